Source: an optimization exercise on an open RTL-to-GDS flow (aim: small area and a short achievable clock period). Production flows keep margins and buffers that such runs may drop.
At most, simulation tests tie the RTL to the original design; equivalence was not proved.
The runs stand in the order in which they began. Some may have run side by side, so a run need not build on the results above it, and the first need not be the original design.
Some runs may be left out. An edit can pass the tests and still lose a function that they never use.
No functional check of the RTL was part of runs 2 and 3.
The clock port is modelled as an ideal driver; clocking choices that lean on that would not hold on a real chip.
Power is estimated from default activity; no workload was simulated.

## design/flow/design.v

```verilog
module fpconv_classify (
    input  wire [127:0] v,
    input  wire [1:0]   w,
    output reg  [2:0]   cls
);
    localparam [2:0] C_NORMAL   = 3'd0;
    localparam [2:0] C_DENORMAL = 3'd1;
    localparam [2:0] C_INFINITY = 3'd2;
    localparam [2:0] C_NAN      = 3'd3;
    localparam [2:0] C_UNREC    = 3'd4;
    wire [7:0]   e32 = v[30:23];
    wire [22:0]  f32 = v[22:0];
    wire [10:0]  e64 = v[62:52];
    wire [51:0]  f64 = v[51:0];
    wire [14:0]  e80 = v[78:64];
    wire         j80 = v[63];
    wire [62:0]  m80 = v[62:0];
    wire [14:0]  e128 = v[126:112];
    wire [111:0] f128 = v[111:0];
    always @(*) begin
        case (w)
            2'd0: begin
                if (e32 == 8'h00)       cls = C_DENORMAL;
                else if (e32 == 8'hFF)  cls = (f32 == 23'd0) ? C_INFINITY : C_NAN;
                else                    cls = C_NORMAL;
            end
            2'd1: begin
                if (e64 == 11'h000)      cls = C_DENORMAL;
                else if (e64 == 11'h7FF) cls = (f64 == 52'd0) ? C_INFINITY : C_NAN;
                else                     cls = C_NORMAL;
            end
            2'd2: begin
                if (e80 == 15'h0000)      cls = C_DENORMAL;
                else if (!j80)            cls = C_UNREC;
                else if (e80 == 15'h7FFF) cls = (m80 == 63'd0) ? C_INFINITY : C_NAN;
                else                      cls = C_NORMAL;
            end
            default: begin
                if (e128 == 15'h0000)      cls = C_DENORMAL;
                else if (e128 == 15'h7FFF) cls = (f128 == 112'd0) ? C_INFINITY : C_NAN;
                else                       cls = C_NORMAL;
            end
        endcase
    end
endmodule
module fpconv_core (
    input  wire [2:0]  op,
    input  wire [1:0]  wsel,
    input  wire [63:0] x0,
    input  wire [63:0] x1,
    input  wire [1:0]  layout,
    input  wire        host_le,
    output reg  [63:0] y0,
    output reg  [63:0] y1,
    output reg  [2:0]  cls,
    output reg  [1:0]  err
);
    localparam [2:0] OP_ENCX     = 3'd0;
    localparam [2:0] OP_DECX     = 3'd1;
    localparam [2:0] OP_ENCF32   = 3'd2;
    localparam [2:0] OP_DECF32   = 3'd3;
    localparam [2:0] OP_ENCF64   = 3'd4;
    localparam [2:0] OP_DECF64   = 3'd5;
    localparam [2:0] OP_CLASSIFY = 3'd6;
    localparam [1:0] L_DOUBLE = 2'd0;
    localparam [1:0] L_X87    = 2'd1;
    localparam [1:0] L_QUAD   = 2'd2;
    localparam [1:0] L_NONE   = 2'd3;
    localparam [2:0] C_NORMAL   = 3'd0;
    localparam [2:0] C_DENORMAL = 3'd1;
    localparam [2:0] C_UNREC    = 3'd4;
    localparam [1:0] E_NONE    = 2'd0;
    localparam [1:0] E_PATTERN = 2'd1;
    localparam [1:0] E_LAYOUT  = 2'd2;
    wire [2:0] cls_req;
    fpconv_classify u_cls_req (.v({x1, x0}), .w(wsel), .cls(cls_req));
    wire [63:0] nh = host_le ? x1 : x0;
    wire [63:0] nl = host_le ? x0 : x1;
    reg  [127:0] enc_v;
    reg  [1:0]   enc_w;
    always @(*) begin
        case (layout)
            L_DOUBLE: begin enc_v = {64'd0, x0};               enc_w = 2'd1; end
            L_X87:    begin enc_v = {48'd0, nh[15:0], nl};     enc_w = 2'd2; end
            default:  begin enc_v = {nh, nl};                  enc_w = 2'd3; end
        endcase
    end
    wire [2:0] cls_enc;
    fpconv_classify u_cls_enc (.v(enc_v), .w(enc_w), .cls(cls_enc));
    wire [10:0] d_e = x0[62:52];
    reg  [14:0] enc_e;
    always @(*) begin
        if (cls_enc == C_NORMAL)        enc_e = {4'd0, d_e} + 15'd15360;
        else if (cls_enc == C_DENORMAL) enc_e = 15'h0000;
        else                            enc_e = 15'h7FFF;
    end
    reg [63:0] enc_hi, enc_lo;
    reg [1:0]  enc_err;
    always @(*) begin
        enc_hi  = 64'd0;
        enc_lo  = 64'd0;
        enc_err = E_NONE;
        case (layout)
            L_DOUBLE: begin
                enc_hi = {x0[63], enc_e, x0[51:4]};
                enc_lo = {x0[3:0], 60'd0};
            end
            L_X87: begin
                enc_hi = (nh << 48) | (nl >> 16);
                enc_lo = nl << 48;
            end
            L_QUAD: begin
                enc_hi = nh;
                enc_lo = nl;
            end
            default: enc_err = E_LAYOUT;
        endcase
        if (enc_err == E_NONE && cls_enc == C_UNREC)
            enc_err = E_PATTERN;
    end
    wire [63:0] p_hi = x0;
    wire [63:0] p_lo = x1;
    wire [2:0] cls_dec;
    fpconv_classify u_cls_dec (.v({p_hi, p_lo}), .w(2'd3), .cls(cls_dec));
    wire [14:0] p_e      = p_hi[62:48];
    wire [14:0] p_e_diff = p_e - 15'd15360;
    reg  [10:0] dec_e;
    always @(*) begin
        if (cls_dec == C_NORMAL)        dec_e = p_e_diff[10:0];
        else if (cls_dec == C_DENORMAL) dec_e = 11'h000;
        else                            dec_e = 11'h7FF;
    end
    wire [63:0] x87_nh = p_hi >> 48;
    wire [63:0] x87_nl = (p_hi << 16) | (p_lo >> 48);
    reg [63:0] dec_y0, dec_y1;
    reg [1:0]  dec_err;
    always @(*) begin
        dec_y0  = 64'd0;
        dec_y1  = 64'd0;
        dec_err = E_NONE;
        case (layout)
            L_DOUBLE: begin
                dec_y0 = {p_hi[63], dec_e, p_hi[47:0], p_lo[63:60]};
                dec_y1 = 64'd0;
            end
            L_X87: begin
                dec_y0 = host_le ? x87_nl : x87_nh;
                dec_y1 = host_le ? x87_nh : x87_nl;
            end
            L_QUAD: begin
                dec_y0 = host_le ? p_lo : p_hi;
                dec_y1 = host_le ? p_hi : p_lo;
            end
            default: dec_err = E_LAYOUT;
        endcase
        if (dec_err == E_NONE && cls_dec == C_UNREC)
            dec_err = E_PATTERN;
    end
    always @(*) begin
        y0  = 64'd0;
        y1  = 64'd0;
        cls = 3'd0;
        err = E_NONE;
        case (op)
            OP_ENCX: begin
                err = enc_err;
                if (enc_err == E_NONE) begin
                    y0 = enc_hi;
                    y1 = enc_lo;
                end
            end
            OP_DECX: begin
                err = dec_err;
                if (dec_err == E_NONE) begin
                    y0 = dec_y0;
                    y1 = dec_y1;
                end
            end
            OP_ENCF32, OP_DECF32: y0 = {32'd0, x0[31:0]};
            OP_ENCF64, OP_DECF64: y0 = x0;
            OP_CLASSIFY:          cls = cls_req;
            default: ;             
        endcase
    end
endmodule
module fpconv (
    input  wire        clk,
    input  wire [2:0]  op,
    input  wire [1:0]  wsel,
    input  wire [63:0] x0,
    input  wire [63:0] x1,
    input  wire [1:0]  layout,
    input  wire        host_le,
    output reg  [63:0] y0,
    output reg  [63:0] y1,
    output reg  [2:0]  cls,
    output reg  [1:0]  err
);
    wire [63:0] y0_d, y1_d;
    wire [2:0]  cls_d;
    wire [1:0]  err_d;
    fpconv_core u_core (
        .op(op), .wsel(wsel), .x0(x0), .x1(x1),
        .layout(layout), .host_le(host_le),
        .y0(y0_d), .y1(y1_d), .cls(cls_d), .err(err_d)
    );
    always @(posedge clk) begin
        y0  <= y0_d;
        y1  <= y1_d;
        cls <= cls_d;
        err <= err_d;
    end
endmodule
```

## design/flow/run.sh

```bash
#!/bin/bash
# synth_recipe.tcl (not shown) runs the flow's synth.tcl, then flattens the netlist and writes it again
# the make line also repeats each setting of config.mk as NAME=value (left out here)
make -C /OpenROAD-flow-scripts/flow DESIGN_CONFIG=/design/flow/config.mk WORK_HOME=/design/flow/orfs CLKGATE_MAP_FILE= SYNTH_SCRIPT=/design/flow/synth_recipe.tcl finish
```

## design/flow/config.mk

```make
export PLATFORM = sky130hd
export DESIGN_NAME = fpconv
export DESIGN_NICKNAME = fpconv
export VERILOG_FILES = /design/flow/design.v
export SDC_FILE = /design/flow/constraint.sdc
export NUM_CORES = 4
export LEC_CHECK = 0
export CAP_MARGIN = 20
export CORE_MARGIN = 2
export CORE_UTILIZATION = 30
export SLEW_MARGIN = 20
```

## design/flow/constraint.sdc

```tcl
create_clock -name core_clock -period 5.0 [get_ports {clk}]
set_input_delay 1.0000 -clock core_clock [delete_from_list [all_inputs] [get_ports {clk}]]
set_output_delay 1.0000 -clock core_clock [all_outputs]
set_load 0.01 [all_outputs]
```

==> results of run 1 <==
==> Yosys cell counts (5+ instances only) <==
cell	number	area, um^2
buf_2	13	65.1
o22ai_1	22	138
a31oi_1	48	300
a22o_1	7	61.3
a21o_1	5	37.5
nand4_1	24	150
mux2_2	95	1070
nor2_1	101	379
dfxtp_1	133	2660
or2_2	6	37.5
nand2b_1	9	56.3
o31ai_1	9	67.6
o21ai_0	32	160
nor2b_1	14	87.6
a221oi_1	17	149
and3_1	18	113
a21oi_1	47	235
or4_1	7	52.6
a22oi_1	50	375
buf_1	8	30.0
o221ai_1	21	184
nor3_1	32	160
mux2i_1	22	220
ha_1	6	75.1
nor4_1	26	163
a222oi_1	37	370
nand2_1	187	702
o211ai_1	14	105
inv_1	12	45.0
clkbuf_1	132	495
a221o_1	50	500
nand3_1	38	190
and2_1	13	81.3
==> power groups by stage <==
stage	clock (mW)	combinational [mW]	sequential (mW)
finish	1.31	1.15	1.15
global route	1.36	1.18	1.15
CTS	1.31	1.10	1.15
detailed placement	0	1.09	1.17
global placement	0	1.10	1.18
floorplan	0	0.467	1.19
==> routing by layer <==
layer / wire, um / vias to the layer above / part of all wire, %
li1: - / 5656 / -
met1: 24900 / 6346 / 38
met2: 27500 / 1258 / 42
met3: 8450 / 282 / 13
met4: 4830 / 0 / 7.4
met5: 0 / - / 0
==> registers in the layout (all words and copies together), names as in the netlist <==
name,count
err,2
y0,64
cls,3
y1,64
==> final cells by class <==
type,count,area (um^2),share of cell area [%]
Multi-Input combinational cell,1020,6840,47.0
Timing Repair Buffer,414,3860,26.5
Sequential cell,133,2660,18.3
Tap cell,448,561,3.85
Clock buffer,20,457,3.14
Clock inverter,12,129,0.885
Inverter,13,48.8,0.335
Antenna cell,1,2.50,0.0172
==> cells in the final DEF (no fill, tap or decap), types with 17 or more instances in the layout <==
cell / n
o221ai_1: 21
a222oi_1: 37
nor3_1: 32
a221o_1: 50
o21ai_0: 32
a221oi_1: 17
a21oi_1: 47
nor2_1: 99
and3_1: 18
o22ai_1: 22
nor4_1: 26
mux2_2: 95
nand4_1: 24
buf_4: 139
nand2_1: 187
clkdlybuf4s50_1: 268
clkbuf_16: 17
mux2i_1: 22
a22oi_1: 50
dfxtp_1: 133
nand3_1: 38
a31oi_1: 48
==> how the worst max path moves through the flow <==
stage | start | to | slack (ns) | cells past startpoint
6_report | x0[37] | y0[50] | 0.19 | 12
5_1_grt | x0[37] | y0[50] | 0.16 | 13
4_1_cts | layout[1] | y0[49] | 0.55 | 14
3_5_place_dp | layout[1] | y0[49] | 0.12 | 14
3_3_place_gp | layout[1] | y1[14] | 0.15 | 15
2_1_floorplan | layout[0] | y1[37] | 0.79 | 13
==> tightest hold or removal path, delay by kind of cell <==
kind / cells / cell delay (ns)
AO/OA/AOI/OAI: 1 / 0.12
buffers and inverters: 1 / 0.23
multiplexers: 1 / 0.19
==> cell families after synthesis <==
logic type                 share of synthesized area [%]
AOI/OAI and AO/OA                                   30.7
xor gates and xnor gates                          0.0866
adders and majority gates                          0.742
DFF                                                 26.3
buffers and inverters                               6.52
muxes                                               12.8
and+or+nand+nor                                     22.9
==> stage by stage <==
step / utilization [%] / hold slack [ns]
CTS: 43.6 / 1.14
floorplan: - / 1.07
detailed placement: 41.9 / 1.60
global placement: 41.9 / 1.60
finish: 43.6 / 1.14
global route: 43.6 / 1.16
==> summary.md, run 1 <==
| Metric | Value |
|---|---|
| Crit. End Element | `register` |
| Post-Route WL | `between 60,000 and 70,000 um` |
| Slowest-stage cell, CP | `nor4_1` |
| Hold Path Cell Cnt | `3` |
| FP Rows | `67` |
| Sequential-to-total area share from yosys stat | `approximately a quarter` |
| Synth cell types | `just over 70` |
| Area grow syn2layout | `43.9%` |
| Worst path cell trace | `clkdlybuf4s50_1, nor4_1, and2_1, and2_1, a211oi_1, a2111o_1, o31ai_4, buf_4, o31ai_4, buf_4, a221oi_1, o31ai_1` |
| Post-CTS Setup Bufs | `0` |
| Sequential share of power | `31.9%` |
| GR peak layer | `met2` |
| CP Max Fanout | `11` |
| Final Max Tran Viols | `0` |
| Final layout net count | `1,742` |
| CP bufs+invs | `3` |
| Pre-CTS setup slack | `between 0.1 and 0.15 ns` |
| Non-filler instance count after layout | `about 2,000` |
| Final worst setup slack | `around 0.19 ns` |
| Final HPWL DP | `about 49,000 um` |
| Setup Viol. Count Final | `0` |
| Share of layout cells above drive strength 1 | `18.2%` |
| # clock sinks | `between 100 and 150` |
| CTS tree | `done` |
| Gr usage total | `between 30% and 40%` |
| DR vias | `roughly 14,000` |
| CP top delay family | `simple AND/OR/NAND/NOR gates` |
| Vias in the first global route | `~13,000` |
| Initial antenna violation count | `3` |
| # Max-Cap Violations | `0` |
| Primary FF master, synth | `dfxtp_1` |
| Peak supply drop | `around 0.27 mV` |
| Final-layout fill cell count | `approximately 3,400` |
| IO buf count | `between 200 and 300` |
| Clk network pwr share | `about 36%` |
| Overall power | `3.61 mW` |
| Leakage power | `about 5.3 nW` |
| M3 GR Usage | `between 10% and 20%` |
| Largest net degree at the start of global routing | `84` |
| Met1 usage in global routing | `~46%` |
| Fin crit share | `96.2%` |
| Average size of a mapped cell | `about 7.7 um^2` |
| Met2 usage | `between 50% and 60%` |
| Fraction of registers with async set/reset | `0%` |
| Remaining design rule violation count | `0` |
| Synth Net Count | `between 1,000 and 1,500` |
| Switching Share | `about a third` |
| Hold bufs inserted after CTS | `0` |
| DRT Pass-1 Iters | `9` |
| H-tree depth | `4` |
| First-pass GRT wire length | `93,200 um` |
| Comb power frac | `between 30% and 40%` |
| Fmax | `slightly above 200 MHz` |
| Die H | `around 190 um` |
| GRT overflow | `0` |
| CTS resizes | `0` |
| Drt wl/cell | `around 32 um` |
| Worst rel slew slack | `19.0%` |
| Status | `timing/DRC/antenna clean` |
| Sw power | `between 1 and 1.5 mW` |
| Post-route cell area | `14,600 um^2` |
| Worst Hold Class | `input pin to register` |
| Syn Inst Count | `1,322` |
| Boundary Pins | `270` |
| Int Power | `around 2.4 mW` |
| Die area | `approximately 35,000 um^2` |
| Fin Setup TNS | `0 ns` |
| Number of flops mapped to enable cells by yosys | `0` |
| Area of the core | `around 33,000 um^2` |
| RSZ-0062 raised after global routing | `false` |
| Worst-path clk slew | `0.06 ns` |
| Pwr/cell area | `between 200 and 250 nW/um^2` |
| Post-DP Area | `14,000 um^2` |
| Inserted Clock Buffers | `17` |
| Placed cells | `slightly above 2,000` |
| Largest stage delay on the critical path | `about 1.1 ns` |
| Worst Hold End | `y1[11]` |
| Initial Util | `around 30%` |
| Yosys reg bits | `133` |
| Die Wd | `188 um` |
| RD Place Congestion | `about 1.0` |
| Hold Violations, Final | `0` |
| Final min period | `around 4.8 ns` |
| DRT iter0 DRCs | `2,386` |
| Synth Warn # | `3` |
| Clock root buffer master | `clkbuf_16` |
| Worst-Margin Slew | `roughly 1.2 ns` |
| CP arrival | `5.14 ns` |
| Hold wc startpoint | `host_le` |
| Vias/cell | `between 6 and 7` |
| Critical Path RT | `around 5.3 ns` |
| Crit path kind | `input pin to register` |
| Clk buf depth | `2` |
| Critical path launch point type | `input pin` |
| Antenna-violating nets left | `0` |
| Post-Syn Area | `between 10,000 and 15,000 um^2` |
==> run 2, diff against run 1 <==
==> design/flow/design.v (replaced) <==
module fpconv_classify (
    input  wire [127:0] v,
    input  wire [1:0]   w,
    input  wire         en,
    output wire [2:0]   cls
);
    wire ez32  = ~|v[30:23];
    wire eo32  =  &v[30:23];
    wire fn32  =  |v[22:0];
    wire ez64  = ~|v[62:52];
    wire eo64  =  &v[62:52];
    wire fn64  =  |v[51:0];
    wire ez80  = ~|v[78:64];
    wire eo80  =  &v[78:64];
    wire j80   =  v[63];
    wire fn80  =  |v[62:0];
    wire ez128 = ~|v[126:112];
    wire eo128 =  &v[126:112];
    wire fn128 =  |v[111:0];
    reg ez, eo, fn, un;
    always @(*) begin
        case (w)
            2'd0:    begin ez = ez32;  eo = eo32;  fn = fn32;  un = 1'b0; end
            2'd1:    begin ez = ez64;  eo = eo64;  fn = fn64;  un = 1'b0; end
            2'd2:    begin ez = ez80;  eo = eo80;  fn = fn80;  un = ~j80; end
            default: begin ez = ez128; eo = eo128; fn = fn128; un = 1'b0; end
        endcase
    end
    assign cls[2] = en & ~ez & un;
    assign cls[1] = en & ~ez & ~un & eo;
    assign cls[0] = en & (ez | (~un & eo & fn));
endmodule
module fpconv_core (
    input  wire [2:0]  op,
    input  wire [1:0]  wsel,
    input  wire [63:0] x0,
    input  wire [63:0] x1,
    input  wire [1:0]  layout,
    input  wire        host_le,
    output wire [63:0] y0,
    output wire [63:0] y1,
    output wire [2:0]  cls,
    output wire [1:0]  err
);
    wire le = host_le;
    wire op_encx = (op == 3'd0);
    wire op_decx = (op == 3'd1);
    wire op_f32  = (op[2:1] == 2'b01);
    wire op_f64  = (op[2:1] == 2'b10);
    wire op_cls  = (op == 3'd6);
    wire l_dbl  = (layout == 2'd0);
    wire l_x87  = (layout == 2'd1);
    wire l_quad = (layout == 2'd2);
    wire l_none = (layout == 2'd3);
    wire [14:0] x87_e = le ? x1[14:0] : x0[14:0];
    wire        x87_j = le ? x0[63]   : x1[63];
    wire        unrec = (|x87_e) & ~x87_j;
    assign err[1] = (op_encx | op_decx) & l_none;
    assign err[0] = op_encx & l_x87 & unrec;
    wire s_a    = op_encx & l_dbl;                    
    wire s_b_le = op_encx & l_x87 & ~unrec &  le;     
    wire s_b_be = op_encx & l_x87 & ~unrec & ~le;
    wire s_q_le = (op_encx | op_decx) & l_quad &  le;  
    wire s_q_be = (op_encx | op_decx) & l_quad & ~le;  
    wire s_d    = op_decx & l_dbl;                    
    wire s_e_le = op_decx & l_x87 &  le;              
    wire s_e_be = op_decx & l_x87 & ~le;
    wire s_hi   = s_q_be | op_f64;                    
    wire s_lo   = s_hi | op_f32;                      
    wire x_a = x0[62] ? (&x0[61:52]) : (|x0[61:52]);
    wire x_d = x0[58] ? (&x0[62:48]) : (|x0[62:48]);
    genvar i;
    generate
        for (i = 0; i < 64; i = i + 1) begin : g_y
            wire a0 = (i >= 58 && i <= 61) ? x_a :
                      (i >= 62)            ? 1'b0 : x0[(i + 4) % 64];
            wire a1 = (i >= 60) ? x0[(i + 4) % 64] : 1'b0;
            wire bl0 = (i >= 48) ? x1[(i + 16) % 64] : x0[(i + 16) % 64];
            wire bb0 = (i >= 48) ? x0[(i + 16) % 64] : x1[(i + 16) % 64];
            wire bl1 = (i >= 48) ? x0[(i + 16) % 64] : 1'b0;
            wire bb1 = (i >= 48) ? x1[(i + 16) % 64] : 1'b0;
            wire d0 = (i == 62) ? x_d :
                      (i == 63) ? 1'b0 :
                      (i < 4)   ? x1[(i + 60) % 64] : x0[(i + 60) % 64];
            wire nl  = (i < 16) ? x1[(i + 48) % 64] : x0[(i + 48) % 64];
            wire nh  = (i < 16) ? x0[(i + 48) % 64] : 1'b0;
            wire h0 = (i < 32) ? s_lo :
                      (i == 63) ? (s_hi | s_a | s_d) :
                      (i == 62) ? (s_hi | s_a) : s_hi;
            assign y0[i] = (s_a    & a0)
                         | (s_b_le & bl0)
                         | (s_b_be & bb0)
                         | (s_q_le & x1[i])
                         | (h0     & x0[i])
                         | (s_d    & d0)
                         | (s_e_le & nl)
                         | (s_e_be & nh);
            assign y1[i] = (s_a    & a1)
                         | (s_b_le & bl1)
                         | (s_b_be & bb1)
                         | (s_q_le & x0[i])
                         | (s_q_be & x1[i])
                         | (s_e_le & nh)
                         | (s_e_be & nl);
        end
    endgenerate
    fpconv_classify u_cls (.v({x1, x0}), .w(wsel), .en(op_cls), .cls(cls));
endmodule
module fpconv (
    input  wire        clk,
    input  wire [2:0]  op,
    input  wire [1:0]  wsel,
    input  wire [63:0] x0,
    input  wire [63:0] x1,
    input  wire [1:0]  layout,
    input  wire        host_le,
    output reg  [63:0] y0,
    output reg  [63:0] y1,
    output reg  [2:0]  cls,
    output reg  [1:0]  err
);
    wire [63:0] y0_d, y1_d;
    wire [2:0]  cls_d;
    wire [1:0]  err_d;
    fpconv_core u_core (
        .op(op), .wsel(wsel), .x0(x0), .x1(x1),
        .layout(layout), .host_le(host_le),
        .y0(y0_d), .y1(y1_d), .cls(cls_d), .err(err_d)
    );
    always @(posedge clk) begin
        y0  <= y0_d;
        y1  <= y1_d;
        cls <= cls_d;
        err <= err_d;
    end
endmodule
==> run 2 against run 1 <==
  * Synthesized cell count is 28% lower
  * Cell area fell by 23%
  * Clock power about the same
  * Die area fell by 22%
  * Still clean on timing, DRC and antenna
  * Core utilization is 0.27 points lower
  * Count of clock-buffer cells in the layout is the same
  * Sequential cell count unchanged
  * Critical path depth fell by 5
  * Worst setup slack better by 1.3 ns
  * Highest routed layer unchanged
  * Critical path type unchanged
  * First-iteration DRC count decreased by 33%
  * Fmax is 39% higher
  * Sequential power about the same
==> summary.md, run 2 <==
| Metric | Value |
|---|---|
| Status | `timing/DRC/antenna clean (unchanged)` |
| H-tree depth | `4 (unchanged)` |
| Gr usage total | `30.7% (was 36.1%)` |
| Worst path cell trace | `clkdlybuf4s50_1, nor4_1, nand4_1, a211oi_4, buf_4, a22oi_1, nand4_1 (was clkdlybuf4s50_1, nor4_1, and2_1, and2_1, a211oi_1, a2111o_1, o31ai_4, buf_4, o31ai_4, buf_4, a221oi_1, o31ai_1)` |
| Synth Warn # | `2 (was 3)` |
| Yosys reg bits | `133 (unchanged)` |
| Final HPWL DP | `30,300 um (was 48,800 um)` |
| CP arrival | `3.83 ns (was 5.14 ns)` |
| Main combinational cell family by area after synthesis | `compound AO/OA/AOI/OAI gates (unchanged)` |
| Critical Path RT | `5.36 ns (was 5.33 ns)` |
| Largest stage delay on the critical path | `0.73 ns (was 1.07 ns)` |
| Worst-Margin Slew | `0.958 ns (was 1.20 ns)` |
| Die Wd | `166 um (was 188 um)` |
| GRT overflow | `0 (unchanged)` |
| Final worst setup slack | `1.53 ns (was 0.192 ns)` |
| CTS resizes | `0 (unchanged)` |
| Post-synth top area share | `33.9% (was 26.3%)` |
| Critical path depth | `7 (was 12)` |
| Largest net degree at the start of global routing | `85 (was 84)` |
| Largest area contributor in the netlist | `dfxtp_1 (unchanged)` |
| DRT Pass-1 Iters | `7 (was 9)` |
| Share of layout cells above drive strength 1 | `6.68% (was 18.2%)` |
| Worst rel slew slack | `36.2% (was 19.0%)` |
| Complex-gate fraction of the synthesized area | `32.9% (was 30.7%)` |
| Die H | `166 um (was 188 um)` |
| Adder-Cell Fraction of Synth Area | `0% (was 0.742%)` |
| Most instantiated library cell after synthesis | `nand2_1 (unchanged)` |
| DR vias | `9,692 (was 13,500)` |
| CTS tree | `done (unchanged)` |
| Critical path launch point type | `input pin (unchanged)` |
| Pwr/cell area | `288 nW/um^2 (was 248 nW/um^2)` |
| Fin crit share | `69.3% (was 96.2%)` |
| Final hold slack | `1.26 ns (was 1.14 ns)` |
| Fmax | `289 MHz (was 208 MHz)` |
| Simple-gate area share of the yosys netlist | `18.3% (was 22.9%)` |
| Post-Syn Area | `7850 um^2 (was 10,100 um^2)` |
| Worst Setup EP | `y0[3] (was y0[50])` |
| Worst Setup SP | `x0[8] (was x0[37])` |
| Leakage power | `4.00 nW (was 5.32 nW)` |
| Met2 usage | `46.3% (was 54.2%)` |
| Hold bufs inserted after CTS | `0 (unchanged)` |
| Final Max Tran Viols | `0 (unchanged)` |
| Synth Net Count | `1,087 (was 1,465)` |
| Inserted Clock Buffers | `17 (unchanged)` |
| Non-filler instance count after layout | `1,474 (was 2,061)` |
| RD Place Congestion | `0.997 (was 1.04)` |
| Clock root buffer master | `clkbuf_16 (unchanged)` |
| Final layout net count | `1,262 (was 1,742)` |
| Vias in the first global route | `9,177 (was 12,800)` |
| Average size of a mapped cell | `8.26 um^2 (was 7.65 um^2)` |
| Drt wl/cell | `30.0 um (was 31.8 um)` |
| Fraction of registers with async set/reset | `0% (unchanged)` |
| RSZ-0062 raised after global routing | `false (unchanged)` |
| Antenna-violating nets left | `0 (unchanged)` |
| Hold Violations, Final | `0 (unchanged)` |
| Mux contribution to synthesized area | `6.12% (was 12.8%)` |
| Peak supply drop | `0.157 mV (was 0.267 mV)` |
| Synth top area cells | `dfxtp_1, a22oi_1, a221o_1, nand2_1, mux2i_1 (was dfxtp_1, mux2_2, nand2_1, a221o_1, clkbuf_1)` |
| Crit. End Element | `register (unchanged)` |
| Crit path kind | `input pin to register (unchanged)` |
| Primary FF master, synth | `dfxtp_1 (unchanged)` |
| Remaining design rule violation count | `0 (unchanged)` |
| Placed cells | `1,441 (was 2,028)` |
| Area grow syn2layout | `42.8% (was 43.9%)` |
| Post-Route WL | `44,200 um (was 65,600 um)` |
| Biggest regs | `y0 x64, y1 x64, cls x3 (unchanged)` |
| FP Rows | `59 (was 67)` |
| Met1 usage in global routing | `41.2% (was 46.2%)` |
| Area of the core | `25,800 um^2 (was 33,400 um^2)` |
| Slowest-stage cell, CP | `clkdlybuf4s50_1 (was nor4_1)` |
| Die area | `27,500 um^2 (was 35,200 um^2)` |
| Worst Hold Class | `input pin to register (unchanged)` |
| Post-CTS Setup Bufs | `0 (unchanged)` |
| Setup Viol. Count Final | `0 (unchanged)` |
| CP top delay family | `buffers and inverters (was simple AND/OR/NAND/NOR gates)` |
| # Max-Cap Violations | `0 (unchanged)` |
| Clk buf depth | `2 (unchanged)` |
| Final min period | `3.47 ns (was 4.81 ns)` |
| CP bufs+invs | `2 (was 3)` |
| Xor-xnor portion of the synthesized cell area | `0% (was 0.0866%)` |
| GR peak layer | `met2 (unchanged)` |
| IO buf count | `269 (unchanged)` |
| M3 GR Usage | `7.62% (was 10.2%)` |
| DRT iter0 DRCs | `1,592 (was 2,386)` |
| Syn Inst Count | `950 (was 1,322)` |
| CP Max Fanout | `68 (was 11)` |
| Sequential-to-total area share from yosys stat | `33.9% (was 26.3%)` |
| Commonest non-fill, non-tap cell in the layout | `clkdlybuf4s50_1 (unchanged)` |
| Boundary Pins | `270 (unchanged)` |
| Most frequent cell on the critical path | `nand4_1` |
| Most frequent cells after synthesis | `nand2_1, dfxtp_1, a22oi_1, clkbuf_1, buf_2 (was nand2_1, dfxtp_1, clkbuf_1, nor2_1, mux2_2)` |
| Pre-CTS setup slack | `1.24 ns (was 0.118 ns)` |
| Most frequent cells in the layout | `clkdlybuf4s50_1, nand2_1, dfxtp_1, a22oi_1, a221o_1 (was clkdlybuf4s50_1, nand2_1, buf_4, dfxtp_1, nor2_1)` |
| # clock sinks | `133 (unchanged)` |
| Initial Util | `30.4% (was 30.3%)` |
| Worst-path clk slew | `0.06 ns (about the same)` |
| Hold wc startpoint | `host_le (unchanged)` |
| Initial antenna violation count | `2 (was 3)` |
| Vias/cell | `6.58 (was 6.57)` |
| First-pass GRT wire length | `63,600 um (was 93,200 um)` |
| Fin Setup TNS | `0 ns (unchanged)` |
| Number of flops mapped to enable cells by yosys | `0 (unchanged)` |
| Synth cell types | `48 (was 71)` |
run 2: area by class of cell:
cell class | count | area, um^2
inverters | 3 | 11.3
repair buffers | 299 | 2970
clock buffers | 20 | 447
flip-flops and latches | 133 | 2660
diodes | 1 | 2.50
well taps | 335 | 419
clock inverters | 12 | 155
multi-input cells | 671 | 4540
fillers | 2569 | 14600
run 2: worst min-delay path by stage:
stage / to / cells past startpoint
after global routing: y1[22] / 2
final: y1[22] / 2
after CTS: y1[20] / 2
after floorplan: cls[2] / 1
after detailed placement: y1[22] / 2
after global placement: y1[19] / 2
run 2: metal layers:
layer | vias up | share of wire, %
li1 | 4062 | -
met1 | 4629 | 40
met2 | 842 | 44
met3 | 159 | 12
met4 | 0 | 4.8
met5 | - | 0
run 2: cell families after synthesis:
logic type             Yosys count
multiplexers                    48
AND/OR/NAND/NOR                293
AO/OA/AOI/OAI                  330
flip-flops                     133
buffers and inverters          146
run 2: metrics by stage:
| step | util (%) | total power [mW] | instance area [um^2] |
|---|---|---|---|
| after detailed placement | 41.0 | 1.91 | 10600 |
| after global routing | 43.4 | 3.31 | 11200 |
| after global placement | 41.0 | 1.92 | 10600 |
| after floorplan | - | 1.48 | 7850 |
| after CTS | 43.4 | 3.22 | 11200 |
| final | 43.4 | 3.23 | 11200 |
run 2: report_power, final:
part / internal (mW) / leakage, nW / total (mW) / switching, mW
Combinational: 0.333 / 2.61 / 0.753 / 0.419
Clock: 0.798 / 0.290 / 1.31 / 0.515
Sequential: 1.13 / 1.10 / 1.16 / 0.0293
==> run 3, diff against run 2 <==
==> design/flow/design.v (replaced) <==
module fpconv_classify (
    input  wire [127:0] v,
    input  wire [1:0]   w,
    input  wire         en,
    output wire [2:0]   cls
);
    wire e32_nz = |v[30:23];
    wire e64_nz = |v[62:52];
    wire e80_nz = |v[78:64];
    wire f32_nz = |v[22:0];
    wire f64_nz = f32_nz | e32_nz | (|v[51:31]);
    wire m80_nz = f64_nz | e64_nz;
    wire f128_nz = m80_nz | v[63] | e80_nz | (|v[111:79]);
    reg ez, eo, fn, un;
    always @(*) begin
        case (w)
            2'd0:    begin ez = ~e32_nz;      eo = &v[30:23];   fn = f32_nz;  un = 1'b0;   end
            2'd1:    begin ez = ~e64_nz;      eo = &v[62:52];   fn = f64_nz;  un = 1'b0;   end
            2'd2:    begin ez = ~e80_nz;      eo = &v[78:64];   fn = m80_nz;  un = ~v[63]; end
            default: begin ez = ~|v[126:112]; eo = &v[126:112]; fn = f128_nz; un = 1'b0;   end
        endcase
    end
    assign cls[2] = en & ~ez & un;
    assign cls[1] = en & ~un & eo;
    assign cls[0] = en & (ez | (~un & eo & fn));
endmodule
module fpconv_core (
    input  wire [2:0]  op,
    input  wire [1:0]  wsel,
    input  wire [63:0] x0,
    input  wire [63:0] x1,
    input  wire [1:0]  layout,
    input  wire        host_le,
    output wire [63:0] y0,
    output wire [63:0] y1,
    output wire [2:0]  cls,
    output wire [1:0]  err
);
    wire le = host_le;
    wire op_encx = (op == 3'd0);
    wire op_decx = (op == 3'd1);
    wire op_f32  = (op[2:1] == 2'b01);
    wire op_f64  = (op[2:1] == 2'b10);
    wire op_cls  = (op == 3'd6);
    wire l_dbl  = (layout == 2'd0);
    wire l_x87  = (layout == 2'd1);
    wire l_quad = (layout == 2'd2);
    wire l_none = (layout == 2'd3);
    wire [14:0] x87_e = le ? x1[14:0] : x0[14:0];
    wire        x87_j = le ? x0[63]   : x1[63];
    wire        unrec = (|x87_e) & ~x87_j;
    assign err[1] = (op_encx | op_decx) & l_none;
    assign err[0] = op_encx & l_x87 & unrec;
    wire s_a    = op_encx & l_dbl;                    
    wire s_b_le = op_encx & l_x87 & ~unrec &  le;     
    wire s_b_be = op_encx & l_x87 & ~unrec & ~le;
    wire s_q_le = (op_encx | op_decx) & l_quad &  le;  
    wire s_q_be = (op_encx | op_decx) & l_quad & ~le;  
    wire s_d    = op_decx & l_dbl;                    
    wire s_e_le = op_decx & l_x87 &  le;              
    wire s_e_be = op_decx & l_x87 & ~le;
    wire s_hi   = s_q_be | op_f64;                    
    wire s_lo   = s_hi | op_f32;                      
    wire x_a = x0[62] ? (&x0[61:52]) : (|x0[61:52]);
    wire x_d = x0[58] ? (&x0[62:48]) : (|x0[62:48]);
    genvar i;
    generate
        for (i = 0; i < 16; i = i + 1) begin : g_y0a
            fpconv_ao8 u_ao (
                .s({s_a, s_b_le, s_b_be, s_q_le, s_lo,
                    s_d, s_e_le, s_e_be}),
                .d({x0[i+4], x0[i+16], x1[i+16], x1[i], x0[i],
                    (i < 4) ? x1[(i+60)%64] : x0[(i+60)%64],
                    x1[i+48], x0[i+48]}),
                .y(y0[i]));
        end
        for (i = 16; i < 62; i = i + 1) begin : g_y0b
            fpconv_ao7 u_ao (
                .s({s_a, s_b_le, s_b_be, s_q_le, (i < 32) ? s_lo : s_hi,
                    s_d, s_e_le}),
                .d({(i >= 58) ? x_a : x0[(i+4)%64],
                    (i < 48) ? x0[(i+16)%64] : x1[(i+16)%64],
                    (i < 48) ? x1[(i+16)%64] : x0[(i+16)%64],
                    x1[i], x0[i], x0[i-4], x0[i-16]}),
                .y(y0[i]));
        end
    endgenerate
    fpconv_ao6 u_y0_62 (
        .s({s_hi | s_a, s_d, s_b_le, s_b_be, s_q_le, s_e_le}),
        .d({x0[62], x_d, x1[14], x0[14], x1[62], x0[46]}),
        .y(y0[62]));
    fpconv_ao5 u_y0_63 (
        .s({s_hi | s_a | s_d, s_b_le, s_b_be, s_q_le, s_e_le}),
        .d({x0[63], x1[15], x0[15], x1[63], x0[47]}),
        .y(y0[63]));
    generate
        for (i = 0; i < 16; i = i + 1) begin : g_y1a
            fpconv_ao4 u_ao (
                .s({s_q_le, s_q_be, s_e_le, s_e_be}),
                .d({x0[i], x1[i], x0[i+48], x1[i+48]}),
                .y(y1[i]));
        end
        for (i = 16; i < 48; i = i + 1) begin : g_y1b
            fpconv_ao3 u_ao (
                .s({s_q_le, s_q_be, s_e_be}),
                .d({x0[i], x1[i], x0[i-16]}),
                .y(y1[i]));
        end
        for (i = 48; i < 60; i = i + 1) begin : g_y1c
            fpconv_ao5 u_ao (
                .s({s_b_le, s_b_be, s_q_le, s_q_be, s_e_be}),
                .d({x0[i-48], x1[i-48], x0[i], x1[i], x0[i-16]}),
                .y(y1[i]));
        end
        for (i = 60; i < 64; i = i + 1) begin : g_y1d
            fpconv_ao6 u_ao (
                .s({s_a, s_b_le, s_b_be, s_q_le, s_q_be, s_e_be}),
                .d({x0[i-60], x0[i-48], x1[i-48], x0[i], x1[i], x0[i-16]}),
                .y(y1[i]));
        end
    endgenerate
    fpconv_classify u_cls (.v({x1, x0}), .w(wsel), .en(op_cls), .cls(cls));
endmodule
module fpconv_ao3 (
    input  wire [2:0] s,
    input  wire [2:0] d,
    output wire       y
);
    assign y = |(s & d);
endmodule
module fpconv_ao4 (
    input  wire [3:0] s,
    input  wire [3:0] d,
    output wire       y
);
    assign y = |(s & d);
endmodule
module fpconv_ao5 (
    input  wire [4:0] s,
    input  wire [4:0] d,
    output wire       y
);
    assign y = |(s & d);
endmodule
module fpconv_ao6 (
    input  wire [5:0] s,
    input  wire [5:0] d,
    output wire       y
);
    assign y = |(s & d);
endmodule
module fpconv_ao7 (
    input  wire [6:0] s,
    input  wire [6:0] d,
    output wire       y
);
    assign y = |(s & d);
endmodule
module fpconv_ao8 (
    input  wire [7:0] s,
    input  wire [7:0] d,
    output wire       y
);
    assign y = |(s & d);
endmodule
module fpconv (
    input  wire        clk,
    input  wire [2:0]  op,
    input  wire [1:0]  wsel,
    input  wire [63:0] x0,
    input  wire [63:0] x1,
    input  wire [1:0]  layout,
    input  wire        host_le,
    output reg  [63:0] y0,
    output reg  [63:0] y1,
    output reg  [2:0]  cls,
    output reg  [1:0]  err
);
    wire [63:0] y0_d, y1_d;
    wire [2:0]  cls_d;
    wire [1:0]  err_d;
    fpconv_core u_core (
        .op(op), .wsel(wsel), .x0(x0), .x1(x1),
        .layout(layout), .host_le(host_le),
        .y0(y0_d), .y1(y1_d), .cls(cls_d), .err(err_d)
    );
    always @(posedge clk) begin
        y0  <= y0_d;
        y1  <= y1_d;
        cls <= cls_d;
        err <= err_d;
    end
endmodule
==> design/flow/flow/run.sh (new file) <==
#!/bin/bash
# Standard layout, but the port buffers are small plain buffers instead of
# the delay buffers buffer_ports picks by default, and CTS inserts no dummy
# loads. Each tool's full output stays in ./orfs/logs (ORFS) and ./std.log.
set -euo pipefail
export BUFFER_PORTS_ARGS="-buffer_cell sky130_fd_sc_hd__buf_2"
export CTS_ARGS="-sink_clustering_enable -repair_clock_nets -dont_use_dummy_load"
bash standard.sh finish > std.log 2>&1
==> design/flow/standard.sh (new file) <==
#!/bin/bash
# synth_recipe.tcl (not shown) runs the flow's synth.tcl, then flattens the netlist and writes it again
# the make line also repeats each setting of config.mk as NAME=value (left out here)
make -C /OpenROAD-flow-scripts/flow DESIGN_CONFIG=/design/flow/config.mk WORK_HOME=/design/flow/orfs CLKGATE_MAP_FILE= SYNTH_SCRIPT=/design/flow/synth_recipe.tcl "${@:-finish}"
--- a/design/flow/config.mk
+++ b/design/flow/config.mk
@@ -10,2 +10,5 @@
 export CORE_UTILIZATION = 30
+export SETUP_SLACK_MARGIN = 3.0
 export SLEW_MARGIN = 20
+export SYNTH_HIERARCHICAL = 1
+export SYNTH_MINIMUM_KEEP_SIZE = 0
removed: design/flow/run.sh
==> run 3 against run 2 <==
  * Still clean
  * Worst setup slack better by 1.0 ns
  * Critical path depth fell by 1
  * Final cell count down 5.1%
  * Cell area grew 4.9%
  * Synthesized area down 15%
  * Core utilization up 11 points
  * Sequential cell count did not move
==> summary.md, run 3 <==
| Metric | Value |
|---|---|
| Syn Inst Count | `710 (was 950)` |
| Most frequent cells after synthesis | `a22oi_1, dfxtp_1, a222oi_1, nand3_1, nand2_1 (was nand2_1, dfxtp_1, a22oi_1, clkbuf_1, buf_2)` |
| Final HPWL DP | `24,300 um (was 30,300 um)` |
| H-tree depth | `4 (unchanged)` |
| Antenna diodes | `0 (was 1)` |
| DRT iter0 DRCs | `2,300 (was 1,592)` |
| Area of the core | `21,800 um^2 (was 25,800 um^2)` |
| Initial antenna violation count | `0 (was 2)` |
| CP arrival | `2.75 ns (was 3.83 ns)` |
| Final layout net count | `1,258 (was 1,262)` |
| Clk buf depth | `2 (unchanged)` |
| Boundary Pins | `270 (unchanged)` |
| Worst-Margin Slew | `0.831 ns (was 0.958 ns)` |
| FP Rows | `54 (was 59)` |
| Fraction of registers with async set/reset | `0% (unchanged)` |
| Synth top area cells | `dfxtp_1, a22oi_1, a222oi_1, nand3_1, nand4_1 (was dfxtp_1, a22oi_1, a221o_1, nand2_1, mux2i_1)` |
| Placed cells | `1,269 (was 1,441)` |
| Synth Warn # | `8 (was 2)` |
| Worst rel slew slack | `44.6% (was 36.2%)` |
| IO buf count | `269 (unchanged)` |
| Pwr/cell area | `244 nW/um^2 (was 288 nW/um^2)` |
| Pre-CTS setup slack | `1.66 ns (was 1.24 ns)` |
| Clock root buffer master | `clkbuf_16 (unchanged)` |
| Fin Setup TNS | `0 ns (unchanged)` |
| Most instantiated library cell after synthesis | `a22oi_1 (was nand2_1)` |
| Gr usage total | `39.0% (was 30.7%)` |
| Most frequent cells in the layout | `buf_2, dfxtp_1, a22oi_1, a22oi_2, a222oi_1 (was clkdlybuf4s50_1, nand2_1, dfxtp_1, a22oi_1, a221o_1)` |
| Hold bufs inserted after CTS | `0 (unchanged)` |
| Hold Violations, Final | `0 (unchanged)` |
| Critical Path RT | `5.30 ns (was 5.36 ns)` |
| Fin crit share | `49.0% (was 69.3%)` |
| Antenna-violating nets left | `0 (unchanged)` |
| Peak supply drop | `0.196 mV (was 0.157 mV)` |
| Post-route cell area | `11,800 um^2 (was 11,200 um^2)` |
| GRT overflow | `0 (unchanged)` |
| Sequential-to-total area share from yosys stat | `40.0% (was 33.9%)` |
| Die H | `153 um (was 166 um)` |
| Biggest regs | `y0 x64, y1 x64, cls x3 (unchanged)` |
| Largest stage delay on the critical path | `0.51 ns (was 0.73 ns)` |
| Final hold slack | `0.821 ns (was 1.26 ns)` |
| RD Place Congestion | `0.939 (was 0.997)` |
| # Max-Cap Violations | `0 (unchanged)` |
| Yosys reg bits | `133 (unchanged)` |
| Most frequent cell on the critical path | `or4_4 (was nand4_1)` |
| Die area | `23,400 um^2 (was 27,500 um^2)` |
| DR vias | `10,800 (was 9,692)` |
| Final min period | `2.45 ns (was 3.47 ns)` |
| Non-filler instance count after layout | `1,399 (was 1,474)` |
| Final worst setup slack | `2.55 ns (was 1.53 ns)` |
| Post-Syn Area | `6650 um^2 (was 7850 um^2)` |
| Worst path cell trace | `buf_12, or4_1, or4_4, or4_4, o2bb2ai_2, a21oi_1 (was clkdlybuf4s50_1, nor4_1, nand4_1, a211oi_4, buf_4, a22oi_1, nand4_1)` |
| Crit. End Element | `register (unchanged)` |
| Largest net degree at the start of global routing | `69 (was 85)` |
| Slowest-stage cell, CP | `or4_1 (was clkdlybuf4s50_1)` |
| Area grow syn2layout | `76.8% (was 42.8%)` |
| Post-Route WL | `49,300 um (was 44,200 um)` |
| Post-synth top area share | `40.0% (was 33.9%)` |
| Worst Hold Class | `input pin to register (unchanged)` |
| First-pass GRT wire length | `68,600 um (was 63,600 um)` |
| Fmax | `408 MHz (was 289 MHz)` |
| Number of flops mapped to enable cells by yosys | `0 (unchanged)` |
| Vias/cell | `7.70 (was 6.58)` |
| Share of layout cells above drive strength 1 | `50.0% (was 6.68%)` |
| # clock sinks | `133 (unchanged)` |
| Crit path kind | `input pin to register (unchanged)` |
| DRT Pass-1 Iters | `11 (was 7)` |
| Primary FF master, synth | `dfxtp_1 (unchanged)` |
| Synth Net Count | `847 (was 1,087)` |
| Drt wl/cell | `35.2 um (was 30.0 um)` |
| Leakage power | `5.06 nW (was 4.00 nW)` |
| Final-layout fill cell count | `1,961 (was 2,569)` |
| Worst Setup SP | `x0[33] (was x0[8])` |
| Average size of a mapped cell | `9.37 um^2 (was 8.26 um^2)` |
| Post-DP Area | `8540 um^2 (was 10,600 um^2)` |
| RSZ-0062 raised after global routing | `true (was false)` |
| Initial Util | `30.5% (was 30.4%)` |
| Worst-path clk slew | `0.06 ns (about the same)` |
| Remaining design rule violation count | `0 (unchanged)` |
| Inserted Clock Buffers | `17 (unchanged)` |
| Largest area contributor in the netlist | `dfxtp_1 (unchanged)` |
| Setup Viol. Count Final | `0 (unchanged)` |
| Critical path launch point type | `input pin (unchanged)` |
| CTS tree | `done (unchanged)` |
| Final Max Tran Viols | `0 (unchanged)` |
| Commonest non-fill, non-tap cell in the layout | `buf_2 (was clkdlybuf4s50_1)` |
| Synth cell types | `37 (was 48)` |
| Status | `timing/DRC/antenna clean (unchanged)` |
| Vias in the first global route | `9,904 (was 9,177)` |
| Worst Setup EP | `cls[0] (was y0[3])` |
| CP Max Fanout | `8 (was 68)` |
| Die Wd | `153 um (was 166 um)` |
-- run 3: cell types whose count changed in the layout (fill, tap and decap cells not counted), moves of 28 or more --
cell             before  now
buf_4                26   54
mux2i_1              48    0
a222oi_1             19   91
buf_6                 1   39
a221oi_1             52    0
buf_2                 0  222
a22oi_2               3  106
clkdlybuf4s50_1     268    0
nand2_1             141   41
a221o_1              54    0
inv_1                 3   34
o211a_4               0   32
a21oi_1              49    1
-- run 3: repair_timing --
item                       4_1_cts  5_1_grt
setup buffers                   56       10
setup endpoints to repair      129      127
gates cloned                    41        6
resized for setup              259       79
pin swaps                      123       89
hold endpoints to repair         0        0
-- run 3: kinds of logic after synthesis --
kind of cell	count (synthesis)	synth area share, %
buf+inv	38	2.28
flops	133	40.0
simple gates	212	17.2
mux	2	0.339
compound gates	325	40.1
-- run 3: layout make-up --
| class | count | area, um^2 | area share [%] |
|---|---|---|---|
| clock buffers | 17 | 425 | 3.62 |
| inverters | 36 | 156 | 1.33 |
| multi-input cells | 573 | 5230 | 44.5 |
| repair buffers | 360 | 2930 | 25.0 |
| well taps | 280 | 350 | 2.98 |
| flip-flops and latches | 133 | 2660 | 22.6 |
-- run 3: modules after synthesis (local to each module, per instance) --
module / cells / area, um^2
fpconv_ao3: 2 / 13.8
fpconv_ao8: 5 / 36.3
fpconv_ao7: 4 / 30.0
fpconv_ao5: 3 / 21.3
fpconv: 133 / 2660
fpconv_ao4: 3 / 18.8
fpconv_core: 56 / 342
fpconv_classify: 86 / 531
fpconv_ao6: 4 / 27.5
-- run 3: worst min-delay path by stage --
| stage | start | endpoint | slack [ns] | cells past startpoint |
|---|---|---|---|---|
| floorplan | x1[16] | y1[16] | 1.12 | 2 |
| global placement | x1[23] | y1[23] | 1.28 | 3 |
| detailed placement | x1[19] | y1[19] | 1.28 | 3 |
| CTS | x0[33] | y1[33] | 0.81 | 3 |
| global route | x0[57] | y1[9] | 0.81 | 3 |
| finish | x0[57] | y1[9] | 0.82 | 3 |
-- run 3: power breakdown --
part	internal [mW]	switching [mW]	total, mW
registers	1.12	0.0196	1.14
clock network	0.589	0.468	1.06
logic	0.249	0.423	0.673
-- run 3: metrics by stage --
stage | utilization (%) | power (mW)
global placement | 39.2 | 1.62
floorplan | - | 1.31
detailed placement | 39.2 | 1.62
global route | 53.9 | 2.91
CTS | 51.2 | 2.80
finish | 53.9 | 2.87
-- run 3: critical path: cells and delay by family --
kind                   cells  cell delay (ns)
AND/OR/NAND/NOR            3             1.38
AO/OA/AOI/OAI              2             0.25
buffers and inverters      1             0.12
-- run 3: routing by layer --
metal	GRT usage, %	wire length, um	vias up
met1	49.7	17300	5158
met5	0.828	0	-
met3	16.6	8310	340
met4	23.1	3840	0
met2	54.7	19800	1176
li1	-	-	4098
==> run 4, diff against run 3 <==
--- a/design/flow/design.v
+++ b/design/flow/design.v
@@ -6,21 +6,227 @@
 );
-    wire e32_nz = |v[30:23];
-    wire e64_nz = |v[62:52];
-    wire e80_nz = |v[78:64];
-    wire f32_nz = |v[22:0];
-    wire f64_nz = f32_nz | e32_nz | (|v[51:31]);
-    wire m80_nz = f64_nz | e64_nz;
-    wire f128_nz = m80_nz | v[63] | e80_nz | (|v[111:79]);
-    reg ez, eo, fn, un;
-    always @(*) begin
-        case (w)
-            2'd0:    begin ez = ~e32_nz;      eo = &v[30:23];   fn = f32_nz;  un = 1'b0;   end
-            2'd1:    begin ez = ~e64_nz;      eo = &v[62:52];   fn = f64_nz;  un = 1'b0;   end
-            2'd2:    begin ez = ~e80_nz;      eo = &v[78:64];   fn = m80_nz;  un = ~v[63]; end
-            default: begin ez = ~|v[126:112]; eo = &v[126:112]; fn = f128_nz; un = 1'b0;   end
-        endcase
-    end
-    assign cls[2] = en & ~ez & un;
-    assign cls[1] = en & ~un & eo;
-    assign cls[0] = en & (ez | (~un & eo & fn));
+    wire fa_z0;
+    wire fa_z1;
+    wire fa_z2;
+    wire fa_z3;
+    wire fa_z4;
+    wire fa_z5;
+    wire fb_z0;
+    wire fb_z1;
+    wire fb_z2;
+    wire fb_z3;
+    wire fb_z4;
+    wire fb_z5;
+    wire fc_z0;
+    wire fc_z1;
+    wire fc_z2;
+    wire fc_z3;
+    wire fc_z4;
+    wire fc_z5;
+    wire fc_z6;
+    wire fc_z7;
+    wire fc_z8;
+    wire e32_z0;
+    wire e32_z1;
+    wire e32_n0;
+    wire e32_n1;
+    wire e64_z0;
+    wire e64_z1;
+    wire e64_z2;
+    wire e64_n0;
+    wire e64_n1;
+    wire e64_n2;
+    wire e80_z0;
+    wire e80_z1;
+    wire e80_z2;
+    wire e80_z3;
+    wire e80_n0;
+    wire e80_n1;
+    wire e80_n2;
+    wire e80_n3;
+    wire e128_z0;
+    wire e128_z1;
+    wire e128_z2;
+    wire e128_z3;
+    wire e128_n0;
+    wire e128_n1;
+    wire e128_n2;
+    wire e128_n3;
+    wire fa_nz0;
+    wire fa_nz1;
+    wire fb_nz0;
+    wire fb_nz1;
+    wire fc_nz0;
+    wire fc_nz1;
+    wire e32_nz;
+    wire e32_1;
+    wire e64_nz;
+    wire e64_1;
+    wire e80_nz;
+    wire e80_1;
+    wire e128_nz;
+    wire e128_1;
+    wire fc_z8_n;
+    wire zf32;
+    wire zf64a;
+    wire zf64b;
+    wire zm80a;
+    wire zm80b;
+    wire zf128a;
+    wire zf128b;
+    wire zf128c;
+    fpconv_nor4 u_g1 (.a(v[0]), .b(v[1]), .c(v[2]), .d(v[3]), .y(fa_z0));
+    fpconv_nor4 u_g2 (.a(v[4]), .b(v[5]), .c(v[6]), .d(v[7]), .y(fa_z1));
+    fpconv_nor4 u_g3 (.a(v[8]), .b(v[9]), .c(v[10]), .d(v[11]), .y(fa_z2));
+    fpconv_nor4 u_g4 (.a(v[12]), .b(v[13]), .c(v[14]), .d(v[15]), .y(fa_z3));
+    fpconv_nor4 u_g5 (.a(v[16]), .b(v[17]), .c(v[18]), .d(v[19]), .y(fa_z4));
+    fpconv_nor3 u_g6 (.a(v[20]), .b(v[21]), .c(v[22]), .y(fa_z5));
+    fpconv_nor4 u_g7 (.a(v[31]), .b(v[32]), .c(v[33]), .d(v[34]), .y(fb_z0));
+    fpconv_nor4 u_g8 (.a(v[35]), .b(v[36]), .c(v[37]), .d(v[38]), .y(fb_z1));
+    fpconv_nor4 u_g9 (.a(v[39]), .b(v[40]), .c(v[41]), .d(v[42]), .y(fb_z2));
+    fpconv_nor4 u_g10 (.a(v[43]), .b(v[44]), .c(v[45]), .d(v[46]), .y(fb_z3));
+    fpconv_nor3 u_g11 (.a(v[47]), .b(v[48]), .c(v[49]), .y(fb_z4));
+    fpconv_nor2 u_g12 (.a(v[50]), .b(v[51]), .y(fb_z5));
+    fpconv_nor4 u_g13 (.a(v[79]), .b(v[80]), .c(v[81]), .d(v[82]), .y(fc_z0));
+    fpconv_nor4 u_g14 (.a(v[83]), .b(v[84]), .c(v[85]), .d(v[86]), .y(fc_z1));
+    fpconv_nor4 u_g15 (.a(v[87]), .b(v[88]), .c(v[89]), .d(v[90]), .y(fc_z2));
+    fpconv_nor4 u_g16 (.a(v[91]), .b(v[92]), .c(v[93]), .d(v[94]), .y(fc_z3));
+    fpconv_nor4 u_g17 (.a(v[95]), .b(v[96]), .c(v[97]), .d(v[98]), .y(fc_z4));
+    fpconv_nor4 u_g18 (.a(v[99]), .b(v[100]), .c(v[101]), .d(v[102]), .y(fc_z5));
+    fpconv_nor3 u_g19 (.a(v[103]), .b(v[104]), .c(v[105]), .y(fc_z6));
+    fpconv_nor3 u_g20 (.a(v[106]), .b(v[107]), .c(v[108]), .y(fc_z7));
+    fpconv_nor3 u_g21 (.a(v[109]), .b(v[110]), .c(v[111]), .y(fc_z8));
+    fpconv_nor4 u_g22 (.a(v[23]), .b(v[24]), .c(v[25]), .d(v[26]), .y(e32_z0));
+    fpconv_nor4 u_g23 (.a(v[27]), .b(v[28]), .c(v[29]), .d(v[30]), .y(e32_z1));
+    fpconv_nand4 u_g24 (.a(v[23]), .b(v[24]), .c(v[25]), .d(v[26]), .y(e32_n0));
+    fpconv_nand4 u_g25 (.a(v[27]), .b(v[28]), .c(v[29]), .d(v[30]), .y(e32_n1));
+    fpconv_nor4 u_g26 (.a(v[52]), .b(v[53]), .c(v[54]), .d(v[55]), .y(e64_z0));
+    fpconv_nor4 u_g27 (.a(v[56]), .b(v[57]), .c(v[58]), .d(v[59]), .y(e64_z1));
+    fpconv_nor3 u_g28 (.a(v[60]), .b(v[61]), .c(v[62]), .y(e64_z2));
+    fpconv_nand4 u_g29 (.a(v[52]), .b(v[53]), .c(v[54]), .d(v[55]), .y(e64_n0));
+    fpconv_nand4 u_g30 (.a(v[56]), .b(v[57]), .c(v[58]), .d(v[59]), .y(e64_n1));
+    fpconv_nand3 u_g31 (.a(v[60]), .b(v[61]), .c(v[62]), .y(e64_n2));
+    fpconv_nor4 u_g32 (.a(v[64]), .b(v[65]), .c(v[66]), .d(v[67]), .y(e80_z0));
+    fpconv_nor4 u_g33 (.a(v[68]), .b(v[69]), .c(v[70]), .d(v[71]), .y(e80_z1));
+    fpconv_nor4 u_g34 (.a(v[72]), .b(v[73]), .c(v[74]), .d(v[75]), .y(e80_z2));
+    fpconv_nor3 u_g35 (.a(v[76]), .b(v[77]), .c(v[78]), .y(e80_z3));
+    fpconv_nand4 u_g36 (.a(v[64]), .b(v[65]), .c(v[66]), .d(v[67]), .y(e80_n0));
+    fpconv_nand4 u_g37 (.a(v[68]), .b(v[69]), .c(v[70]), .d(v[71]), .y(e80_n1));
+    fpconv_nand4 u_g38 (.a(v[72]), .b(v[73]), .c(v[74]), .d(v[75]), .y(e80_n2));
+    fpconv_nand3 u_g39 (.a(v[76]), .b(v[77]), .c(v[78]), .y(e80_n3));
+    fpconv_nor4 u_g40 (.a(v[112]), .b(v[113]), .c(v[114]), .d(v[115]), .y(e128_z0));
+    fpconv_nor4 u_g41 (.a(v[116]), .b(v[117]), .c(v[118]), .d(v[119]), .y(e128_z1));
+    fpconv_nor4 u_g42 (.a(v[120]), .b(v[121]), .c(v[122]), .d(v[123]), .y(e128_z2));
+    fpconv_nor3 u_g43 (.a(v[124]), .b(v[125]), .c(v[126]), .y(e128_z3));
+    fpconv_nand4 u_g44 (.a(v[112]), .b(v[113]), .c(v[114]), .d(v[115]), .y(e128_n0));
+    fpconv_nand4 u_g45 (.a(v[116]), .b(v[117]), .c(v[118]), .d(v[119]), .y(e128_n1));
+    fpconv_nand4 u_g46 (.a(v[120]), .b(v[121]), .c(v[122]), .d(v[123]), .y(e128_n2));
+    fpconv_nand3 u_g47 (.a(v[124]), .b(v[125]), .c(v[126]), .y(e128_n3));
+    fpconv_nand4 u_g48 (.a(fa_z0), .b(fa_z1), .c(fa_z2), .d(fa_z3), .y(fa_nz0));
+    fpconv_nand2 u_g49 (.a(fa_z4), .b(fa_z5), .y(fa_nz1));
+    fpconv_nand4 u_g50 (.a(fb_z0), .b(fb_z1), .c(fb_z2), .d(fb_z3), .y(fb_nz0));
+    fpconv_nand2 u_g51 (.a(fb_z4), .b(fb_z5), .y(fb_nz1));
+    fpconv_nand4 u_g52 (.a(fc_z0), .b(fc_z1), .c(fc_z2), .d(fc_z3), .y(fc_nz0));
+    fpconv_nand4 u_g53 (.a(fc_z4), .b(fc_z5), .c(fc_z6), .d(fc_z7), .y(fc_nz1));
+    fpconv_nand2 u_g54 (.a(e32_z0), .b(e32_z1), .y(e32_nz));
+    fpconv_nor2 u_g55 (.a(e32_n0), .b(e32_n1), .y(e32_1));
+    fpconv_nand3 u_g56 (.a(e64_z0), .b(e64_z1), .c(e64_z2), .y(e64_nz));
+    fpconv_nor3 u_g57 (.a(e64_n0), .b(e64_n1), .c(e64_n2), .y(e64_1));
+    fpconv_nand4 u_g58 (.a(e80_z0), .b(e80_z1), .c(e80_z2), .d(e80_z3), .y(e80_nz));
+    fpconv_nor4 u_g59 (.a(e80_n0), .b(e80_n1), .c(e80_n2), .d(e80_n3), .y(e80_1));
+    fpconv_nand4 u_g60 (.a(e128_z0), .b(e128_z1), .c(e128_z2), .d(e128_z3), .y(e128_nz));
+    fpconv_nor4 u_g61 (.a(e128_n0), .b(e128_n1), .c(e128_n2), .d(e128_n3), .y(e128_1));
+    fpconv_inv1 u_g62 (.a(fc_z8), .y(fc_z8_n));
+    fpconv_nor2 u_g63 (.a(fa_nz0), .b(fa_nz1), .y(zf32));
+    fpconv_nor3 u_g64 (.a(fa_nz0), .b(fa_nz1), .c(e32_nz), .y(zf64a));
+    fpconv_nor2 u_g65 (.a(fb_nz0), .b(fb_nz1), .y(zf64b));
+    fpconv_nor3 u_g66 (.a(fa_nz0), .b(fa_nz1), .c(e32_nz), .y(zm80a));
+    fpconv_nor3 u_g67 (.a(fb_nz0), .b(fb_nz1), .c(e64_nz), .y(zm80b));
+    fpconv_nor4 u_g68 (.a(fa_nz0), .b(fa_nz1), .c(e32_nz), .d(fb_nz0), .y(zf128a));
+    fpconv_nor4 u_g69 (.a(fb_nz1), .b(e64_nz), .c(v[63]), .d(e80_nz), .y(zf128b));
+    fpconv_nor3 u_g70 (.a(fc_nz0), .b(fc_nz1), .c(fc_z8_n), .y(zf128c));
+    wire ew0 = en & (w == 2'd0);
+    wire ew1 = en & (w == 2'd1);
+    wire ew2 = en & (w == 2'd2);
+    wire ew3 = en & (w == 2'd3);
+    wire new0, new1, new2, new3;
+    fpconv_inv1 u_new0 (.a(ew0), .y(new0));
+    fpconv_inv1 u_new1 (.a(ew1), .y(new1));
+    fpconv_inv1 u_new2 (.a(ew2), .y(new2));
+    fpconv_inv1 u_new3 (.a(ew3), .y(new3));
+    wire nq0, nq1, nq2, nq3;
+    fpconv_nand2 u_nq0 (.a(ew0), .b(e32_1), .y(nq0));
+    fpconv_nand2 u_nq1 (.a(ew1), .b(e64_1), .y(nq1));
+    fpconv_nand3 u_nq2 (.a(ew2), .b(e80_1), .c(v[63]), .y(nq2));
+    fpconv_nand2 u_nq3 (.a(ew3), .b(e128_1), .y(nq3));
+    wire den0, den1, den2, den3;
+    fpconv_nor2 u_den0 (.a(new0), .b(e32_nz), .y(den0));
+    fpconv_nor2 u_den1 (.a(new1), .b(e64_nz), .y(den1));
+    fpconv_nor2 u_den2 (.a(new2), .b(e80_nz), .y(den2));
+    fpconv_nor2 u_den3 (.a(new3), .b(e128_nz), .y(den3));
+    wire nan0, nan1, nan2, nan3;
+    fpconv_nor2  u_nan0 (.a(zf32), .b(nq0), .y(nan0));
+    fpconv_a21oi u_nan1 (.a(zf64a), .b(zf64b), .c(nq1), .y(nan1));
+    fpconv_a21oi u_nan2 (.a(zm80a), .b(zm80b), .c(nq2), .y(nan2));
+    fpconv_a31oi u_nan3 (.a(zf128a), .b(zf128b), .c(zf128c), .d(nq3), .y(nan3));
+    wire nden, nnan, nunr;
+    fpconv_nor4  u_nden (.a(den0), .b(den1), .c(den2), .d(den3), .y(nden));
+    fpconv_nor4  u_nnan (.a(nan0), .b(nan1), .c(nan2), .d(nan3), .y(nnan));
+    fpconv_nand2 u_cls0 (.a(nden), .b(nnan), .y(cls[0]));
+    fpconv_nand4 u_cls1 (.a(nq0), .b(nq1), .c(nq2), .d(nq3), .y(cls[1]));
+    fpconv_nand2 u_nunr (.a(ew2), .b(e80_nz), .y(nunr));
+    fpconv_nor2  u_cls2 (.a(nunr), .b(v[63]), .y(cls[2]));
+endmodule
+module fpconv_inv1 (
+    input  wire a,
+    output wire y
+);
+    assign y = ~a;
+endmodule
+module fpconv_nor2 (
+    input  wire a, b,
+    output wire y
+);
+    assign y = ~(a | b);
+endmodule
+module fpconv_nor3 (
+    input  wire a, b, c,
+    output wire y
+);
+    assign y = ~(a | b | c);
+endmodule
+module fpconv_nor4 (
+    input  wire a, b, c, d,
+    output wire y
+);
+    assign y = ~(a | b | c | d);
+endmodule
+module fpconv_nand2 (
+    input  wire a, b,
+    output wire y
+);
+    assign y = ~(a & b);
+endmodule
+module fpconv_nand3 (
+    input  wire a, b, c,
+    output wire y
+);
+    assign y = ~(a & b & c);
+endmodule
+module fpconv_nand4 (
+    input  wire a, b, c, d,
+    output wire y
+);
+    assign y = ~(a & b & c & d);
+endmodule
+module fpconv_a21oi (
+    input  wire a, b, c,
+    output wire y
+);
+    assign y = ~((a & b) | c);
+endmodule
+module fpconv_a31oi (
+    input  wire a, b, c, d,
+    output wire y
+);
+    assign y = ~((a & b & c) | d);
 endmodule
@@ -48,10 +254,12 @@
     wire l_none = (layout == 2'd3);
-    wire [14:0] x87_e = le ? x1[14:0] : x0[14:0];
-    wire        x87_j = le ? x0[63]   : x1[63];
-    wire        unrec = (|x87_e) & ~x87_j;
+    wire x1e_nz, x0e_nz;
+    fpconv_or15 u_x1e (.a(x1[14:0]), .y(x1e_nz));
+    fpconv_or15 u_x0e (.a(x0[14:0]), .y(x0e_nz));
+    wire enc_x87 = op_encx & l_x87;
+    wire kill    = enc_x87 & (le ? (x1e_nz & ~x0[63]) : (x0e_nz & ~x1[63]));
     assign err[1] = (op_encx | op_decx) & l_none;
-    assign err[0] = op_encx & l_x87 & unrec;
+    assign err[0] = kill;
     wire s_a    = op_encx & l_dbl;                    
-    wire s_b_le = op_encx & l_x87 & ~unrec &  le;     
-    wire s_b_be = op_encx & l_x87 & ~unrec & ~le;
+    wire s_b_le = enc_x87 &  le;                      
+    wire s_b_be = enc_x87 & ~le;
     wire s_q_le = (op_encx | op_decx) & l_quad &  le;  
@@ -68,3 +276,3 @@
         for (i = 0; i < 16; i = i + 1) begin : g_y0a
-            fpconv_ao8 u_ao (
+            fpconv_ao8k u_ao (.k(kill),
                 .s({s_a, s_b_le, s_b_be, s_q_le, s_lo,
@@ -77,3 +285,3 @@
         for (i = 16; i < 62; i = i + 1) begin : g_y0b
-            fpconv_ao7 u_ao (
+            fpconv_ao7k u_ao (.k(kill),
                 .s({s_a, s_b_le, s_b_be, s_q_le, (i < 32) ? s_lo : s_hi,
@@ -87,3 +295,3 @@
     endgenerate
-    fpconv_ao6 u_y0_62 (
+    fpconv_ao6k u_y0_62 (.k(kill),
         .s({s_hi | s_a, s_d, s_b_le, s_b_be, s_q_le, s_e_le}),
@@ -91,3 +299,3 @@
         .y(y0[62]));
-    fpconv_ao5 u_y0_63 (
+    fpconv_ao5k u_y0_63 (.k(kill),
         .s({s_hi | s_a | s_d, s_b_le, s_b_be, s_q_le, s_e_le}),
@@ -109,3 +317,3 @@
         for (i = 48; i < 60; i = i + 1) begin : g_y1c
-            fpconv_ao5 u_ao (
+            fpconv_ao5k u_ao (.k(kill),
                 .s({s_b_le, s_b_be, s_q_le, s_q_be, s_e_be}),
@@ -115,3 +323,3 @@
         for (i = 60; i < 64; i = i + 1) begin : g_y1d
-            fpconv_ao6 u_ao (
+            fpconv_ao6k u_ao (.k(kill),
                 .s({s_a, s_b_le, s_b_be, s_q_le, s_q_be, s_e_be}),
@@ -137,29 +345,39 @@
 endmodule
-module fpconv_ao5 (
+module fpconv_ao5k (
     input  wire [4:0] s,
     input  wire [4:0] d,
+    input  wire       k,
     output wire       y
 );
-    assign y = |(s & d);
+    assign y = ~k & |(s & d);
 endmodule
-module fpconv_ao6 (
+module fpconv_ao6k (
     input  wire [5:0] s,
     input  wire [5:0] d,
+    input  wire       k,
     output wire       y
 );
-    assign y = |(s & d);
+    assign y = ~k & |(s & d);
 endmodule
-module fpconv_ao7 (
+module fpconv_ao7k (
     input  wire [6:0] s,
     input  wire [6:0] d,
+    input  wire       k,
     output wire       y
 );
-    assign y = |(s & d);
+    assign y = ~k & |(s & d);
 endmodule
-module fpconv_ao8 (
+module fpconv_ao8k (
     input  wire [7:0] s,
     input  wire [7:0] d,
+    input  wire       k,
     output wire       y
 );
-    assign y = |(s & d);
+    assign y = ~k & |(s & d);
+endmodule
+module fpconv_or15 (
+    input  wire [14:0] a,
+    output wire        y
+);
+    assign y = |a;
 endmodule
--- a/design/flow/config.mk
+++ b/design/flow/config.mk
@@ -10,3 +10,3 @@
 export CORE_UTILIZATION = 30
-export SETUP_SLACK_MARGIN = 3.0
+export SETUP_SLACK_MARGIN = 2.7
 export SLEW_MARGIN = 20
==> run 4 against run 3 <==
  * Still clean
  * First-iteration DRC count fell by 6.1%
  * Sequential share of layout area is 4.5 points higher
  * Count of clock-buffer cells in the layout did not move
  * Final cell count is 2.4% lower
  * Die area grew 5.6%
  * Sequential power about the same
  * Power shrank 5.2%
  * Via count shrank 10%
  * Non-clock buffer count is 62 lower
  * Worst setup slack better by 0.12 ns
  * Global-route usage decreased by 7.4 points
  * Synthesized area up 5.7%
  * Largest cell class unchanged
==> summary.md, run 4 <==
| Metric | Value |
|---|---|
| Largest net degree at the start of global routing | `71 (was 69)` |
| Post-Route WL | `41,700 um (was 49,300 um)` |
| Remaining design rule violation count | `0 (unchanged)` |
| Worst path cell trace | `buf_2, nor4_4, nand4_1, buf_4, nor4_2, a31oi_1, nor4_2, nand2_1 (was buf_12, or4_1, or4_4, or4_4, o2bb2ai_2, a21oi_1)` |
| Crit. End Element | `register (unchanged)` |
| Hold Violations, Final | `0 (unchanged)` |
| Post-DP Area | `8980 um^2 (was 8540 um^2)` |
| Drt wl/cell | `30.5 um (was 35.2 um)` |
| Post-route cell area | `9820 um^2 (was 11,800 um^2)` |
| Critical Path RT | `5.29 ns (was 5.30 ns)` |
| Clk buf depth | `2 (unchanged)` |
| Sequential-to-total area share from yosys stat | `37.9% (was 40.0%)` |
| Die area | `24,700 um^2 (was 23,400 um^2)` |
| Final Max Tran Viols | `0 (unchanged)` |
| Slowest-stage cell, CP | `nor4_4 (was or4_1)` |
| DR vias | `9,694 (was 10,800)` |
| Share of layout cells above drive strength 1 | `37.9% (was 50.0%)` |
| Most frequent cell on the critical path | `nor4_2 (was or4_4)` |
| Setup Viol. Count Final | `0 (unchanged)` |
| Most frequent cells after synthesis | `a22oi_1, dfxtp_1, a222oi_1, a31oi_1, inv_1 (was a22oi_1, dfxtp_1, a222oi_1, nand3_1, nand2_1)` |
| FP Rows | `56 (was 54)` |
| CP bufs+invs | `2 (was 1)` |
| Worst rel slew slack | `59.7% (was 44.6%)` |
| Status | `timing/DRC/antenna clean (unchanged)` |
| Vias/cell | `7.10 (was 7.70)` |
| Post-synth top area share | `37.9% (was 40.0%)` |
| Critical path launch point type | `input pin (unchanged)` |
| Synth cell types | `36 (was 37)` |
| CP top delay family | `simple AND/OR/NAND/NOR gates (unchanged)` |
| CP arrival | `2.61 ns (was 2.75 ns)` |
| Area grow syn2layout | `39.6% (was 76.8%)` |
| Boundary Pins | `270 (unchanged)` |
| Worst Hold Class | `input pin to register (unchanged)` |
| Overall power | `2.72 mW (was 2.87 mW)` |
| Final min period | `2.32 ns (was 2.45 ns)` |
| # Max-Cap Violations | `0 (unchanged)` |
| IO buf count | `269 (unchanged)` |
| Inserted Clock Buffers | `17 (unchanged)` |
| Non-filler instance count after layout | `1,365 (was 1,399)` |
| Fin crit share | `46.5% (was 49.0%)` |
| Die H | `157 um (was 153 um)` |
| First-pass GRT wire length | `58,500 um (was 68,600 um)` |
| Initial antenna violation count | `3 (was 0)` |
| Final-layout fill cell count | `2,387 (was 1,961)` |
| Vias in the first global route | `8,815 (was 9,904)` |
| Peak supply drop | `0.170 mV (was 0.196 mV)` |
| Pre-CTS setup slack | `1.62 ns (was 1.66 ns)` |
| Final worst setup slack | `2.68 ns (was 2.55 ns)` |
| DRT iter0 DRCs | `2,160 (was 2,300)` |
| Largest stage delay on the critical path | `0.31 ns (was 0.51 ns)` |
| RSZ-0062 raised after global routing | `true (unchanged)` |
| Initial Util | `30.2% (was 30.5%)` |
| CTS tree | `done (unchanged)` |
| Crit path kind | `input pin to register (unchanged)` |
| Syn Inst Count | `720 (was 710)` |
| Fmax | `430 MHz (was 408 MHz)` |
| Post-Syn Area | `7030 um^2 (was 6650 um^2)` |
| Placed cells | `1,320 (was 1,269)` |
| Final HPWL DP | `25,100 um (was 24,300 um)` |
| Fraction of registers with async set/reset | `0% (unchanged)` |
| Largest area contributor in the netlist | `dfxtp_1 (unchanged)` |
| Number of flops mapped to enable cells by yosys | `0 (unchanged)` |
| Average size of a mapped cell | `9.77 um^2 (was 9.37 um^2)` |
| Hold bufs inserted after CTS | `0 (unchanged)` |
| Biggest regs | `y0 x64, y1 x64, cls x3 (unchanged)` |
| Most instantiated library cell after synthesis | `a22oi_1 (unchanged)` |
| DRT Pass-1 Iters | `13 (was 11)` |
| Primary FF master, synth | `dfxtp_1 (unchanged)` |
| CP Max Fanout | `10 (was 8)` |
| Hold wc startpoint | `x1[40] (was x0[57])` |
| Antenna-violating nets left | `0 (unchanged)` |
| Area of the core | `23,300 um^2 (was 21,800 um^2)` |
| Pwr/cell area | `277 nW/um^2 (was 244 nW/um^2)` |
| Die Wd | `157 um (was 153 um)` |
| Final layout net count | `1,182 (was 1,258)` |
| Worst-Margin Slew | `0.604 ns (was 0.831 ns)` |
| Most frequent cells in the layout | `buf_2, a22oi_1, dfxtp_1, a222oi_1, a31oi_1 (was buf_2, dfxtp_1, a22oi_1, a22oi_2, a222oi_1)` |
| RD Place Congestion | `0.990 (was 0.939)` |
| Synth Warn # | `7 (was 8)` |
| GRT overflow | `0 (unchanged)` |
| Gr usage total | `31.6% (was 39.0%)` |
| # clock sinks | `133 (unchanged)` |
| Synth top area cells | `dfxtp_1, a22oi_1, a222oi_1, nor4_2, a31oi_1 (was dfxtp_1, a22oi_1, a222oi_1, nand3_1, nand4_1)` |
| Synth Net Count | `857 (was 847)` |
| Leakage power | `3.88 nW (was 5.06 nW)` |
| Worst-path clk slew | `0.05 ns (was 0.06 ns)` |
| H-tree depth | `4 (unchanged)` |
| Clock root buffer master | `clkbuf_16 (unchanged)` |
| Commonest non-fill, non-tap cell in the layout | `buf_2 (unchanged)` |
| Fin Setup TNS | `0 ns (unchanged)` |
| Worst Setup SP | `x0[5] (was x0[33])` |
| Yosys reg bits | `133 (unchanged)` |
## run 4: cell count changes in the layout (fill, tap and decap cells not counted), moves of 15 or more
cell     delta
a22oi_2   -106
a22oi_1   +105
a31oi_1    +50
nand3_1    -48
buf_2      +43
buf_6      -36
buf_4      -34
o211a_4    -32
nor4_2     +26
buf_12     -25
a41oi_1    +15
nand2_1    -15
nor4_1     -15
## run 4: worst paths after layout
kind / to / cells past startpoint
min: y1[40] / 3
max: cls[0] / 8
## run 4: area by class of cell
type / count / area, um^2 / area share [%]
clock buffer: 17 / 425 / 4.33
antenna: 3 / 7.51 / 0.0765
tap: 319 / 399 / 4.07
multi-input combinational: 554 / 4480 / 45.6
timing repair buffer: 298 / 1690 / 17.2
sequential: 133 / 2660 / 27.1
inverter: 41 / 154 / 1.57
## run 4: what timing repair did
action,in CTS,in global routing
endpoints found under the setup margin,127,90
cloned,8,4
pin swaps,5,3
gates resized for setup,14,25
setup buffers,4,9
## run 4: report_power, final
part           internal, mW  switching (mW)
clock network         0.588           0.444
registers              1.13          0.0261
logic                 0.178           0.359
total                  1.89           0.829
## run 4: Yosys stat by module, one instance, submodules excluded, a selection
module | cells inside | flip-flops and latches
fpconv_classify | 4 | 0
fpconv_ao6k | 4 | 0
fpconv_ao3 | 2 | 0
fpconv | 133 | 133
fpconv_core | 46 | 0
fpconv_nand2 | 1 | 0
fpconv_nand4 | 1 | 0
fpconv_a21oi | 1 | 0
fpconv_ao8k | 5 | 0
## run 4: metal layers
metal / GRT usage (%) / share of wire [%]
met4: 13.9 / 4.8
met2: 48.1 / 44
met1: 42.1 / 38
met5: 0 / 0
met3: 8.31 / 14
## run 4: cells by family (layout without fill, tap and decap cells)
kind of cell / Yosys count / after routing / share of synthesized area [%]
AOI/OAI and AO/OA: 397 / 400 / 44.6
buffers and inverters: 44 / 356 / 2.42
DFF: 133 / 133 / 37.9
other: 0 / 3 / 0
and+or+nand+nor: 146 / 154 / 15.1
## run 4: metrics by stage
stage | hold slack [ns] | util (%)
2_1_floorplan | 1.07 | -
3_3_place_gp | 1.30 | 38.6
3_5_place_dp | 1.30 | 38.6
4_1_cts | 0.857 | 41.2
5_1_grt | 0.881 | 42.2
6_report | 0.875 | 42.2
## Run 5: large edit since run 4, in outline
design/flow/design.v: 411 -> 1421 lines; modules unchanged: 12
  fpconv_a41oi: new, 6 lines
  fpconv_a22oi: new, 6 lines
  fpconv_and2: new, 6 lines
  fpconv_and3: new, 6 lines
  fpconv_mux2: new, 6 lines
  fpconv_core: edited, 99 -> 1125 lines, shown in part
  removed: fpconv_ao3, fpconv_ao4, fpconv_ao5k, fpconv_ao6k, fpconv_ao7k, fpconv_ao8k
==> module fpconv_a41oi as of run 5 <==
module fpconv_a41oi (
    input  wire a, b, c, d, e,
    output wire y
);
    assign y = ~((a & b & c & d) | e);
endmodule
==> module fpconv_a22oi as of run 5 <==
module fpconv_a22oi (
    input  wire a, b, c, d,
    output wire y
);
    assign y = ~((a & b) | (c & d));
endmodule
==> module fpconv_and2 as of run 5 <==
module fpconv_and2 (
    input  wire a, b,
    output wire y
);
    assign y = a & b;
endmodule
==> module fpconv_and3 as of run 5 <==
module fpconv_and3 (
    input  wire a, b, c,
    output wire y
);
    assign y = a & b & c;
endmodule
==> module fpconv_mux2 as of run 5 <==
module fpconv_mux2 (
    input  wire a, b, c,
    output wire y
);
    assign y = c ? b : a;
endmodule
==> module fpconv_core as of run 5, first 93 of 1125 lines <==
module fpconv_core (
    input  wire [2:0]  op,
    input  wire [1:0]  wsel,
    input  wire [63:0] x0,
    input  wire [63:0] x1,
    input  wire [1:0]  layout,
    input  wire        host_le,
    output wire [63:0] y0,
    output wire [63:0] y1,
    output wire [2:0]  cls,
    output wire [1:0]  err
);
    wire x1e_nz, x0e_nz;
    fpconv_or15 u_x1e (.a(x1[14:0]), .y(x1e_nz));
    fpconv_or15 u_x0e (.a(x0[14:0]), .y(x0e_nz));
    wire op0_n;
    wire op1_n;
    wire op2_n;
    wire l0_n;
    wire l1_n;
    wire le_n;
    wire x0_63n;
    wire x1_63n;
    wire p_encx;
    wire p_decx;
    wire p_cdx;
    wire p_l0;
    wire p_l1;
    wire p_l2;
    wire n_ex87;
    wire n_qbe;
    wire n_f64;
    wire n_f32;
    wire n_a;
    wire n_d;
    wire op_cls;
    wire ez4948;
    wire en4948;
    wire ez5552;
    wire en5552;
    wire ez5956;
    wire en5956;
    wire ez6160;
    wire en6160;
    wire ez6260;
    wire en6260;
    wire e_any;
    wire e_all;
    wire E_any;
    wire E_all;
    wire x_a;
    wire x_d;
    wire nk_le;
    wire nk_be;
    wire y0_0_p0;
    wire s_a_y0g0;
    wire s_b_le_y0g0;
    wire y0_0_p1;
    wire s_b_be_y0g0;
    wire s_q_le_y0g0;
    wire y0_0_p2;
    wire s_lo_y0g0;
    wire s_d_y0g0;
    wire y0_0_p3;
    wire s_e_le_y0g0;
    wire s_e_be_y0g0;
    wire kill_y0g0;
    wire y0_1_p0;
    wire y0_1_p1;
    wire y0_1_p2;
    wire y0_1_p3;
    wire y0_2_p0;
    wire y0_2_p1;
    wire y0_2_p2;
    wire y0_2_p3;
    wire y0_3_p0;
    wire y0_3_p1;
    wire y0_3_p2;
    wire y0_3_p3;
    wire y0_4_p0;
    wire y0_4_p1;
    wire y0_4_p2;
    wire y0_4_p3;
    wire y0_5_p0;
    wire y0_5_p1;
    wire y0_5_p2;
    wire y0_5_p3;
    wire y0_6_p0;
    wire y0_6_p1;
    wire y0_6_p2;
    wire y0_6_p3;
    wire y0_7_p0;
    wire y0_7_p1;
==> design/flow/flow/run.sh (replaced) <==
#!/bin/bash
# Standard layout with three changes: every combinational cell starts at its
# smallest size (flow/downsize.tcl, before floorplanning; timing repair sizes
# up what needs it), the port buffers are small plain buffers instead of the
# delay buffers buffer_ports picks by default, and CTS inserts no dummy
# loads. Each tool's full output stays in ./orfs/logs (ORFS) and ./std.log.
set -euo pipefail
export PRE_FLOORPLAN_TCL="$(pwd)/flow/downsize.tcl"
export BUFFER_PORTS_ARGS="-buffer_cell sky130_fd_sc_hd__buf_2"
export CTS_ARGS="-sink_clustering_enable -repair_clock_nets -dont_use_dummy_load -buf_list sky130_fd_sc_hd__clkbuf_4"
bash standard.sh finish > std.log 2>&1
==> design/flow/flow/downsize.tcl (new file) <==
# Before floorplanning: give every combinational cell the smallest drive
# strength of its kind; timing repair later sizes up only what needs it.
set db [ord::get_db]
set block [ord::get_db_block]
set best {}
foreach lib [$db getLibs] {
  foreach m [$lib getMasters] {
    if {[regexp {^(sky130_fd_sc_hd__[a-z0-9]+)_([0-9]+)$} [$m getName] -> base sz]} {
      set a [expr {[$m getWidth] * [$m getHeight]}]
      if {![dict exists $best $base] || $a < [lindex [dict get $best $base] 1]} {
        dict set best $base [list $m $a]
      }
    }
  }
}
set cnt 0
foreach inst [$block getInsts] {
  set m [$inst getMaster]
  if {[regexp {^(sky130_fd_sc_hd__[a-z0-9]+)_([0-9]+)$} [$m getName] -> base sz]} {
    if {[regexp {^sky130_fd_sc_hd__(s?df|s?dl|s?edf|conb|tap|fill|decap|diode)} $base]} { continue }
    set bm [lindex [dict get $best $base] 0]
    if {$bm ne $m} {
      $inst swapMaster $bm
      incr cnt
    }
  }
}
puts "downsize: $cnt instances set to their smallest size"
--- a/design/flow/config.mk
+++ b/design/flow/config.mk
@@ -9,4 +9,4 @@
 export CORE_MARGIN = 2
-export CORE_UTILIZATION = 30
-export SETUP_SLACK_MARGIN = 2.7
+export CORE_UTILIZATION = 55
+export SETUP_SLACK_MARGIN = 2.9
 export SLEW_MARGIN = 20
==> run 5 against run 4 <==
  * Worst setup slack improved by 0.16 ns
  * Die area down 43%
  * Still clean
  * Sequential share of layout area is 0.56 points higher
  * Fmax is 7.3% higher
  * Sequential power hardly changed
  * Core utilization up 33 points
  * Critical path depth decreased by 3
  * Synthesized cell count is 19% higher
  * Hold slack worse by 0.20 ns
  * Critical path type unchanged
==> summary.md, run 5 <==
| Metric | Value |
|---|---|
| Post-route cell area | `9620 um^2 (was 9820 um^2)` |
| Vias/cell | `8.11 (was 7.10)` |
| CTS tree | `done (unchanged)` |
| Peak supply drop | `0.194 mV (was 0.170 mV)` |
| Crit path kind | `input pin to register (unchanged)` |
| Fin Setup TNS | `0 ns (unchanged)` |
| Antenna-violating nets left | `0 (unchanged)` |
| IO buf count | `269 (unchanged)` |
| Final min period | `2.17 ns (was 2.32 ns)` |
| Commonest non-fill, non-tap cell in the layout | `a22oi_1 (was buf_2)` |
| Switching Share | `33.6% (was 30.5%)` |
| Die Wd | `119 um (was 157 um)` |
| FP Rows | `41 (was 56)` |
| Clock root buffer master | `clkbuf_4 (was clkbuf_16)` |
| Clk network pwr share | `23.3% (was 37.9%)` |
| Fmax | `462 MHz (was 430 MHz)` |
| Leakage power | `3.73 nW (was 3.88 nW)` |
| Final worst setup slack | `2.83 ns (was 2.68 ns)` |
| Crit. End Element | `register (unchanged)` |
| Drt wl/cell | `28.7 um (was 30.5 um)` |
| Sequential share of power | `52.1% (was 42.3%)` |
| Hold Violations, Final | `0 (unchanged)` |
| # Max-Cap Violations | `0 (unchanged)` |
| Remaining design rule violation count | `0 (unchanged)` |
| Final HPWL DP | `25,500 um (was 25,100 um)` |
| Area of the core | `12,700 um^2 (was 23,300 um^2)` |
| Final hold slack | `0.673 ns (was 0.875 ns)` |
| Status | `timing/DRC/antenna clean (unchanged)` |
| Initial antenna violation count | `0 (was 3)` |
| Worst Setup SP | `layout[0] (was x0[5])` |
| Critical path launch point type | `input pin (unchanged)` |
| GRT overflow | `0 (unchanged)` |
| Overall power | `2.19 mW (was 2.72 mW)` |
| Worst Hold Class | `input pin to register (unchanged)` |
| Antenna diodes | `0 (was 3)` |
| Most frequent cells in the layout | `a22oi_1, buf_2, nand2_1, dfxtp_1, a41oi_1 (was buf_2, a22oi_1, dfxtp_1, a222oi_1, a31oi_1)` |
| Initial Util | `57.0% (was 30.2%)` |
| Worst-Margin Slew | `0.819 ns (was 0.604 ns)` |
| Reg area | `2660 um^2 (about the same)` |
| Worst-path clk slew | `0.10 ns (was 0.05 ns)` |
| Die area | `14,100 um^2 (was 24,700 um^2)` |
| Clk buf depth | `2 (unchanged)` |
| Worst Setup EP | `y0[17] (was cls[0])` |
| DRT Pass-1 Iters | `17 (was 13)` |
| CP arrival | `2.63 ns (was 2.61 ns)` |
| Post-DP Area | `8990 um^2 (was 8980 um^2)` |
| Final layout net count | `1,301 (was 1,182)` |
| Placed cells | `1,299 (was 1,320)` |
| Multi-input gate area | `4910 um^2 (was 4480 um^2)` |
| Comb power frac | `24.7% (was 19.7%)` |
| Synth Warn # | `7 (unchanged)` |
| Fin crit share | `43.3% (was 46.5%)` |
| H-tree depth | `4 (unchanged)` |
| Pwr/cell area | `228 nW/um^2 (was 277 nW/um^2)` |
| Boundary Pins | `270 (unchanged)` |
| Largest stage delay on the critical path | `0.54 ns (was 0.31 ns)` |
| Setup Viol. Count Final | `0 (unchanged)` |
| Hold bufs inserted after CTS | `0 (unchanged)` |
| Synth Net Count | `995 (was 857)` |
| RSZ-0062 raised after global routing | `true (unchanged)` |
| Syn Inst Count | `858 (was 720)` |
| Gr usage total | `50.7% (was 31.6%)` |
| CP Max Fanout | `16 (was 10)` |
| Post-Route WL | `38,300 um (was 41,700 um)` |
| Slowest-stage cell, CP | `nor2_1 (was nor4_4)` |
| Share of layout cells above drive strength 1 | `32.7% (was 37.9%)` |
| Int Power | `1.46 mW (was 1.89 mW)` |
| Largest net degree at the start of global routing | `22 (was 71)` |
| # clock sinks | `133 (unchanged)` |
| Pre-CTS setup slack | `2.29 ns (was 1.62 ns)` |
| Final-layout fill cell count | `993 (was 2,387)` |
| Die H | `119 um (was 157 um)` |
| Biggest regs | `y0 x64, y1 x64, cls x3 (unchanged)` |
| Critical Path RT | `5.46 ns (was 5.29 ns)` |
| DRT iter0 DRCs | `3,142 (was 2,160)` |
| Final Util | `75.6% (was 42.2%)` |
| DR vias | `10,800 (was 9,694)` |
| Inserted Clock Buffers | `17 (unchanged)` |
| Worst rel slew slack | `45.4% (was 59.7%)` |
| Vias in the first global route | `9,441 (was 8,815)` |
| First-pass GRT wire length | `55,500 um (was 58,500 um)` |
| Final Max Tran Viols | `0 (unchanged)` |
| Sw power | `738 uW (was 829 uW)` |
| RD Place Congestion | `1.09 (was 0.990)` |
| Worst path cell trace | `buf_2, nor2_1, and2_2, a22oi_1, a41oi_1 (was buf_2, nor4_4, nand4_1, buf_4, nor4_2, a31oi_1, nor4_2, nand2_1)` |
| Non-filler instance count after layout | `1,334 (was 1,365)` |
==> run 5: power groups by stage <==
| stage | logic, mW | clock network, mW | registers [mW] |
|---|---|---|---|
| floorplan | 0.141 | 0 | 1.20 |
| global placement | 0.470 | 0 | 1.17 |
| detailed placement | 0.473 | 0 | 1.17 |
| CTS | 0.474 | 0.500 | 1.14 |
| global route | 0.550 | 0.547 | 1.15 |
| finish | 0.542 | 0.510 | 1.14 |
==> run 5: how the worst min path moves through the flow <==
stage / from / to / slack [ns] / depth (start not counted)
after global routing: x0[2] / y1[18] / 0.67 / 3
after global placement: x1[38] / y1[38] / 1.29 / 3
after CTS: x1[38] / y1[38] / 0.71 / 3
after detailed placement: x1[38] / y1[38] / 1.28 / 3
after floorplan: x0[63] / cls[2] / 1.07 / 1
final: x0[2] / y1[18] / 0.67 / 3
==> run 5: worst max-delay path: cells and delay by family <==
kind / cells / cell delay, ns
and+or+nand+nor: 2 / 1.06
buffers and inverters: 1 / 0.12
AOI/OAI and AO/OA: 2 / 0.43
==> run 5: layer usage <==
layer  GRT usage [%]  wire length (um)  vias to the layer above
met5            2.21                41                        -
met3            22.6              7240                      391
met1            63.0             12600                     4730
met2            72.3             15100                     1455
met4            28.8              3260                        2
li1                -                 -                     4238
==> run 5: final cells by class <==
class / count / area share (%)
clock buffers: 17 / 1.33
inverters: 13 / 0.546
multi-input cells: 712 / 51.0
flip-flops and latches: 133 / 27.7
well taps: 172 / 2.24
repair buffers: 287 / 17.2
==> run 5: what timing repair did <==
action / 4_1_cts / 5_1_grt
pin swaps: 0 / 16
setup buffers: 0 / 18
setup endpoints to repair: 13 / 116
resized for setup: 1 / 86
==> run 6, diff against run 5 <==
--- a/design/flow/flow/run.sh
+++ b/design/flow/flow/run.sh
@@ -9,2 +9,3 @@
 export BUFFER_PORTS_ARGS="-buffer_cell sky130_fd_sc_hd__buf_2"
+export POST_CTS_TCL="$(pwd)/flow/clkleaf.tcl"
 export CTS_ARGS="-sink_clustering_enable -repair_clock_nets -dont_use_dummy_load -buf_list sky130_fd_sc_hd__clkbuf_4"
==> design/flow/flow/clkleaf.tcl (new file) <==
# After CTS: the clock buffers that drive flip-flops become clkbuf_8, to keep
# the flip-flop clock-pin slew well under the limit; then re-legalize.
set lib_cell [[ord::get_db] findMaster sky130_fd_sc_hd__clkbuf_8]
set cnt 0
foreach inst [[ord::get_db_block] getInsts] {
  if {[[$inst getMaster] getName] ne "sky130_fd_sc_hd__clkbuf_4"} { continue }
  set leaf 0
  foreach it [$inst getITerms] {
    if {[$it isOutputSignal] || [$it getIoType] eq "OUTPUT"} {
      set net [$it getNet]
      if {$net eq "NULL"} { continue }
      foreach sink [$net getITerms] {
        if {[string match "sky130_fd_sc_hd__df*" [[[$sink getInst] getMaster] getName]]} { set leaf 1 }
      }
    }
  }
  if {$leaf} { $inst swapMaster $lib_cell; incr cnt }
}
puts "clkleaf: $cnt leaf clock buffers set to clkbuf_8"
detailed_placement
check_placement -verbose
--- a/design/flow/config.mk
+++ b/design/flow/config.mk
@@ -9,4 +9,4 @@
 export CORE_MARGIN = 2
-export CORE_UTILIZATION = 55
-export SETUP_SLACK_MARGIN = 2.9
+export CORE_UTILIZATION = 45
+export SETUP_SLACK_MARGIN = 2.95
 export SLEW_MARGIN = 20
==> run 6 against run 5 <==
  * Still clean on timing, DRC and antenna
  * Fmax down 1.2%
  * Cell area up 5.7%
  * Final cell count up 3.0%
  * Non-clock buffer count down 5
  * Critical endpoint is now cls[0]
  * Highest routed layer unchanged
==> summary.md, run 6 <==
| Metric | Value |
|---|---|
| DRT iter0 DRCs | `3,298 (was 3,142)` |
| Peak supply drop | `0.153 mV (was 0.194 mV)` |
| Area of the core | `15,800 um^2 (was 12,700 um^2)` |
| Most frequent cells in the layout | `a22oi_1, buf_2, nand2_1, dfxtp_2, buf_6 (was a22oi_1, buf_2, nand2_1, dfxtp_1, a41oi_1)` |
| Final Util | `64.3% (was 75.6%)` |
| Vias/cell | `7.86 (was 8.11)` |
| Status | `timing/DRC/antenna clean (unchanged)` |
| Boundary Pins | `270 (unchanged)` |
| Synth Net Count | `995 (unchanged)` |
| Top Layer Used | `met5 (unchanged)` |
| Crit path kind | `input pin to register (unchanged)` |
| # Max-Cap Violations | `0 (unchanged)` |
| Worst-path clk slew | `0.08 ns (was 0.10 ns)` |
| # clock sinks | `133 (unchanged)` |
| Final layout net count | `1,296 (was 1,301)` |
| Worst Hold Class | `input pin to register (unchanged)` |
| First-pass GRT wire length | `62,100 um (was 55,500 um)` |
| Antenna-violating nets left | `0 (unchanged)` |
| Pwr/cell area | `242 nW/um^2 (was 228 nW/um^2)` |
| Setup Viol. Count Final | `0 (unchanged)` |
| GRT overflow | `0 (unchanged)` |
| Final Max Tran Viols | `0 (unchanged)` |
| Die area | `17,100 um^2 (was 14,100 um^2)` |
| Final worst setup slack | `2.81 ns (was 2.83 ns)` |
| DR vias | `10,800 (about the same)` |
| Die Wd | `131 um (was 119 um)` |
| Largest net degree at the start of global routing | `22 (unchanged)` |
| Commonest non-fill, non-tap cell in the layout | `a22oi_1 (unchanged)` |
| IO buf count | `269 (unchanged)` |
| Worst rel slew slack | `53.6% (was 45.4%)` |
| FP Rows | `46 (was 41)` |
| RSZ-0062 raised after global routing | `true (unchanged)` |
| Die H | `131 um (was 119 um)` |
| Final min period | `2.19 ns (was 2.17 ns)` |
| Crit. End Element | `register (unchanged)` |
| Critical Path RT | `5.47 ns (was 5.46 ns)` |
| Final HPWL DP | `28,400 um (was 25,500 um)` |
| Hold Violations, Final | `0 (unchanged)` |
| Critical path launch point type | `input pin (unchanged)` |
| Worst-Margin Slew | `0.695 ns (was 0.819 ns)` |
| Share of layout cells above drive strength 1 | `38.0% (was 32.7%)` |
| DRT Pass-1 Iters | `13 (was 17)` |
| Fin Setup TNS | `0 ns (unchanged)` |
| Pre-CTS setup slack | `2.16 ns (was 2.29 ns)` |
| Drt wl/cell | `32.8 um (was 28.7 um)` |
| Vias in the first global route | `9,471 (was 9,441)` |
| Initial antenna violation count | `1 (was 0)` |
| Post-Route WL | `45,100 um (was 38,300 um)` |
| Remaining design rule violation count | `0 (unchanged)` |
| Synth Warn # | `7 (unchanged)` |
| Gr usage total | `50.4% (was 50.7%)` |
| Met2 routed WL | `17,700 um (was 15,100 um)` |
| RD Place Congestion | `1.03 (was 1.09)` |
| Biggest regs | `y0 x64, y1 x64, cls x3 (unchanged)` |
| Overall power | `2.46 mW (was 2.19 mW)` |
| Met3 routed WL | `8260 um (was 7240 um)` |
| Fmax | `456 MHz (was 462 MHz)` |
| CP Max Fanout | `10 (was 16)` |
| Final hold slack | `0.719 ns (was 0.673 ns)` |
| Syn Inst Count | `858 (unchanged)` |
| Initial Util | `45.8% (was 57.0%)` |
| Leakage power | `3.82 nW (was 3.73 nW)` |
| Met1 wire length | `15,600 um (was 12,600 um)` |
| CP arrival | `2.66 ns (was 2.63 ns)` |
| CTS tree | `done (unchanged)` |
| Fin crit share | `43.8% (was 43.3%)` |
-- run 6: power by group --
part	switching (mW)	leakage, nW	total (mW)	internal (mW)
clock	0.385	0.120	0.673	0.288
combinational	0.411	2.58	0.624	0.213
sequential	0.0299	1.12	1.16	1.13
-- run 6: worst paths after layout --
path               start      to  cells after the start
setup / recovery  x0[13]  cls[0]                      8
hold / removal    x1[44]  y1[44]                      3
-- run 6: layout make-up --
type	instances	area, um^2
Multi-Input combinational cell	712	4890
Timing Repair Buffer	282	1980
Fill cell	1393	5650
Tap cell	216	270
Inverter	13	52.6
Clock buffer	17	228
Antenna cell	1	2.50
Sequential cell	133	2750
-- run 6: per-stage QoR --
step	std cells	area [um^2]
global route	1374	10200
global placement	1343	9150
finish	1374	10200
floorplan	858	7530
detailed placement	1343	9150
-- run 6: worst max-delay path, stage by stage --
cell and delay (ns):
buf_2 0.28, nor4_4 0.33, nand4_1 0.11, buf_4 0.18
nor3_1 0.23, a21oi_1 0.12, nor4_1 0.30, nand2_1 0.09
-- run 6: metal layers --
metal  vias up  global-route usage [%]
met4         4                    29.9
met3       329                    22.1
met5         -                    1.18
met1      4939                    65.9
li1       4222                       -
met2      1304                    67.8
==> run 7, diff against run 6 <==
--- a/design/flow/config.mk
+++ b/design/flow/config.mk
@@ -9,4 +9,4 @@
 export CORE_MARGIN = 2
-export CORE_UTILIZATION = 45
-export SETUP_SLACK_MARGIN = 2.95
+export CORE_UTILIZATION = 55
+export SETUP_SLACK_MARGIN = 2.85
 export SLEW_MARGIN = 20
==> run 7 against run 6 <==
  * Critical path depth unchanged
  * Sequential cell count unchanged
  * Still clean on timing, DRC and antenna
  * Hold slack worse by 0.026 ns
  * Critical endpoint unchanged
  * Global-route usage up 1.3 points
  * Fmax up 1.9%
  * Worst setup slack better by 0.041 ns
  * Non-clock buffer count down 3
==> summary.md, run 7 <==
| Metric | Value |
|---|---|
| Drt wl/cell | `29.2 um (was 32.8 um)` |
| # clock sinks | `133 (unchanged)` |
| Post-Route WL | `38,700 um (was 45,100 um)` |
| Largest stage delay on the critical path | `0.32 ns (was 0.33 ns)` |
| Worst-Margin Slew | `0.796 ns (was 0.695 ns)` |
| RSZ-0062 raised after global routing | `false (was true)` |
| Crit path kind | `input pin to register (unchanged)` |
| FP Rows | `41 (was 46)` |
| Synth Warn # | `7 (unchanged)` |
| GRT overflow | `0 (unchanged)` |
| Hold Path Cell Cnt | `3 (unchanged)` |
| Peak supply drop | `0.193 mV (was 0.153 mV)` |
| Final worst setup slack | `2.85 ns (was 2.81 ns)` |
| Vias/cell | `8.16 (was 7.86)` |
| Worst rel slew slack | `46.9% (was 53.6%)` |
| Post-DP Area | `8950 um^2 (was 9150 um^2)` |
| Initial antenna violation count | `0 (was 1)` |
| Final-layout fill cell count | `1,038 (was 1,393)` |
| Fmax | `465 MHz (was 456 MHz)` |
| Critical path launch point type | `input pin (unchanged)` |
| Fin Setup TNS | `0 ns (unchanged)` |
| Pre-CTS setup slack | `2.18 ns (was 2.16 ns)` |
| Hold Violations, Final | `0 (unchanged)` |
| Die Wd | `119 um (was 131 um)` |
| Die area | `14,100 um^2 (was 17,100 um^2)` |
| Initial Util | `57.0% (was 45.8%)` |
| Biggest regs | `y0 x64, y1 x64, cls x3 (unchanged)` |
| DRT Pass-1 Iters | `30 (was 13)` |
| Largest net degree at the start of global routing | `22 (unchanged)` |
| Worst Setup EP | `cls[0] (unchanged)` |
| CP arrival | `2.61 ns (was 2.66 ns)` |
| Most frequent cells in the layout | `a22oi_1, buf_2, nand2_1, dfxtp_1, a41oi_1 (was a22oi_1, buf_2, nand2_1, dfxtp_2, buf_6)` |
| # Max-Cap Violations | `0 (unchanged)` |
| CTS tree | `done (unchanged)` |
| First-pass GRT wire length | `56,000 um (was 62,100 um)` |
| Worst Setup SP | `x0[40] (was x0[13])` |
| RD Place Congestion | `1.04 (was 1.03)` |
| CP Max Fanout | `8 (was 10)` |
| Share of layout cells above drive strength 1 | `30.3% (was 38.0%)` |
| Final min period | `2.15 ns (was 2.19 ns)` |
| Worst path cell trace | `buf_2, nor4_1, nand4_1, buf_4, nor2_1, a21oi_1, nor4_2, nand2_1 (was buf_2, nor4_4, nand4_1, buf_4, nor3_1, a21oi_1, nor4_1, nand2_1)` |
| Syn Inst Count | `858 (unchanged)` |
| Synth Net Count | `995 (unchanged)` |
| Slowest-stage cell, CP | `nor4_1 (was nor4_4)` |
| DRT iter0 DRCs | `3,330 (was 3,298)` |
| Antenna diodes | `0 (was 1)` |
| Antenna-violating nets left | `0 (unchanged)` |
| Die H | `119 um (was 131 um)` |
| Worst Hold Class | `input pin to register (unchanged)` |
| Worst-path clk slew | `0.06 ns (was 0.08 ns)` |
| Placed cells | `1,299 (was 1,343)` |
| Boundary Pins | `270 (unchanged)` |
| Pwr/cell area | `247 nW/um^2 (was 242 nW/um^2)` |
| Fin crit share | `43.0% (was 43.8%)` |
| IO buf count | `269 (unchanged)` |
| Critical Path RT | `5.46 ns (was 5.47 ns)` |
| Vias in the first global route | `9,579 (was 9,471)` |
| Commonest non-fill, non-tap cell in the layout | `a22oi_1 (unchanged)` |
| Area of the core | `12,700 um^2 (was 15,800 um^2)` |
| Status | `timing/DRC/antenna clean (unchanged)` |
| Final HPWL DP | `25,300 um (was 28,400 um)` |
| Gr usage total | `51.7% (was 50.4%)` |
| Setup Viol. Count Final | `0 (unchanged)` |
| Crit. End Element | `register (unchanged)` |
| Leakage power | `3.68 nW (was 3.82 nW)` |
| Post-route cell area | `9420 um^2 (was 10,200 um^2)` |
| Final layout net count | `1,293 (was 1,296)` |
| DR vias | `10,800 (about the same)` |
| Final Max Tran Viols | `0 (unchanged)` |
| Non-filler instance count after layout | `1,326 (was 1,374)` |
| Remaining design rule violation count | `0 (unchanged)` |
run 7: worst min-delay path by stage:
stage / endpoint / slack, ns / from
2_1_floorplan: cls[2] / 1.07 / x0[63]
3_3_place_gp: err[1] / 1.29 / layout[1]
3_5_place_dp: y1[42] / 1.29 / x1[42]
5_1_grt: y1[42] / 0.68 / x1[42]
6_report: y1[42] / 0.69 / x1[42]
run 7: critical path: cells and delay by family:
family          cells  cell delay (ns)
buf+inv             2             0.42
simple gates        5             1.11
compound gates      1             0.08
run 7: layout make-up:
| class | count | area (um^2) | area share [%] |
|---|---|---|---|
| sequential | 133 | 2660 | 28.3 |
| multi-input combinational | 712 | 4760 | 50.6 |
| clock buffer | 17 | 228 | 2.42 |
| tap | 172 | 215 | 2.29 |
| timing repair buffer | 279 | 1500 | 15.9 |
| inverter | 13 | 52.6 | 0.558 |
run 7: layer usage:
layer  global-route usage, %  up-vias  share of wire, %
li1                        -     4214                 -
met1                    63.5     4692                32
met2                    71.7     1458                39
met3                    24.2      451                19
met4                    32.4        2               9.8
met5                    5.88        -              0.11
run 7: where the power goes:
| part | leakage, nW | internal (mW) | total, mW | switching (mW) |
|---|---|---|---|---|
| sequential | 1.09 | 1.12 | 1.14 | 0.0201 |
| combinational | 2.47 | 0.165 | 0.530 | 0.364 |
| clock | 0.120 | 0.288 | 0.650 | 0.362 |
| total | 3.68 | 1.58 | 2.32 | 0.746 |
run 7: through the flow:
step / power [mW] / hold slack (ns) / util, %
finish: 2.32 / 0.694 / 74.0
global route: 2.37 / 0.679 / 74.0
detailed placement: 1.64 / 1.29 / 70.4
global placement: 1.64 / 1.29 / 70.4
floorplan: 1.34 / 1.07 / -

==> what the ideal ports hide <==
Ports are ideal in the flow. The routed layouts listed here were re-timed in OpenROAD. Step 1 assumes that a clkbuf_16 drives the clock port and a buf_2 every other input. Step 2 adds t to the input delays and takes it off the output delays; t is the mean of the earliest and latest rising clock arrival at the registers after step 1. Input paths then give back, and output paths get back, about the clock's delay inside the block. Slacks: no drivers / after step 1 / after step 2; pairs: no drivers / after step 1.
run | t (ns) | slack for setup (ns) | latest minus earliest clock arrival (ns) | slew at the worst register clock pin (ns)
run 1 | 0.510 | 0.192 / 0.213 / -0.297 | 0.019 / 0.020 | 0.07 / 0.07
run 2 | 0.478 | 1.534 / 1.558 / 1.080 | 0.010 / 0.010 | 0.06 / 0.06
run 3 | 0.481 | 2.551 / 2.555 / 2.073 | 0.013 / 0.013 | 0.06 / 0.06
run 4 | 0.474 | 2.675 / 2.705 / 2.232 | 0.021 / 0.021 | 0.07 / 0.07
run 5 | 0.602 | 2.834 / 2.855 / 2.253 | 0.030 / 0.030 | 0.12 / 0.12
run 6 | 0.624 | 2.808 / 2.834 / 2.210 | 0.021 / 0.022 | 0.08 / 0.08
run 7 | 0.638 | 2.849 / 2.835 / 2.213 | 0.024 / 0.024 | 0.08 / 0.08
Met with ideal ports but missed after step 2: setup timing in run 1. For run 7, which loses most, drivers alone change the setup slack by -0.014 ns; drivers and shift together by -0.636 ns.
